What follows belongs to an exercise in optimizing a design on an open flow for small area, a short achievable clock period and few clock cycles; a production flow would make more cautious choices. Where RTL was checked, it was by simulation tests only, not by an equivalence proof against the original. Runs are listed by start time; runs that overlapped did not see each other's results, and the first one shown may already differ from the original design. Some runs may be left out. An edit can pass the tests and still lose a function that they never use. Only the layout flow was run in runs 1 to 5, 12 and 13; the RTL was not checked for function there. Power and IR drop assume default switching activity.

[design/flow/design.v]
module arith_core #(parameter N = 32) (
    input  wire         clk,
    input  wire         rst,
    input  wire         start,
    input  wire [4:0]   cmd,
    input  wire [N-1:0] a_in,
    input  wire [N-1:0] b_in,
    output reg          busy,
    output reg          done,
    output reg  [1:0]   status,
    output wire [N-1:0] res_hi,
    output wire [N-1:0] res_lo,
    output reg  [3:0]   flags
);
    localparam K  = 2;                  
    localparam W  = 35;                 
    localparam [1:0] ST_OK = 2'd0, ST_DIV0 = 2'd1, ST_ILLEGAL = 2'd2;
    localparam [4:0] MUL_LAST0 = 15 / K;    
    localparam [4:0] MUL_LAST1 = 16 / K;    
    localparam [4:0] DIV_L00   = 31 / K;    
    localparam [4:0] DIV_L01   = 32 / K;    
    localparam [4:0] DIV_L11   = 33 / K;    
    localparam [4:0] DIV_L10   = 34 / K;    
    reg [31:0] A;
    reg [32:0] H;
    reg [31:0] L;
    reg        qm1;
    reg [4:0]  cnt;
    reg [4:0]  cmd_r;
    reg        a31;
    reg        qnz;
    assign res_hi = H[31:0];
    assign res_lo = L;
    wire s      = cmd_r[4];
    wire is_add = cmd_r[3:1] == 3'b000;
    wire sub    = cmd_r[0];
    wire is_mul = cmd_r[3:2] == 2'b01;
    wire is_div = cmd_r[3:1] == 3'b100;
    wire illegal = ~(is_add | is_mul | is_div);
    wire sa     = s & a31;
    wire sb     = s & A[31];
    wire corr   = ~s & a31;
    wire first  = cnt == 5'd0;
    wire a_zero = A == 32'd0;
    wire l_zero = L == 32'd0;
    wire [32:0] Hs [0:K];
    wire [31:0] Ls [0:K];
    wire        qs [0:K];
    wire [K-1:0] qbit;
    wire [W-1:0] sum0;
    wire [W-1:0] x0, y0;
    assign Hs[0] = H;
    assign Ls[0] = L;
    assign qs[0] = qm1;
    genvar j;
    generate
        for (j = 0; j < K; j = j + 1) begin : stg
            wire [6:0] g = cnt * K + j;
            wire op_booth = is_mul & (g < 7'd16);
            wire op_corr  = (((16 - j) % K) == 0) ? (is_mul & corr & (g == 7'd16)) : 1'b0;
            wire op_div   = is_div & (g >= {6'd0, sa}) & (g < 7'd32 + {6'd0, sa});
            wire negl_pre = (j == 0) ? (is_div & sa & first) : 1'b0;
            wire negl_q0  = ((32 - j) % K == 0) ? (is_div & ~sa & sb & (g == 7'd32)) : 1'b0;
            wire negl_q1  = ((34 - j) % K == 0) ? (is_div & sa & ~sb & (g == 7'd34)) : 1'b0;
            wire op_negl  = negl_pre | negl_q0 | negl_q1;
            wire op_negh  = ((33 - j) % K == 0) ? (is_div & sa & (g == 7'd33)) : 1'b0;
            wire op_add   = (j == 0) ? (is_add & first) : 1'b0;
            wire [32:0] hi = Hs[j];
            wire [31:0] li = Ls[j];
            wire        qi = qs[j];
            wire [2:0] bd = {li[1], li[0], qi};
            wire b_zero = (bd == 3'b000) | (bd == 3'b111);
            wire b_two  = (bd == 3'b011) | (bd == 3'b100);
            wire b_neg  = bd[2];
            wire y_en  = op_booth ? ~b_zero : (op_corr | op_div | op_add);
            wire y_sh  = op_booth & b_two;
            wire y_inv = op_booth ? b_neg : op_div ? ~sb : op_add ? sub : 1'b0;
            wire e     = s & A[31] & ~op_add;
            wire [W-1:0] aext = y_sh ? {e, e, A, 1'b0} : {e, e, e, A};
            wire [W-1:0] y    = y_en ? (aext ^ {W{y_inv}}) : {W{1'b0}};
            wire cin = (y_en & y_inv) | op_negl | op_negh;
            wire [W-1:0] x = (op_booth | op_corr) ? {hi[32], hi[32], hi} :
                             op_div               ? {2'b00, hi[31:0], li[31]} :
                             op_negh              ? {3'b000, ~hi[31:0]} :
                             op_negl              ? {3'b000, ~li} :
                                                    {3'b000, li};
            wire [W-1:0] sm = x + y + {{(W-1){1'b0}}, cin};
            wire neg = sm[W-1];
            assign Hs[j+1] = op_booth            ? sm[34:2] :
                             (op_corr | op_negh) ? sm[32:0] :
                             op_div              ? {1'b0, neg ? x[31:0] : sm[31:0]} :
                             op_add              ? 33'd0 : hi;
            assign Ls[j+1] = op_booth            ? {sm[1:0], li[31:2]} :
                             op_div              ? {li[30:0], ~neg} :
                             (op_add | op_negl)  ? sm[31:0] : li;
            assign qs[j+1] = op_booth ? li[1] : qi;
            assign qbit[j] = op_div & ~neg;
            if (j == 0) begin : tap
                assign sum0 = sm;
                assign x0 = x;
                assign y0 = y;
            end
        end
    endgenerate
    reg [4:0] last;
    always @* begin
        if (is_mul) last = corr ? MUL_LAST1 : MUL_LAST0;
        else case ({sa, sb})
            2'b00: last = DIV_L00;
            2'b01: last = DIV_L01;
            2'b11: last = DIV_L11;
            default: last = DIV_L10;
        endcase
    end
    wire early  = first & (illegal | is_add | (is_div & a_zero));
    wire finish = early | (~illegal & ~is_add & (cnt == last));
    wire add_c  = sum0[32] ^ sub;
    wire [3:0] add_flags = {sum0[31:0] == 32'd0, s & sum0[31],
                            x0[31] ^ y0[31] ^ sum0[31] ^ add_c, add_c};
    wire qnz_n = qnz | (|qbit);
    wire lq31  = Ls[K][31];
    wire [3:0] div_flags = {~qnz_n, s & lq31, sa & sb & lq31, 1'b0};
    wire mul_z = a_zero | l_zero;
    wire [3:0] mul_flags = {mul_z, s & (A[31] ^ L[31]) & ~mul_z, 2'b00};
    wire accept = ~busy & start;
    always @(posedge clk) begin
        if (rst) begin
            busy <= 1'b0;
            done <= 1'b0;
        end else if (accept) begin
            busy <= 1'b1;
            done <= 1'b0;
        end else if (busy & finish) begin
            busy <= 1'b0;
            done <= 1'b1;
        end
    end
    always @(posedge clk) begin
        if (accept) begin
            A     <= b_in;
            L     <= a_in;
            H     <= 33'd0;
            qm1   <= 1'b0;
            cnt   <= 5'd0;
            cmd_r <= cmd;
            a31   <= a_in[31];
            qnz   <= 1'b0;
        end else if (busy) begin
            H   <= Hs[K];
            L   <= Ls[K];
            qm1 <= qs[K];
            cnt <= cnt + 5'd1;
            qnz <= qnz_n;
        end
    end
    always @(posedge clk) begin
        if (busy & first & is_mul)
            flags <= mul_flags;
        else if (busy & finish & is_add)
            flags <= add_flags;
        else if (busy & finish & is_div)
            flags <= div_flags;
        if (busy & finish)
            status <= illegal ? ST_ILLEGAL : (early & is_div) ? ST_DIV0 : ST_OK;
    end
endmodule
[design/flow/config.mk]
export PLATFORM = sky130hd
export DESIGN_NAME = arith_core
export DESIGN_NICKNAME = arith_core
export VERILOG_FILES = /design/flow/design.v
export SDC_FILE = /design/flow/constraint.sdc
export NUM_CORES = 4
export LEC_CHECK = 0
export CAP_MARGIN = 20
export CORE_MARGIN = 2
export CORE_UTILIZATION = 40
export SLEW_MARGIN = 20
[design/flow/constraint.sdc]
create_clock -name core_clock -period 20.0 [get_ports {clk}]
set_input_delay 4.0000 -clock core_clock [delete_from_list [all_inputs] [get_ports {clk}]]
set_output_delay 4.0000 -clock core_clock [all_outputs]
set_load 0.01 [all_outputs]
[design/flow/run.sh]
#!/bin/bash
# synth_recipe.tcl (not shown) runs the flow's synth.tcl, then flattens the netlist and writes it again
# the make line also repeats each setting of config.mk as NAME=value (left out here)
make -C /OpenROAD-flow-scripts/flow DESIGN_CONFIG=/design/flow/config.mk WORK_HOME=/design/flow/orfs CLKGATE_MAP_FILE= SYNTH_SCRIPT=/design/flow/synth_recipe.tcl finish
==> key figures, run 1 <==
Outcome
  • Status: complete, no violations

Floorplanning
  • Total die area: 39700 sq um
  • Initial cell density of the core: 0.406
  • Rows: 71
  • Chip Width: 199 um
  • Die height: 199 um
  • I/O pins: 144
  • Core ar.: 37600 sq um

Worst setup path
  • CP max-delay cell: o21ai_1
  • Startpoint Class: register
  • Largest fanout on the critical path: 49
  • R2R Setup Slk: 8.10 ns
  • Worst path required time: 20.37 ns
  • Critical path capture point type: register
  • CP max stage delay: 0.87 ns
  • RR Startpoint: cnt[0]$_SDFFE_PP0P_
  • R2R cell count: 34
  • Cell mode on critical path: fa_1
  • Crit Path Category: reg2reg
  • Worst R2R End: H[13]$_SDFFE_PP0P_
  • Worst Path Arrival: 12.27 ns

Worst hold path
  • Hold Crit Depth: 2
  • Worst hold path type: reg2reg
  • Worst Hold Endpoint: done$_SDFFE_PP0P_
  • Hold Crit Start: done$_SDFFE_PP0P_

CTS
  • H-tree depth: 4
  • CTS tree: built
  • Setup Fix Bufs, Post-CTS: 0
  • CTS sink cnt: 118
  • Root Driver: clkbuf_16
  • Post-CTS resize count: 0
  • Clock-pin transition on the worst setup and hold timing paths: 0.08 ns
  • TritonCTS Buffers: 17
  • Hold_buf cts: 0
  • CTS Buffer Depth: 2
  • Worst-Skew Late Latency: 0.47 ns

Run
  • Maximum Capacitance Violations: 0

Yosys
  • Main area contributors after synthesis: edfxtp_1, xnor2_1, nand2_1, dfxtp_1, a21oi_1
  • Synth Net Count: 2217
  • Main flop type after synthesis: edfxtp_1
  • Mapped Avg Cell Area: 7.37 sq um
  • Share of the synthesized area in the top cell type: 0.146
  • Post-synthesis register bit count: 118
  • Post-synth EDFFs: 74
  • Mapped cell area: 15300 sq um
  • Number of distinct library cells after synthesis: 96
  • Register area share after synthesis: 0.203
  • Cell taking the most area after synthesis: edfxtp_1
  • Post-Synthesis Cells: 2071
  • Asr flop ratio synth: 0
  • Synth Warn #: 1

Place
  • Post-DP HPWL: 60000 um
  • IO Port Bufs: 143
  • Pre-CTS setup slack: 8.67 ns
  • # placed instances: 2583
  • Placer congestion estimate: 1.09
  • Placed cell area: 16900 sq um

Power and ir drop
  • Peak supply drop: 0.0682 mV
  • Psw: 1.07 mW
  • Sequential power share: 0.208
  • Internal power: 0.926 mW
  • Cell Pwr Density: 114 nW/um^2
  • P_leak: 6.37 nW
  • Switching Share: 0.536
  • Combinational power share: 0.628
  • Design Power: 2.00 mW
  • Clk network pwr share: 0.164

STA
  • Slew of the pin with the lowest slew margin: 1.14 ns
  • RSZ-0062 raised after global routing: no
  • Worst slew margin: 0.231
  • Final slew viol count: 0
  • Setup-failing EPs final: 0
  • Worst hold slack: 0.495 ns
  • Fmax achieved: 84.0 MHz
  • Fin crit share: 0.595
  • Post-route setup slack: 8.10 ns
  • Final Skew: 0.0226 ns
  • Setup TNS: 0 ns
  • Final Hold Fails: 0
  • Crit path time final: 11.90 ns

GRT
  • GRT Max-Usage Layer: met2
  • Remaining Overflow, GRT: 0
  • Initial antenna violation count: 3
  • Vias in the first global route: 16000
  • Global-route wire length before repair: 114000 um
  • Pin count of the biggest net entering global routing: 77
  • GRT met2 Usage: 0.578
  • Overall routing resource usage: 0.397
  • Met3 Resource Use GR: 0.112
  • GRT met1 Usage: 0.530

Finish
  • Final nets: 2237
  • Commonest non-fill, non-tap cell in the layout: nand2_1
  • Final Cell Area: 17500 sq um
  • Share of cells above drive strength 1: 0.0632
  • Area delta synth->final: 14.4%
  • Leading cell types in the layout, fill and taps excluded: nand2_1, nor2_1, a21oi_1
  • Fin cells: 2616
  • Layout Utilization: 0.464

Routing
  • Iter 0 DRT Violations: 2840
  • Vias/cell: 6.76
  • Remaining DRCs: 0
  • Routed wire length: 80100 um
  • Via count: 17700
  • Drt pass-1 iters: 8
  • Post-route ant nets: 0
  • Drt wl/cell: 30.6 um
-- logic make-up after synthesis --
family                   count (synthesis)  synth area share
AO/OA/AOI/OAI                          744             0.325
AND/OR/NAND/NOR                        679             0.200
buffers and inverters                  218            0.0646
XOR/XNOR                               155            0.0904
flip-flops                             118             0.203
multiplexers                            83            0.0548
adder cells (fa/ha/maj)                 74            0.0627
-- metal layers --
| layer | up-vias | part of all wire | wire, um |
|---|---|---|---|
| met1 | 8373 | 0.40 | 32100 |
| met4 | 2 | 0.061 | 4860 |
| met3 | 275 | 0.13 | 10300 |
| li1 | 7734 | - | - |
| met5 | - | 0.00014 | 11 |
| met2 | 1297 | 0.41 | 32800 |
-- flip-flops by register name (all words and copies together) (netlist names) --
name    count
A          32
H          33
L          32
a31         1
busy        1
cmd_r       5
cnt         5
done        1
flags       4
qm1         1
qnz         1
status      2
-- synthesized netlist by cell type (35+ instances only) --
cell type and n:
nand2_1 238, nor2_1 224, a21oi_1 175, o21ai_0 171, clkbuf_1 116, xnor2_1 109, mux2i_1 79, edfxtp_1 74
ha_1 70, a31oi_1 45, dfxtp_1 44, nor3_1 44, xor2_1 44, buf_4 35
-- how the worst max path moves through the flow --
stage | endpoint | start | depth (start not counted) | slack (ns)
global route | H[13]$_SDFFE_PP0P_ | cnt[0]$_SDFFE_PP0P_ | 34 | 7.84
CTS | H[13]$_SDFFE_PP0P_ | cnt[0]$_SDFFE_PP0P_ | 34 | 8.63
floorplan | H[29]$_SDFFE_PP0P_ | cnt[0]$_SDFFE_PP0P_ | 36 | 11.30
global placement | H[13]$_SDFFE_PP0P_ | cnt[0]$_SDFFE_PP0P_ | 34 | 8.95
detailed placement | H[13]$_SDFFE_PP0P_ | cnt[0]$_SDFFE_PP0P_ | 34 | 8.67
finish | H[13]$_SDFFE_PP0P_ | cnt[0]$_SDFFE_PP0P_ | 34 | 8.10
-- layout make-up --
type | count | area [sq um]
fill | 3836 | 20100
multi-input combinational | 1735 | 11200
sequential | 118 | 3100
timing repair buffer | 187 | 1760
tap | 511 | 639
clock buffer | 17 | 425
clock inverter | 15 | 153
inverter | 32 | 120
antenna | 1 | 2.50
-- power groups by stage --
stage	Sequential [mW]	Combinational [mW]	Clock (mW)
detailed placement	0.412	1.20	0
CTS	0.408	1.20	0.328
global route	0.415	1.31	0.336
global placement	0.414	1.20	0
finish	0.415	1.26	0.328
floorplan	0.361	0.773	0
-- worst max-delay path, delay by kind of cell (launching register included) --
kind | cells | cell delay [ns]
flip-flops | 1 | 0.49
AO/OA/AOI/OAI | 17 | 6.34
AND/OR/NAND/NOR | 7 | 1.79
adder cells (fa/ha/maj) | 5 | 1.98
buffers and inverters | 5 | 1.12
==> run 2, diff against run 1 <==
==> design/flow/design.v (replaced) <==
module arith_core #(parameter N = 32) (
    input  wire         clk,
    input  wire         rst,
    input  wire         start,
    input  wire [4:0]   cmd,
    input  wire [N-1:0] a_in,
    input  wire [N-1:0] b_in,
    output reg          busy,
    output reg          done,
    output reg  [1:0]   status,
    output wire [N-1:0] res_hi,
    output wire [N-1:0] res_lo,
    output reg  [3:0]   flags
);
    localparam W = 35;                  
    localparam [1:0] ST_OK = 2'd0, ST_DIV0 = 2'd1, ST_ILLEGAL = 2'd2;
    reg [31:0] A;
    reg [32:0] H;
    reg [31:0] L;
    reg        qm1;
    reg [5:0]  cnt;         
    reg [4:0]  sk;          
    reg [4:0]  cmd_r;
    reg        a31;
    reg        qnz;         
    reg        first;       
    reg        mge8, mge2;  
    reg r_booth, r_corr, r_negl, r_negh, r_step, r_sh8, r_sh2;
    assign res_hi = H[31:0];
    assign res_lo = L;
    wire s       = cmd_r[4];
    wire is_add  = cmd_r[3:1] == 3'b000;
    wire sub     = cmd_r[0];
    wire is_mul  = cmd_r[3:2] == 2'b01;
    wire is_div  = cmd_r[3:1] == 3'b100;
    wire illegal = ~(is_add | is_mul | is_div);
    wire sa      = s & a31;
    wire sb      = s & A[31];
    wire corr    = ~s & a31;
    wire a_zero  = A == 32'd0;
    wire op_booth = first ? is_mul : r_booth;
    wire op_corr  = ~first & r_corr;
    wire op_add   = first & is_add;
    wire op_negl  = first ? (is_div & sa) : r_negl;
    wire op_negh  = ~first & r_negh;
    wire op_sh8   = first ? (is_div & ~sa & mge8) : r_sh8;
    wire op_sh2   = first ? (is_div & ~sa & ~mge8 & mge2) : r_sh2;
    wire op_step  = first ? (is_div & ~sa & ~mge2) : r_step;
    wire [2:0] bd = {L[1], L[0], qm1};
    wire b_zero = (bd == 3'b000) | (bd == 3'b111);
    wire b_two  = (bd == 3'b011) | (bd == 3'b100);
    wire y_en  = op_booth ? ~b_zero : (op_corr | op_step | op_add);
    wire y_sh  = op_booth & b_two;
    wire y_inv = op_booth ? bd[2] : op_step ? ~sb : op_add & sub;
    wire e     = s & A[31] & ~op_add;
    wire [W-1:0] aext = y_sh ? {e, e, A, 1'b0} : {e, e, e, A};
    wire [W-1:0] y    = y_en ? (aext ^ {W{y_inv}}) : {W{1'b0}};
    wire cin = (y_en & y_inv) | op_negl | op_negh;
    wire [W-1:0] x = (op_booth | op_corr) ? {H[32], H[32], H} :
                     op_step              ? {2'b00, H[31:0], L[31]} :
                     op_negh              ? {3'b000, ~H[31:0]} :
                     op_negl              ? {3'b000, ~L} :
                                            {3'b000, L};
    wire [W-1:0] sm = x + y + {{(W-1){1'b0}}, cin};
    wire neg = sm[W-1];
    wire [32:0] h_n = op_booth            ? sm[34:2] :
                      (op_corr | op_negh) ? sm[32:0] :
                      op_step             ? {1'b0, neg ? {H[31:0], L[31]} : {1'b0, sm[31:0]}} :
                      op_sh8              ? {1'b0, H[23:0], L[31:24]} :
                      op_sh2              ? {1'b0, H[30:0], L[31:30]} :
                      op_add              ? 33'd0 : H;
    wire [31:0] l_n = op_booth            ? {sm[1:0], L[31:2]} :
                      op_step             ? {L[30:0], ~neg} :
                      op_sh8              ? {L[23:0], 8'd0} :
                      op_sh2              ? {L[29:0], 2'd0} :
                      (op_add | op_negl)  ? sm[31:0] : L;
    wire qbit = op_step & ~neg;
    wire [31:0] dd = sb ? ~A : A;
    reg  [4:0]  m;
    integer i;
    always @* begin
        m = 5'd0;
        for (i = 1; i < 32; i = i + 1)
            if (dd[i]) m = i[4:0];
    end
    wire [5:0] cnt_n = cnt + (op_sh8 ? 6'd8 : op_sh2 ? 6'd2 : (op_step | op_booth) ? 6'd1 : 6'd0);
    wire [4:0] sk_n  = (first ? m : sk) - (op_sh8 ? 5'd8 : op_sh2 ? 5'd2 : 5'd0);
    wire div_more = (op_negl & first) | ((op_sh8 | op_sh2 | op_step) & (cnt_n != 6'd32));
    wire div_end  = op_step & (cnt_n == 6'd32);
    wire mul_last = op_booth & (cnt == 6'd15);
    wire early  = first & (illegal | is_add | (is_div & a_zero));
    wire finish = early
                | (mul_last & ~corr)
                | op_corr
                | (div_end & ~sa & ~sb)
                | (op_negh & sb)
                | (op_negl & ~first);
    wire add_c  = sm[32] ^ sub;
    wire [3:0] add_flags = {sm[31:0] == 32'd0, s & sm[31],
                            x[31] ^ y[31] ^ sm[31] ^ add_c, add_c};
    wire qnz_n = qnz | qbit;
    wire [3:0] div_flags = {~qnz_n, s & l_n[31], sa & sb & l_n[31], 1'b0};
    wire mul_z = a_zero | (L == 32'd0);
    wire [3:0] mul_flags = {mul_z, s & (A[31] ^ L[31]) & ~mul_z, 2'b00};
    wire accept = ~busy & start;
    always @(posedge clk) begin
        if (rst) begin
            busy <= 1'b0;
            done <= 1'b0;
        end else if (accept) begin
            busy <= 1'b1;
            done <= 1'b0;
        end else if (busy & finish) begin
            busy <= 1'b0;
            done <= 1'b1;
        end
    end
    always @(posedge clk) begin
        if (accept) begin
            A     <= b_in;
            L     <= a_in;
            H     <= 33'd0;
            qm1   <= 1'b0;
            cnt   <= 6'd0;
            cmd_r <= cmd;
            a31   <= a_in[31];
            qnz   <= 1'b0;
            first <= 1'b1;
            mge8  <= (cmd[4] & b_in[31]) ? ~&b_in[31:8] : |b_in[31:8];
            mge2  <= (cmd[4] & b_in[31]) ? ~&b_in[31:2] : |b_in[31:2];
        end else if (busy) begin
            H     <= h_n;
            L     <= l_n;
            qm1   <= op_booth ? L[1] : qm1;
            cnt   <= cnt_n;
            sk    <= sk_n;
            qnz   <= qnz_n;
            first <= 1'b0;
            r_booth <= op_booth & ~mul_last;
            r_corr  <= mul_last & corr;
            r_sh8   <= div_more & (sk_n >= 5'd8);
            r_sh2   <= div_more & (sk_n < 5'd8) & (sk_n >= 5'd2);
            r_step  <= div_more & (sk_n < 5'd2);
            r_negh  <= div_end & sa;
            r_negl  <= (div_end & ~sa & sb) | (op_negh & ~sb);
        end
    end
    always @(posedge clk) begin
        if (busy & first & is_mul)
            flags <= mul_flags;
        else if (busy & finish & is_add)
            flags <= add_flags;
        else if (busy & finish & is_div)
            flags <= div_flags;
        if (busy & finish)
            status <= illegal ? ST_ILLEGAL : (early & is_div) ? ST_DIV0 : ST_OK;
    end
endmodule
==> key figures, run 2 <==
CTS
  • Post-CTS resize count: 0
  • Root Driver: clkbuf_16
  • TritonCTS Buffers: 17
  • Clock-pin transition on the worst setup and hold timing paths: 0.07 ns
  • Hold_buf cts: 0
  • CTS Buffer Depth: 2
  • Worst-Skew Late Latency: 0.44 ns
  • Setup Fix Bufs, Post-CTS: 0
  • CTS sink cnt: 133
  • H-tree depth: 4
  • CTS tree: built

Routing
  • Via count: 12900
  • Drt wl/cell: 23.8 um
  • Vias/cell: 6.54
  • Remaining DRCs: 0
  • Post-route ant nets: 0
  • Routed wire length: 46900 um
  • Iter 0 DRT Violations: 2286
  • Drt pass-1 iters: 7

Worst setup path
  • Crit Path Category: reg2reg
  • R2R cell count: 19
  • Crit. Startpoint: first$_SDFFE_PP1P_
  • Worst path required time: 20.36 ns
  • Critical path capture point type: register
  • R2R Setup Slk: 12.64 ns
  • Crit-path cells: clkinv_1 -> o2bb2ai_4 -> buf_4 -> a221o_1 -> o21ai_4 -> buf_4 -> o211ai_1 -> fa_1 -> fa_1 -> a21oi_1 -> o21ai_2 -> a31oi_4 -> o211ai_4 -> a311oi_4 -> o22ai_2 -> nor3_4 -> a221o_1 -> a21oi_1 -> a211oi_2
  • Worst Path Arrival: 7.72 ns
  • RR Startpoint: first$_SDFFE_PP1P_
  • CP max stage delay: 0.85 ns
  • Startpoint Class: register
  • CP max-delay cell: nor3_4
  • Worst R2R End: H[31]$_SDFFE_PP0P_
  • Largest fanout on the critical path: 67

Yosys
  • Number of distinct library cells after synthesis: 87
  • Cell with the most instances after synthesis: a21oi_1
  • Mapped Avg Cell Area: 7.87 sq um
  • Most common library cells after synthesis: a21oi_1, nand2_1, nor2_1
  • Mapped cell area: 12200 sq um
  • Post-synth EDFFs: 87
  • Synth Warn #: 1
  • Synth Net Count: 1661
  • Post-Synthesis Cells: 1547
  • Share of the synthesized area in the top cell type: 0.215
  • Asr flop ratio synth: 0
  • Main flop type after synthesis: edfxtp_1
  • Main area contributors after synthesis: edfxtp_1, dfxtp_1, a21oi_1, o21ai_0, nand2_1
  • Cell taking the most area after synthesis: edfxtp_1
  • Register area share after synthesis: 0.290
  • Post-synthesis register bit count: 133

Finish
  • Area delta synth->final: 17.0%
  • Share of cells above drive strength 1: 0.0615
  • Fin cells: 1968
  • Layout Utilization: 0.478
  • Biggest register: H
  • Largest regs: H x33, A x32, L x32
  • Largest register FFs: 33
  • Leading cell types in the layout, fill and taps excluded: a21oi_1, clkdlybuf4s50_1, nand2_1
  • Final nets: 1679
  • N_diodes: 0

STA
  • Fin crit share: 0.368
  • RSZ-0062 raised after global routing: no
  • Setup-failing EPs final: 0
  • Post-route setup slack: 12.64 ns
  • Slew of the pin with the lowest slew margin: 1.23 ns
  • Final slew viol count: 0
  • Crit path time final: 7.36 ns
  • Final Skew: 0.0110 ns
  • Setup TNS: 0 ns
  • Final Hold Fails: 0
  • Worst slew margin: 0.173
  • Fmax achieved: 136 MHz

Floorplanning
  • Rows: 63
  • Chip Width: 178 um
  • Die height: 178 um
  • Initial cell density of the core: 0.409
  • Total die area: 31900 sq um
  • I/O pins: 144
  • Core ar.: 29800 sq um

Place
  • Post-DP HPWL: 32800 um
  • Pre-CTS setup slack: 12.76 ns
  • # placed instances: 1935
  • IO Port Bufs: 143
  • Placer congestion estimate: 0.955

GRT
  • Initial antenna violation count: 0
  • Overall routing resource usage: 0.290
  • Remaining Overflow, GRT: 0
  • Global-route wire length before repair: 70200 um
  • Vias in the first global route: 11700
  • Pin count of the biggest net entering global routing: 73

Worst hold path
  • Hold Crit Start: done$_SDFFE_PP0P_
  • Worst Hold Endpoint: done$_SDFFE_PP0P_
  • Hold Crit Depth: 2
  • Worst hold path type: reg2reg

Power and ir drop
  • P_leak: 4.97 nW
  • Cell Pwr Density: 128 nW/um^2
  • Peak supply drop: 0.0552 mV

Outcome
  • Status: complete, no violations

Run
  • Maximum Capacitance Violations: 0
run 2: cells by family (layout without fill, tap and decap cells):
family | Yosys count | in the layout | share of synthesized area
XOR/XNOR | 102 | 102 | 0.0734
adder cells (fa/ha/maj) | 42 | 42 | 0.0450
multiplexers | 39 | 39 | 0.0323
buffers and inverters | 194 | 225 | 0.0714
AO/OA/AOI/OAI | 560 | 560 | 0.303
AND/OR/NAND/NOR | 477 | 477 | 0.185
flip-flops | 133 | 133 | 0.290
run 2: critical path: cells and delay by family, from the launching register on:
kind                       cells  cell delay, ns
AOI/OAI and AO/OA             13            3.30
buffers and inverters          3            1.32
adders and majority gates      2            1.03
and+or+nand+nor                1            0.85
DFF                            1            0.76
run 2: worst max-delay path by stage:
stage | end | slack (ns) | cells after the start
after detailed placement | H[16]$_SDFFE_PP0P_ | 12.76 | 19
after global routing | H[31]$_SDFFE_PP0P_ | 12.23 | 20
after global placement | H[16]$_SDFFE_PP0P_ | 12.79 | 19
final | H[31]$_SDFFE_PP0P_ | 12.64 | 19
after floorplan | L[0]$_DFFE_PP_ | 13.62 | 3
after CTS | H[31]$_SDFFE_PP0P_ | 12.71 | 19
run 2: power breakdown:
part / switching, mW / internal (mW)
registers: 0.120 / 0.350
logic: 0.631 / 0.380
clock network: 0.141 / 0.198
run 2: stage by stage:
stage | power, mW | area [sq um] | hold WS [ns]
finish | 1.82 | 14200 | 0.491
global route | 1.90 | 14200 | 0.521
CTS | 1.79 | 14200 | 0.486
detailed placement | 1.45 | 13600 | 0.466
global placement | 1.44 | 13600 | 0.466
floorplan | 1.08 | 12200 | 0.443
run 2: metal layers:
metal  global-route usage  share of wire
met1                0.393           0.42
met2                0.459           0.45
met3               0.0420          0.090
met4                0.125          0.042
met5                    0              0
run 2: area by class of cell:
cell class | instances | area (sq um)
Clock buffer | 18 | 429
Clock inverter | 14 | 174
Fill cell | 2961 | 15500
Inverter | 26 | 98.8
Multi-Input combinational cell | 1220 | 7900
Sequential cell | 133 | 3530
Tap cell | 390 | 488
Timing Repair Buffer | 167 | 1630
==> run 3, diff against run 2 <==
--- a/design/flow/design.v
+++ b/design/flow/design.v
@@ -14,3 +14,3 @@
 );
-    localparam W = 35;                  
+    localparam W = 37;                  
     localparam [1:0] ST_OK = 2'd0, ST_DIV0 = 2'd1, ST_ILLEGAL = 2'd2;
@@ -48,20 +48,30 @@
     wire op_step  = first ? (is_div & ~sa & ~mge2) : r_step;
-    wire [2:0] bd = {L[1], L[0], qm1};
-    wire b_zero = (bd == 3'b000) | (bd == 3'b111);
-    wire b_two  = (bd == 3'b011) | (bd == 3'b100);
-    wire y_en  = op_booth ? ~b_zero : (op_corr | op_step | op_add);
-    wire y_sh  = op_booth & b_two;
-    wire y_inv = op_booth ? bd[2] : op_step ? ~sb : op_add & sub;
+    wire [2:0] bd0 = {L[1], L[0], qm1};
+    wire [2:0] bd1 = {L[3], L[2], L[1]};
+    wire b0_zero = (bd0 == 3'b000) | (bd0 == 3'b111);
+    wire b0_two  = (bd0 == 3'b011) | (bd0 == 3'b100);
+    wire b1_zero = (bd1 == 3'b000) | (bd1 == 3'b111);
+    wire b1_two  = (bd1 == 3'b011) | (bd1 == 3'b100);
     wire e     = s & A[31] & ~op_add;
-    wire [W-1:0] aext = y_sh ? {e, e, A, 1'b0} : {e, e, e, A};
+    wire y_en  = op_booth ? ~b0_zero : (op_corr | op_step | op_add);
+    wire y_sh  = op_booth & b0_two;
+    wire y_inv = op_booth ? bd0[2] : op_step ? ~sb : op_add & sub;
+    wire [W-1:0] aext = y_sh ? {e, e, e, e, A, 1'b0} : {e, e, e, e, e, A};
     wire [W-1:0] y    = y_en ? (aext ^ {W{y_inv}}) : {W{1'b0}};
     wire cin = (y_en & y_inv) | op_negl | op_negh;
-    wire [W-1:0] x = (op_booth | op_corr) ? {H[32], H[32], H} :
-                     op_step              ? {2'b00, H[31:0], L[31]} :
-                     op_negh              ? {3'b000, ~H[31:0]} :
-                     op_negl              ? {3'b000, ~L} :
-                                            {3'b000, L};
-    wire [W-1:0] sm = x + y + {{(W-1){1'b0}}, cin};
+    wire z_en  = op_booth & ~b1_zero;
+    wire z_inv = bd1[2];
+    wire [W-1:0] zext = b1_two ? {e, e, A, 3'b000} : {e, e, e, A, 2'b00};
+    wire [W-1:0] z    = z_en ? (zext ^ {W{z_inv}}) : {W{1'b0}};
+    wire zcin = z_en & z_inv;
+    wire [W-1:0] x = (op_booth | op_corr) ? {{4{H[32]}}, H} :
+                     op_step              ? {4'b0000, H[31:0], L[31]} :
+                     op_negh              ? {5'b00000, ~H[31:0]} :
+                     op_negl              ? {5'b00000, ~L} :
+                                            {5'b00000, L};
+    wire [W-1:0] cs_s = x ^ y ^ z;
+    wire [W-1:0] cs_c = {(x[W-2:0] & y[W-2:0]) | (x[W-2:0] & z[W-2:0]) | (y[W-2:0] & z[W-2:0]), zcin};
+    wire [W-1:0] sm = cs_s + cs_c + {{(W-1){1'b0}}, cin};
     wire neg = sm[W-1];
-    wire [32:0] h_n = op_booth            ? sm[34:2] :
+    wire [32:0] h_n = op_booth            ? sm[36:4] :
                       (op_corr | op_negh) ? sm[32:0] :
@@ -71,3 +81,3 @@
                       op_add              ? 33'd0 : H;
-    wire [31:0] l_n = op_booth            ? {sm[1:0], L[31:2]} :
+    wire [31:0] l_n = op_booth            ? {sm[3:0], L[31:4]} :
                       op_step             ? {L[30:0], ~neg} :
@@ -89,3 +99,3 @@
     wire div_end  = op_step & (cnt_n == 6'd32);
-    wire mul_last = op_booth & (cnt == 6'd15);
+    wire mul_last = op_booth & (cnt == 6'd7);
     wire early  = first & (illegal | is_add | (is_div & a_zero));
@@ -133,3 +143,3 @@
             L     <= l_n;
-            qm1   <= op_booth ? L[1] : qm1;
+            qm1   <= op_booth ? L[3] : qm1;
             cnt   <= cnt_n;
==> key figures, run 3 <==
Yosys
  • Mapped Avg Cell Area: 7.86 sq um
  • Number of distinct library cells after synthesis: 82
  • Synth Net Count: 1986
  • Mux share of post-synthesis cell area: 0.0460
  • Asr flop ratio synth: 0
  • Post-synthesis xor/xnor area fraction: 0.0876
  • Share of the synthesized area in the top cell type: 0.181
  • Register area share after synthesis: 0.245
  • Main area contributors after synthesis: edfxtp_1, dfxtp_1, nand2_1, xnor2_1, fa_1
  • Fraction of the mapped netlist area in compound gates: 0.273
  • Synth Warn #: 1
  • Cell with the most instances after synthesis: nand2_1
  • Simple-Gate Fraction of Synth Area: 0.167
  • Cell taking the most area after synthesis: edfxtp_1
  • Post-synth EDFFs: 87
  • Post-Synthesis Cells: 1833
  • Post-synthesis register bit count: 133
  • Mapped cell area: 14400 sq um
  • Main flop type after synthesis: edfxtp_1
  • Largest family of logic cells by synthesized area: compound AO/OA/AOI/OAI gates
  • Most common library cells after synthesis: nand2_1, clkbuf_1, a21oi_1
  • Adder-cell area share of the yosys netlist: 0.0902

STA
  • Slew of the pin with the lowest slew margin: 1.10 ns
  • Setup TNS: 0 ns
  • RSZ-0062 raised after global routing: no
  • Crit path time final: 8.23 ns
  • Fin crit share: 0.411
  • Final Hold Fails: 0
  • Worst slew margin: 0.259
  • Setup-failing EPs final: 0
  • Final Skew: 0.0213 ns
  • Final slew viol count: 0
  • Fmax achieved: 122 MHz

CTS
  • Post-CTS resize count: 0
  • Root Driver: clkbuf_16
  • CTS Buffer Depth: 2
  • CTS tree: built
  • H-tree depth: 4
  • Worst-Skew Late Latency: 0.46 ns
  • Setup Fix Bufs, Post-CTS: 0
  • TritonCTS Buffers: 17
  • Hold_buf cts: 0
  • CTS sink cnt: 133
  • Clock-pin transition on the worst setup and hold timing paths: 0.08 ns

Routing
  • Remaining DRCs: 0
  • Metal2 WL: 25000 um
  • Drt pass-1 iters: 6
  • Via count: 14600
  • Iter 0 DRT Violations: 1831
  • Max layer used: met4
  • Post-route ant nets: 0
  • Met3 wire length: 5690 um
  • Routed wire length: 55700 um
  • Vias/cell: 6.37
  • M1 WL: 22600 um
  • Drt wl/cell: 24.4 um

Place
  • Post-DP HPWL: 40900 um
  • # placed instances: 2254
  • IO Port Bufs: 143
  • Placer congestion estimate: 0.941

Floorplanning
  • Initial cell density of the core: 0.406
  • Total die area: 37500 sq um
  • Die height: 194 um
  • Chip Width: 194 um
  • I/O pins: 144
  • Core ar.: 35500 sq um
  • Rows: 69

Finish
  • N_diodes: 0
  • Commonest non-fill, non-tap cell in the layout: nand2_1
  • Layout Utilization: 0.461
  • Fin cells: 2286
  • Final nets: 1965
  • Largest register FFs: 33
  • Share of cells above drive strength 1: 0.0586
  • Leading cell types in the layout, fill and taps excluded: nand2_1, a21oi_1, clkdlybuf4s50_1
  • Area delta synth->final: 13.6%
  • Biggest register: H
  • Largest regs: H x33, A x32, L x32

Worst hold path
  • Worst hold path type: reg2reg

Outcome
  • Status: complete, no violations

Worst setup path
  • Critical path capture point type: register
  • CP max-delay cell: dfxtp_1
  • Worst path required time: 20.28 ns
  • Crit Path Category: reg2reg
  • CP max stage delay: 0.65 ns
  • Worst Path Arrival: 8.50 ns
  • Largest fanout on the critical path: 77
  • Startpoint Class: register

Run
  • Maximum Capacitance Violations: 0

GRT
  • Pin count of the biggest net entering global routing: 78
  • Vias in the first global route: 13900
  • Remaining Overflow, GRT: 0
  • Initial antenna violation count: 0
  • Overall routing resource usage: 0.291
  • Global-route wire length before repair: 85000 um

Power and ir drop
  • Cell Pwr Density: 148 nW/um^2
  • P_leak: 6.56 nW
  • Peak supply drop: 0.0844 mV
run 3: final timing paths:
kind	slack (ns)	depth (start not counted)	startpoint	end
hold reg to reg	0.49	2	cnt[3]$_SDFFE_PP0P_	cnt[3]$_SDFFE_PP0P_
setup / recovery	11.77	25	first$_SDFFE_PP1P_	flags[3]$_DFFE_PP_
setup reg to reg	11.77	25	first$_SDFFE_PP1P_	flags[3]$_DFFE_PP_
hold / removal	0.49	2	cnt[3]$_SDFFE_PP0P_	cnt[3]$_SDFFE_PP0P_
run 3: critical path: cells and delay by family (launching register included):
family / cells / cell delay [ns]
compound gates: 9 / 2.44
xor+xnor: 2 / 0.66
fa+ha+maj: 2 / 0.78
buf+inv: 3 / 0.91
flops: 1 / 0.65
mux: 1 / 0.19
simple gates: 8 / 2.39
run 3: layout make-up:
type / instances / area (sq um)
Fill cell: 3513 / 19100
Multi-Input combinational cell: 1387 / 9640
Sequential cell: 133 / 3530
Timing Repair Buffer: 174 / 1660
Tap cell: 461 / 577
Clock buffer: 21 / 503
Inverter: 99 / 373
Clock inverter: 11 / 68.8
run 3: per-layer routing:
| layer | GRT usage | vias up |
|---|---|---|
| li1 | - | 6627 |
| met3 | 0.0703 | 163 |
| met2 | 0.446 | 849 |
| met4 | 0.135 | 0 |
| met5 | 0 | - |
| met1 | 0.387 | 6932 |
run 3: stage by stage:
stage	total power, mW	hold WS (ns)	area [sq um]	setup slack (ns)
finish	2.42	0.489	16400	11.77
global route	2.55	0.518	16400	11.42
CTS	2.38	0.494	16400	11.89
detailed placement	2.06	0.484	15800	11.90
global placement	2.06	0.478	15800	12.11
floorplan	1.49	0.455	14400	13.04
run 3: kinds of logic (layout without fill, tap and decap cells):
family                   Yosys count  count (layout)
AO/OA/AOI/OAI                    576             576
XOR/XNOR                         144             144
adder cells (fa/ha/maj)           81              81
AND/OR/NAND/NOR                  520             520
buffers and inverters            313             305
flip-flops                       133             133
multiplexers                      66              66
run 3: report_power, final:
| part | switching, mW | internal (mW) | total, mW | leakage [nW] |
|---|---|---|---|---|
| Combinational | 1.02 | 0.572 | 1.59 | 5.04 |
| Clock | 0.136 | 0.179 | 0.315 | 0.294 |
| Sequential | 0.159 | 0.357 | 0.516 | 1.22 |
==> run 4, diff against run 3 <==
--- a/design/flow/design.v
+++ b/design/flow/design.v
@@ -26,4 +26,3 @@
     reg        first;       
-    reg        mge8, mge2;  
-    reg r_booth, r_corr, r_negl, r_negh, r_step, r_sh8, r_sh2;
+    reg op_booth, op_corr, op_add, op_negl, op_step, op_sh8, op_sh2, op_fixr;
     assign res_hi = H[31:0];
@@ -40,10 +39,2 @@
     wire a_zero  = A == 32'd0;
-    wire op_booth = first ? is_mul : r_booth;
-    wire op_corr  = ~first & r_corr;
-    wire op_add   = first & is_add;
-    wire op_negl  = first ? (is_div & sa) : r_negl;
-    wire op_negh  = ~first & r_negh;
-    wire op_sh8   = first ? (is_div & ~sa & mge8) : r_sh8;
-    wire op_sh2   = first ? (is_div & ~sa & ~mge8 & mge2) : r_sh2;
-    wire op_step  = first ? (is_div & ~sa & ~mge2) : r_step;
     wire [2:0] bd0 = {L[1], L[0], qm1};
@@ -54,9 +45,12 @@
     wire b1_two  = (bd1 == 3'b011) | (bd1 == 3'b100);
+    wire r_neg   = H[32];           
     wire e     = s & A[31] & ~op_add;
-    wire y_en  = op_booth ? ~b0_zero : (op_corr | op_step | op_add);
+    wire y_en  = op_booth ? ~b0_zero : (op_corr | op_step | op_add | (op_fixr & r_neg));
     wire y_sh  = op_booth & b0_two;
-    wire y_inv = op_booth ? bd0[2] : op_step ? ~sb : op_add & sub;
+    wire y_inv = op_booth ? bd0[2] :
+                 op_step  ? ~r_neg ^ sb :
+                 op_fixr  ? sa ^ sb : op_add & sub;
     wire [W-1:0] aext = y_sh ? {e, e, e, e, A, 1'b0} : {e, e, e, e, e, A};
     wire [W-1:0] y    = y_en ? (aext ^ {W{y_inv}}) : {W{1'b0}};
-    wire cin = (y_en & y_inv) | op_negl | op_negh;
+    wire ycin = y_en & y_inv;
     wire z_en  = op_booth & ~b1_zero;
@@ -66,22 +60,23 @@
     wire zcin = z_en & z_inv;
-    wire [W-1:0] x = (op_booth | op_corr) ? {{4{H[32]}}, H} :
-                     op_step              ? {4'b0000, H[31:0], L[31]} :
-                     op_negh              ? {5'b00000, ~H[31:0]} :
-                     op_negl              ? {5'b00000, ~L} :
-                                            {5'b00000, L};
+    wire [W-1:0] hext = {{4{H[32]}}, H};
+    wire [W-1:0] x = (op_booth | op_corr | op_fixr) ? (hext ^ {W{op_fixr & sa}}) :
+                     op_step                        ? {{3{H[32]}}, H, L[31]} :
+                                                      {5'b00000, L ^ {32{op_negl}}};
     wire [W-1:0] cs_s = x ^ y ^ z;
-    wire [W-1:0] cs_c = {(x[W-2:0] & y[W-2:0]) | (x[W-2:0] & z[W-2:0]) | (y[W-2:0] & z[W-2:0]), zcin};
-    wire [W-1:0] sm = cs_s + cs_c + {{(W-1){1'b0}}, cin};
+    wire [W-1:0] cs_c = {(x[W-2:0] & y[W-2:0]) | (x[W-2:0] & z[W-2:0]) | (y[W-2:0] & z[W-2:0]),
+                         op_booth ? zcin : ycin};
+    wire cpa_cin = op_booth ? ycin : (op_negl | (op_fixr & sa));
+    wire [W:0] sm1 = {cs_s, 1'b1} + {cs_c, cpa_cin};
+    wire [W-1:0] sm = sm1[W:1];
     wire neg = sm[W-1];
-    wire [32:0] h_n = op_booth            ? sm[36:4] :
-                      (op_corr | op_negh) ? sm[32:0] :
-                      op_step             ? {1'b0, neg ? {H[31:0], L[31]} : {1'b0, sm[31:0]}} :
-                      op_sh8              ? {1'b0, H[23:0], L[31:24]} :
-                      op_sh2              ? {1'b0, H[30:0], L[31:30]} :
-                      op_add              ? 33'd0 : H;
-    wire [31:0] l_n = op_booth            ? {sm[3:0], L[31:4]} :
-                      op_step             ? {L[30:0], ~neg} :
-                      op_sh8              ? {L[23:0], 8'd0} :
-                      op_sh2              ? {L[29:0], 2'd0} :
-                      (op_add | op_negl)  ? sm[31:0] : L;
+    wire [32:0] h_n = op_booth                      ? sm[36:4] :
+                      (op_corr | op_step | op_fixr) ? sm[32:0] :
+                      op_sh8                        ? {1'b0, H[23:0], L[31:24]} :
+                      op_sh2                        ? {1'b0, H[30:0], L[31:30]} :
+                      op_add                        ? 33'd0 : H;
+    wire [31:0] l_n = op_booth                      ? {sm[3:0], L[31:4]} :
+                      op_step                       ? {L[30:0], ~neg} :
+                      op_sh8                        ? {L[23:0], 8'd0} :
+                      op_sh2                        ? {L[29:0], 2'd0} :
+                      (op_add | op_negl)            ? sm[31:0] : L;
     wire qbit = op_step & ~neg;
@@ -104,7 +99,10 @@
                 | op_corr
-                | (div_end & ~sa & ~sb)
-                | (op_negh & sb)
+                | (div_end & ~neg & ~sa & ~sb)
+                | (op_fixr & ~(sa ^ sb))
                 | (op_negl & ~first);
     wire add_c  = sm[32] ^ sub;
-    wire [3:0] add_flags = {sm[31:0] == 32'd0, s & sm[31],
+    wire [31:0] zp = x[31:0] ^ y[31:0];
+    wire [31:0] zc = {x[30:0] | y[30:0], sub};
+    wire add_z = &(zp ~^ zc);
+    wire [3:0] add_flags = {add_z, s & sm[31],
                             x[31] ^ y[31] ^ sm[31] ^ add_c, add_c};
@@ -114,2 +112,10 @@
     wire [3:0] mul_flags = {mul_z, s & (A[31] ^ L[31]) & ~mul_z, 2'b00};
+    wire in_mul = cmd[3:2] == 2'b01;
+    wire in_add = cmd[3:1] == 3'b000;
+    wire in_div = cmd[3:1] == 3'b100;
+    wire in_sa  = cmd[4] & a_in[31];
+    wire in_sb  = cmd[4] & b_in[31];
+    wire in_ge8 = in_sb ? ~&b_in[31:8] : |b_in[31:8];
+    wire in_ge2 = in_sb ? ~&b_in[31:2] : |b_in[31:2];
+    wire in_dv  = in_div & ~in_sa;
     wire accept = ~busy & start;
@@ -138,4 +144,10 @@
             first <= 1'b1;
-            mge8  <= (cmd[4] & b_in[31]) ? ~&b_in[31:8] : |b_in[31:8];
-            mge2  <= (cmd[4] & b_in[31]) ? ~&b_in[31:2] : |b_in[31:2];
+            op_booth <= in_mul;
+            op_corr  <= 1'b0;
+            op_add   <= in_add;
+            op_negl  <= in_div & in_sa;
+            op_sh8   <= in_dv & in_ge8;
+            op_sh2   <= in_dv & ~in_ge8 & in_ge2;
+            op_step  <= in_dv & ~in_ge2;
+            op_fixr  <= 1'b0;
         end else if (busy) begin
@@ -148,9 +160,10 @@
             first <= 1'b0;
-            r_booth <= op_booth & ~mul_last;
-            r_corr  <= mul_last & corr;
-            r_sh8   <= div_more & (sk_n >= 5'd8);
-            r_sh2   <= div_more & (sk_n < 5'd8) & (sk_n >= 5'd2);
-            r_step  <= div_more & (sk_n < 5'd2);
-            r_negh  <= div_end & sa;
-            r_negl  <= (div_end & ~sa & sb) | (op_negh & ~sb);
+            op_booth <= op_booth & ~mul_last;
+            op_corr  <= mul_last & corr;
+            op_add   <= 1'b0;
+            op_negl  <= (div_end & ~neg & ~sa & sb) | (op_fixr & (sa ^ sb));
+            op_sh8   <= div_more & (sk_n >= 5'd8);
+            op_sh2   <= div_more & (sk_n < 5'd8) & (sk_n >= 5'd2);
+            op_step  <= div_more & (sk_n < 5'd2);
+            op_fixr  <= div_end & (neg | sa);
         end
==> key figures, run 4 <==
Outcome
  • Status: complete, no violations

CTS
  • H-tree depth: 4
  • Clock-pin transition on the worst setup and hold timing paths: 0.06 ns
  • CTS sink cnt: 132
  • Setup Fix Bufs, Post-CTS: 0
  • Hold_buf cts: 0
  • Root Driver: clkbuf_16
  • Post-CTS resize count: 0
  • Worst-Skew Late Latency: 0.46 ns
  • CTS Buffer Depth: 2
  • CTS tree: built
  • TritonCTS Buffers: 17

STA
  • Worst slew margin: 0.299
  • Post-route setup slack: 12.82 ns
  • Crit path time final: 7.18 ns
  • Final Skew: 0.0227 ns
  • Fmax achieved: 139 MHz
  • Slew of the pin with the lowest slew margin: 1.05 ns
  • Final Hold Fails: 0
  • Fin crit share: 0.359
  • Setup TNS: 0 ns
  • Worst hold slack: 0.471 ns
  • RSZ-0062 raised after global routing: no
  • Final slew viol count: 0
  • Setup-failing EPs final: 0

Yosys
  • Mapped Avg Cell Area: 8.02 sq um
  • Post-Synthesis Cells: 1867
  • Mapped cell area: 15000 sq um
  • Cell with the most instances after synthesis: nand2_1
  • Register area share after synthesis: 0.233
  • Cell taking the most area after synthesis: edfxtp_1
  • Main area contributors after synthesis: edfxtp_1, dfxtp_1, ha_1, xor2_1, xnor2_1
  • Asr flop ratio synth: 0
  • Post-synthesis register bit count: 132
  • Most common library cells after synthesis: nand2_1, nor2_1, a21oi_1
  • Synth Net Count: 2052
  • Number of distinct library cells after synthesis: 105
  • Main flop type after synthesis: edfxtp_1
  • Synth Warn #: 1
  • Share of the synthesized area in the top cell type: 0.168
  • Post-synth EDFFs: 84

GRT
  • Remaining Overflow, GRT: 0
  • Overall routing resource usage: 0.288
  • Vias in the first global route: 13900
  • Initial antenna violation count: 1
  • Pin count of the biggest net entering global routing: 83
  • Global-route wire length before repair: 85500 um

Place
  • Placer congestion estimate: 0.969
  • # placed instances: 2345
  • Post-DP HPWL: 42300 um
  • Placed cell area: 16600 sq um
  • Pre-CTS setup slack: 12.47 ns
  • IO Port Bufs: 143

Finish
  • Largest regs: H x33, A x32, L x32
  • Biggest register: H
  • N_diodes: 0
  • Layout Utilization: 0.465
  • Share of cells above drive strength 1: 0.0576
  • Final nets: 2081
  • Commonest non-fill, non-tap cell in the layout: nand2_1
  • Leading cell types in the layout, fill and taps excluded: nand2_1, clkdlybuf4s50_1, nor2_1
  • Final Cell Area: 17100 sq um
  • Fin cells: 2377
  • Largest register FFs: 33
  • Area delta synth->final: 14.2%

Worst hold path
  • Hold Crit Depth: 2
  • Worst hold path type: reg2reg
  • Hold Crit Start: qnz$_SDFFE_PP0P_
  • Worst Hold Endpoint: qnz$_SDFFE_PP0P_

Floorplanning
  • Core ar.: 36800 sq um
  • Rows: 70
  • I/O pins: 144
  • Chip Width: 198 um
  • Total die area: 39000 sq um
  • Die height: 198 um
  • Initial cell density of the core: 0.407

Power and ir drop
  • Design Power: 2.75 mW
  • Psw: 1.50 mW
  • P_leak: 6.85 nW
  • Switching Share: 0.547
  • Combinational power share: 0.709
  • Clk network pwr share: 0.111
  • Sequential power share: 0.181
  • Internal power: 1.25 mW
  • Cell Pwr Density: 161 nW/um^2
  • Peak supply drop: 0.100 mV

Routing
  • Iter 0 DRT Violations: 1721
  • Routed wire length: 56300 um
  • Remaining DRCs: 0
  • Drt pass-1 iters: 6
  • Post-route ant nets: 0
  • Vias/cell: 6.18
  • Drt wl/cell: 23.7 um
  • Via count: 14700

Worst setup path
  • Worst path required time: 20.30 ns
  • Startpoint Class: register
  • Worst Path Arrival: 7.48 ns
  • Crit Path Category: reg2reg
  • Critical path capture point type: register
  • RR Startpoint: cmd_r[4]$_DFFE_PP_
  • R2R Setup Slk: 12.82 ns
  • Worst R2R End: flags[2]$_DFFE_PP_
  • Largest fanout on the critical path: 39
  • R2R cell count: 22

Run
  • Maximum Capacitance Violations: 0
-- run 4: changes by cell type after synthesis, sizes merged, moves of 19 or more --
cell	change
ha	+32
o221ai	-26
o211ai	+43
o2111ai	-30
nor2	+27
xor2	+52
clkbuf	-40
a21oi	-19
a211oi	+20
and3	+24
-- run 4: cell families (layout without fill, tap and decap cells) --
family,after synthesis,after routing,share of synthesized area
compound gates,542,542,0.247
xor+xnor,205,205,0.121
fa+ha+maj,113,113,0.113
buf+inv,258,300,0.0717
flops,132,132,0.233
mux,52,52,0.0350
simple gates,565,565,0.179
-- run 4: worst max-delay path: stages, from the launching register on --
cell,delay (ns)
edfxtp_1,0.62
nand2_1,0.45
clkinv_1,0.45
ha_1,0.43
nand2_1,0.09
a21oi_1,0.10
o31ai_4,0.22
buf_4,0.55
and3_1,0.24
o21ai_0,0.17
fa_1,0.59
inv_1,0.06
fa_1,0.41
a21oi_1,0.26
o211ai_2,0.18
a311o_2,0.51
o211ai_1,0.22
a21boi_1,0.14
a211oi_4,0.54
o21ai_2,0.08
a2bb2oi_1,0.41
mux2i_1,0.13
o21ai_1,0.14
-- run 4: power by group through the flow --
stage / logic [mW] / registers, mW / clock network, mW
floorplan: 1.30 / 0.440 / 0
global placement: 1.90 / 0.493 / 0
detailed placement: 1.91 / 0.492 / 0
CTS: 1.92 / 0.487 / 0.308
global route: 2.09 / 0.498 / 0.318
finish: 1.95 / 0.496 / 0.304
-- run 4: layout make-up --
| type | count | area, sq um |
|---|---|---|
| clock buffers | 21 | 440 |
| clock inverters | 11 | 106 |
| fillers | 3688 | 19700 |
| inverters | 101 | 380 |
| multi-input cells | 1477 | 10500 |
| flip-flops and latches | 132 | 3480 |
| well taps | 468 | 586 |
| repair buffers | 167 | 1630 |
-- run 4: worst max path at each step --
stage / startpoint / end / cells after the start
2_1_floorplan: start / op_negl$_DFFE_PP_ / 7
3_3_place_gp: start / L[4]$_DFFE_PP_ / 6
3_5_place_dp: start / L[4]$_DFFE_PP_ / 6
4_1_cts: A[31]$_DFFE_PP_ / flags[2]$_DFFE_PP_ / 22
5_1_grt: A[31]$_DFFE_PP_ / flags[2]$_DFFE_PP_ / 22
6_report: cmd_r[4]$_DFFE_PP_ / flags[2]$_DFFE_PP_ / 22
-- run 4: per-layer routing --
layer,global-route usage,wire length (um),vias to the layer above
met4,0.0771,1360,2
met2,0.461,26000,715
met5,0,19,-
met1,0.400,24200,7105
met3,0.0483,4710,88
li1,-,-,6784
==> run 5, diff against run 4 <==
==> design/flow/flow/run.sh (new file) <==
#!/bin/bash
# Standard layout, with timing repair asked to reach 6 ns paths (a setup
# margin on the unchanged 20 ns constraint); every tool's log stays under
# orfs/logs, make's own output goes to flow_make.log.
set -euo pipefail
bash standard.sh SETUP_SLACK_MARGIN=14 finish > flow_make.log 2>&1
==> design/flow/standard.sh (new file) <==
#!/bin/bash
# synth_recipe.tcl (not shown) runs the flow's synth.tcl, then flattens the netlist and writes it again
# the make line also repeats each setting of config.mk as NAME=value (left out here)
make -C /OpenROAD-flow-scripts/flow DESIGN_CONFIG=/design/flow/config.mk WORK_HOME=/design/flow/orfs CLKGATE_MAP_FILE= SYNTH_SCRIPT=/design/flow/synth_recipe.tcl "${@:-finish}"
removed: design/flow/run.sh
==> key figures, run 5 <==
CTS
  • Root Driver: clkbuf_16
  • Clock-pin transition on the worst setup and hold timing paths: 0.06 ns
  • TritonCTS Buffers: 17
  • CTS Buffer Depth: 2
  • H-tree depth: 4
  • Worst-Skew Late Latency: 0.46 ns
  • CTS sink cnt: 132
  • CTS tree: built

STA
  • Final Hold Fails: 0
  • Final slew viol count: 0
  • Worst hold slack: 0.481 ns
  • Setup-failing EPs final: 0
  • Fin crit share: 0.295
  • Worst slew margin: 0.271
  • Fmax achieved: 169 MHz
  • RSZ-0062 raised after global routing: yes
  • Slew of the pin with the lowest slew margin: 1.09 ns
  • Setup TNS: 0 ns
  • Crit path time final: 5.91 ns
  • Final Skew: 0.0143 ns

Finish
  • Fill cell count: 3685
  • Area delta synth->final: 15.6%
  • Biggest register: H
  • Final nets: 2091
  • Register area: 3480 sq um
  • Largest regs: H x33, A x32, L x32
  • N_diodes: 0
  • Area of the multi-input gates: 10500 sq um
  • Leading cell types in the layout, fill and taps excluded: nand2_1, clkdlybuf4s50_1, nor2_1
  • Largest register FFs: 33
  • Commonest non-fill, non-tap cell in the layout: nand2_1
  • Share of cells above drive strength 1: 0.0688

Power and ir drop
  • Psw: 1.52 mW
  • Sequential power share: 0.176
  • Switching Share: 0.542
  • P_leak: 6.96 nW
  • Combinational power share: 0.710
  • Design Power: 2.81 mW
  • Internal power: 1.29 mW
  • Clk network pwr share: 0.114
  • Cell Pwr Density: 162 nW/um^2
  • Peak supply drop: 0.0949 mV

Routing
  • Via count: 14800
  • Vias/cell: 6.18
  • Drt pass-1 iters: 6
  • Iter 0 DRT Violations: 1883
  • Drt wl/cell: 24.3 um
  • Remaining DRCs: 0
  • Routed wire length: 58000 um
  • Post-route ant nets: 0

Worst setup path
  • Largest fanout on the critical path: 9
  • Worst Path Arrival: 1.91 ns
  • CP max-delay cell: edfxtp_1
  • Kind of cell adding the most delay to the critical path: flip-flops
  • CP Depth: 1
  • Crit. Startpoint: L[31]$_DFFE_PP_
  • Worst setup endpoint: res_lo[31]
  • Crit path buf inv count: 1
  • R2R Setup Slk: 14.28 ns
  • Crit Path Category: reg2out
  • Critical path capture point type: output pin
  • CP max stage delay: 0.78 ns
  • Crit-path cells: clkdlybuf4s50_1
  • R2R cell count: 20
  • Worst path required time: 16.00 ns
  • Worst R2R End: L[26]$_DFFE_PP_
  • RR Startpoint: L[3]$_DFFE_PP_
  • Startpoint Class: register

GRT
  • Remaining Overflow, GRT: 0
  • Initial antenna violation count: 0
  • Global-route wire length before repair: 87600 um
  • Overall routing resource usage: 0.296
  • Vias in the first global route: 14200
  • Pin count of the biggest net entering global routing: 99

Floorplanning
  • Chip Width: 198 um
  • Die height: 198 um
  • Total die area: 39000 sq um
  • Rows: 70
  • Core ar.: 36800 sq um
  • I/O pins: 144
  • Initial cell density of the core: 0.407

Yosys
  • Register area share after synthesis: 0.233
  • Main area contributors after synthesis: edfxtp_1, dfxtp_1, ha_1, xor2_1, xnor2_1
  • Post-synth EDFFs: 84
  • Mapped cell area: 15000 sq um
  • Number of distinct library cells after synthesis: 105
  • Most common library cells after synthesis: nand2_1, nor2_1, a21oi_1
  • Post-Synthesis Cells: 1867
  • Post-synthesis register bit count: 132
  • Asr flop ratio synth: 0
  • Mapped Avg Cell Area: 8.02 sq um
  • Synth Net Count: 2052
  • Share of the synthesized area in the top cell type: 0.168
  • Cell taking the most area after synthesis: edfxtp_1
  • Cell with the most instances after synthesis: nand2_1
  • Synth Warn #: 1
  • Main flop type after synthesis: edfxtp_1

Worst hold path
  • Worst hold path type: reg2reg

Place
  • Post-DP HPWL: 43400 um
  • Placer congestion estimate: 0.982
  • IO Port Bufs: 143

Run
  • Maximum Capacitance Violations: 0

Outcome
  • Status: complete, no violations
run 5: cell counts after synthesis:
Identical to the previous run, type by type.
run 5: power groups by stage:
| stage | Combinational [mW] | Sequential [mW] | Clock, mW |
|---|---|---|---|
| after global routing | 2.15 | 0.497 | 0.335 |
| after global placement | 1.90 | 0.493 | 0 |
| final | 2.00 | 0.495 | 0.322 |
| after detailed placement | 1.91 | 0.492 | 0 |
| after CTS | 1.94 | 0.486 | 0.326 |
| after floorplan | 1.30 | 0.440 | 0 |
run 5: layout make-up:
type | count | share of cell area
Multi-Input combinational cell | 1477 | 0.609
Sequential cell | 132 | 0.201
Timing Repair Buffer | 177 | 0.101
Tap cell | 468 | 0.0338
Clock buffer | 18 | 0.0248
Inverter | 101 | 0.0220
Clock inverter | 14 | 0.00875
run 5: per-layer routing:
metal	track usage	routed length [um]	vias to the layer above
li1	-	-	6808
met1	0.396	24300	7117
met2	0.481	27100	723
met3	0.0562	4950	102
met4	0.0922	1620	0
met5	0	0	-
run 5: stage by stage:
stage / std cells / util / setup slack [ns] / instance area (sq um)
detailed placement: 2346 / 0.450 / 12.92 / 16600
global route: 2387 / 0.471 / 13.94 / 17300
finish: 2387 / 0.471 / 14.09 / 17300
global placement: 2345 / 0.450 / 13.01 / 16500
CTS: 2380 / 0.467 / 13.99 / 17200
floorplan: 1867 / - / 14.03 / 15000
run 5: timing repair:
| item | CTS | global route |
|---|---|---|
| endpoints found under the setup margin | 108 | 64 |
| setup buffers | 2 | 6 |
| gates resized for setup | 8 | 12 |
| cloned | 0 | 1 |
| pin swaps | 1 | 2 |
| hold buffers | 0 | 0 |
run 5: cells by family (layout without fill, tap and decap cells):
| group | after synthesis | in the layout | share of synthesized area |
|---|---|---|---|
| AND/OR/NAND/NOR | 565 | 565 | 0.179 |
| XOR/XNOR | 205 | 205 | 0.121 |
| flip-flops | 132 | 132 | 0.233 |
| buffers and inverters | 258 | 310 | 0.0717 |
| adder cells (fa/ha/maj) | 113 | 113 | 0.113 |
| AO/OA/AOI/OAI | 542 | 542 | 0.247 |
| multiplexers | 52 | 52 | 0.0350 |
run 5: how the worst min path moves through the flow:
stage | startpoint | end | slack (ns) | cells past startpoint
2_1_floorplan | qnz$_SDFFE_PP0P_ | qnz$_SDFFE_PP0P_ | 0.44 | 2
3_3_place_gp | qnz$_SDFFE_PP0P_ | qnz$_SDFFE_PP0P_ | 0.45 | 2
3_5_place_dp | qnz$_SDFFE_PP0P_ | qnz$_SDFFE_PP0P_ | 0.46 | 2
4_1_cts | qnz$_SDFFE_PP0P_ | qnz$_SDFFE_PP0P_ | 0.48 | 2
5_1_grt | flags[0]$_SDFFE_PP0P_ | flags[0]$_SDFFE_PP0P_ | 0.52 | 2
6_report | qnz$_SDFFE_PP0P_ | qnz$_SDFFE_PP0P_ | 0.48 | 2
==> run 6, diff against run 5 <==
--- a/design/flow/design.v
+++ b/design/flow/design.v
@@ -24,2 +24,4 @@
     reg        a31;
+    reg        b31s;        
+    reg        sa_r;        
     reg        qnz;         
@@ -35,27 +37,18 @@
     wire illegal = ~(is_add | is_mul | is_div);
-    wire sa      = s & a31;
-    wire sb      = s & A[31];
+    wire sa      = sa_r;
+    wire sb      = b31s;
     wire corr    = ~s & a31;
     wire a_zero  = A == 32'd0;
-    wire [2:0] bd0 = {L[1], L[0], qm1};
-    wire [2:0] bd1 = {L[3], L[2], L[1]};
-    wire b0_zero = (bd0 == 3'b000) | (bd0 == 3'b111);
-    wire b0_two  = (bd0 == 3'b011) | (bd0 == 3'b100);
-    wire b1_zero = (bd1 == 3'b000) | (bd1 == 3'b111);
-    wire b1_two  = (bd1 == 3'b011) | (bd1 == 3'b100);
-    wire r_neg   = H[32];           
-    wire e     = s & A[31] & ~op_add;
-    wire y_en  = op_booth ? ~b0_zero : (op_corr | op_step | op_add | (op_fixr & r_neg));
-    wire y_sh  = op_booth & b0_two;
-    wire y_inv = op_booth ? bd0[2] :
-                 op_step  ? ~r_neg ^ sb :
-                 op_fixr  ? sa ^ sb : op_add & sub;
-    wire [W-1:0] aext = y_sh ? {e, e, e, e, A, 1'b0} : {e, e, e, e, e, A};
-    wire [W-1:0] y    = y_en ? (aext ^ {W{y_inv}}) : {W{1'b0}};
-    wire ycin = y_en & y_inv;
-    wire z_en  = op_booth & ~b1_zero;
-    wire z_inv = bd1[2];
-    wire [W-1:0] zext = b1_two ? {e, e, A, 3'b000} : {e, e, e, A, 2'b00};
-    wire [W-1:0] z    = z_en ? (zext ^ {W{z_inv}}) : {W{1'b0}};
-    wire zcin = z_en & z_inv;
+    reg ye, ys, yi, ze, zs, zi;
+    wire e = b31s;
+    wire [W-1:0] aext = ys ? {e, e, e, e, A, 1'b0} : {e, e, e, e, e, A};
+    wire [W-1:0] y    = ye ? (aext ^ {W{yi}}) : {W{1'b0}};
+    wire ycin = ye & yi;
+    wire [W-1:0] zext = zs ? {e, e, A, 3'b000} : {e, e, e, A, 2'b00};
+    wire [W-1:0] z    = ze ? (zext ^ {W{zi}}) : {W{1'b0}};
+    wire zcin = ze & zi;
+    function [2:0] booth;           
+        input [2:0] bd;
+        booth = {~((bd == 3'b000) | (bd == 3'b111)), (bd == 3'b011) | (bd == 3'b100), bd[2]};
+    endfunction
     wire [W-1:0] hext = {{4{H[32]}}, H};
@@ -102,3 +95,3 @@
                 | (op_negl & ~first);
-    wire add_c  = sm[32] ^ sub;
+    wire add_c  = sm[32] ^ e ^ sub;
     wire [31:0] zp = x[31:0] ^ y[31:0];
@@ -120,2 +113,20 @@
     wire in_dv  = in_div & ~in_sa;
+    wire [2:0] in_b0 = booth({a_in[1], a_in[0], 1'b0});
+    wire [2:0] in_b1 = booth({a_in[3], a_in[2], a_in[1]});
+    wire [2:0] in_y  = in_mul ? in_b0 :
+                       in_add ? {2'b10, cmd[0]} :
+                       (in_dv & ~in_ge2) ? {2'b10, ~in_sb} : 3'b000;
+    wire [2:0] in_z  = in_mul ? in_b1 : 3'b000;
+    wire nx_booth = op_booth & ~mul_last;
+    wire nx_corr  = mul_last & corr;
+    wire nx_step  = div_more & (sk_n < 5'd2);
+    wire nx_fixr  = div_end & (neg | sa);
+    wire rsign_n  = op_step & neg;       
+    wire [2:0] nb0 = booth({L[5], L[4], L[3]});
+    wire [2:0] nb1 = booth({L[7], L[6], L[5]});
+    wire [2:0] nx_y = nx_booth ? nb0 :
+                      nx_corr  ? 3'b100 :
+                      nx_step  ? {2'b10, ~rsign_n ^ sb} :
+                      nx_fixr  ? {neg, 1'b0, sa ^ sb} : 3'b000;
+    wire [2:0] nx_z = nx_booth ? nb1 : 3'b000;
     wire accept = ~busy & start;
@@ -142,2 +153,4 @@
             a31   <= a_in[31];
+            b31s  <= in_sb;
+            sa_r  <= in_sa;
             qnz   <= 1'b0;
@@ -152,2 +165,4 @@
             op_fixr  <= 1'b0;
+            {ye, ys, yi} <= in_y;
+            {ze, zs, zi} <= in_z;
         end else if (busy) begin
@@ -168,2 +183,4 @@
             op_fixr  <= div_end & (neg | sa);
+            {ye, ys, yi} <= nx_y;
+            {ze, zs, zi} <= nx_z;
         end
==> design/flow/flow/run.sh (replaced) <==
#!/bin/bash
# Standard layout, with timing repair asked to reach 5 ns paths (a setup
# margin on the unchanged 20 ns constraint); every tool's log stays under
# orfs/logs, make's own output goes to flow_make.log.
set -euo pipefail
bash standard.sh SETUP_SLACK_MARGIN=15 finish > flow_make.log 2>&1
==> key figures, run 6 <==
Yosys
  • Synth Warn #: 1
  • Cell with the most instances after synthesis: xnor2_1
  • Main flop type after synthesis: edfxtp_1
  • Most common library cells after synthesis: xnor2_1, a21oi_1, nand2_1
  • Main area contributors after synthesis: edfxtp_1, xnor2_1, dfxtp_1, ha_1, a21oi_1
  • Register area share after synthesis: 0.246
  • Cell taking the most area after synthesis: edfxtp_1
  • Post-Synthesis Cells: 1835
  • Number of distinct library cells after synthesis: 100
  • Mapped Avg Cell Area: 8.22 sq um
  • Post-synth EDFFs: 92
  • Mapped cell area: 15100 sq um
  • Post-synthesis register bit count: 139
  • Synth Net Count: 2020
  • Asr flop ratio synth: 0
  • Share of the synthesized area in the top cell type: 0.183

STA
  • Final Hold Fails: 0
  • Worst slew margin: 0.264
  • RSZ-0062 raised after global routing: yes
  • Final slew viol count: 0
  • Crit path time final: 5.32 ns
  • Setup-failing EPs final: 0
  • Slew of the pin with the lowest slew margin: 1.10 ns
  • Fin crit share: 0.266
  • Fmax achieved: 188 MHz
  • Setup TNS: 0 ns
  • Final Skew: 0.00996 ns

Routing
  • Vias/cell: 6.11
  • Post-route ant nets: 0
  • Drt pass-1 iters: 6
  • Routed wire length: 59900 um
  • Remaining DRCs: 0
  • Via count: 15200
  • Iter 0 DRT Violations: 1799
  • Drt wl/cell: 24.1 um

Power and ir drop
  • Design Power: 2.54 mW
  • P_leak: 7.48 nW
  • Peak supply drop: 0.0803 mV
  • Cell Pwr Density: 137 nW/um^2

Worst setup path
  • Critical path capture point type: register
  • CP max-delay cell: o41ai_4
  • RR Startpoint: op_booth$_DFFE_PP_
  • Startpoint Class: input port
  • Worst Path Arrival: 5.60 ns
  • Largest fanout on the critical path: 3
  • Crit Path Category: in2reg
  • CP max stage delay: 0.40 ns
  • Crit. Startpoint: b_in[11]
  • Worst path required time: 20.28 ns
  • Crit-path cells: buf_8 -> nor4_4 -> and4_1 -> nand3_2 -> o41ai_4 -> a41o_1 -> a222oi_1 -> o31ai_1

Finish
  • N_diodes: 0
  • Largest regs: H x33, A x32, L x32
  • Final nets: 2143
  • Commonest non-fill, non-tap cell in the layout: xnor2_1
  • Biggest register: H
  • Area delta synth->final: 22.8%
  • Largest register FFs: 33
  • Fill cell count: 3602
  • Share of cells above drive strength 1: 0.215
  • Leading cell types in the layout, fill and taps excluded: xnor2_1, nand2_1, nor2_1

Place
  • IO Port Bufs: 143
  • Post-DP HPWL: 40900 um
  • Placer congestion estimate: 0.945

GRT
  • Global-route wire length before repair: 87600 um
  • Remaining Overflow, GRT: 0
  • GRT met1 Usage: 0.407
  • Met3 Resource Use GR: 0.0542
  • GRT Max-Usage Layer: met2
  • Vias in the first global route: 14200
  • GRT met2 Usage: 0.466
  • Overall routing resource usage: 0.296
  • Pin count of the biggest net entering global routing: 73
  • Initial antenna violation count: 0

Outcome
  • Status: complete, no violations

CTS
  • Clock-pin transition on the worst setup and hold timing paths: 0.07 ns
  • Hold_buf cts: 0
  • Root Driver: clkbuf_16
  • CTS sink cnt: 139
  • Worst-Skew Late Latency: 0.45 ns
  • H-tree depth: 4
  • CTS Buffer Depth: 2
  • TritonCTS Buffers: 17
  • CTS tree: built

Floorplanning
  • Core ar.: 37400 sq um
  • Die height: 198 um
  • Chip Width: 198 um
  • Total die area: 39300 sq um
  • I/O pins: 144
  • Rows: 71
  • Initial cell density of the core: 0.403

Worst hold path
  • Worst hold path type: reg2reg
  • Hold Crit Start: cnt[3]$_SDFFE_PP0P_

Run
  • Maximum Capacitance Violations: 0
-- run 6: cell count changes after synthesis, moves of 14 or more --
cell and change:
a211oi_1 -14, a21oi_1 +30, a221oi_1 +21, and2_1 +32
and3_1 -20, buf_4 +30, mux2i_1 +19, nand2_1 -47
o211ai_1 -33, o21ai_0 -32, xnor2_1 +63, xor2_1 -57
-- run 6: layout make-up --
class | count | area [sq um] | area share
sequential | 139 | 3820 | 0.206
clock buffer | 17 | 425 | 0.0230
timing repair inverter | 1 | 8.76 | 0.000473
inverter | 95 | 369 | 0.0199
timing repair buffer | 280 | 2270 | 0.123
multi-input combinational | 1424 | 10900 | 0.586
clock inverter | 15 | 125 | 0.00676
tap | 511 | 639 | 0.0345
-- run 6: final timing paths --
path                         end  slack [ns]  depth (start not counted)
min          cnt[3]$_SDFFE_PP0P_        0.50                          2
max                 yi$_DFFE_PP_       14.68                          8
min reg2reg  cnt[3]$_SDFFE_PP0P_        0.50                          2
max reg2reg   flags[2]$_DFFE_PP_       15.02                         19
-- run 6: cell families (layout without fill, tap and decap cells) --
group,Yosys count,after routing,share of synthesized area
xor gates and xnor gates,210,210,0.123
buffers and inverters,274,408,0.0776
and+or+nand+nor,523,525,0.165
DFF,139,139,0.246
AOI/OAI and AO/OA,507,507,0.230
muxes,69,69,0.0459
adders and majority gates,113,113,0.113
-- run 6: critical path, delay by kind of cell --
| kind | cells | cell delay (ns) |
|---|---|---|
| AO/OA/AOI/OAI | 4 | 0.84 |
| buffers and inverters | 1 | 0.10 |
| AND/OR/NAND/NOR | 3 | 0.65 |
-- run 6: power breakdown --
| part | leakage [nW] | total, mW | internal (mW) | switching (mW) |
|---|---|---|---|---|
| clock | 0.258 | 0.307 | 0.170 | 0.137 |
| sequential | 1.31 | 0.445 | 0.384 | 0.0611 |
| combinational | 5.91 | 1.79 | 0.673 | 1.11 |
| total | 7.48 | 2.54 | 1.23 | 1.31 |
-- run 6: timing repair --
item,in CTS,in global routing
gates cloned,3,6
setup buffers,76,32
endpoints found under the setup margin,245,79
pin swaps,20,28
gates resized for setup,534,87
-- run 6: routing by layer --
layer  routed length [um]  share of wire
met5                    0              0
met4                 1800          0.030
met3                 5820          0.097
met2                26900           0.45
met1                25400           0.42
-- run 6: metrics by stage --
step                instance area (sq um)  cells   util  setup slack [ns]  hold WS (ns)
CTS                                 17800   2444  0.477             14.78         0.497
detailed placement                  16600   2333  0.444             12.64         0.490
global placement                    16600   2333  0.444             12.71         0.476
global route                        18500   2482  0.495             14.62         0.518
floorplan                           15200   1835      -             14.63         0.461
finish                              18500   2482  0.495             14.68         0.496
Testbench counts for the RTL of run 6, summed over its fixed seeds: cycles 74,844.
==> run 7, diff against run 6 <==
--- a/design/flow/design.v
+++ b/design/flow/design.v
@@ -28,3 +28,10 @@
     reg        first;       
-    reg op_booth, op_corr, op_add, op_negl, op_step, op_sh8, op_sh2, op_fixr;
+    reg op_booth, op_corr, op_add, op_negl, op_fixr;
+    reg r_step, r_sh8, r_sh2;   
+    reg dv0;                    
+    reg ge8_r, ge2_r;           
+    wire op_sh8  = r_sh8 | (dv0 & ge8_r);
+    wire op_sh2  = r_sh2 | (dv0 & ~ge8_r & ge2_r);
+    wire op_step = r_step | (dv0 & ~ge2_r);
+    wire x_step  = r_step | dv0;
     assign res_hi = H[31:0];
@@ -55,3 +62,3 @@
     wire [W-1:0] x = (op_booth | op_corr | op_fixr) ? (hext ^ {W{op_fixr & sa}}) :
-                     op_step                        ? {{3{H[32]}}, H, L[31]} :
+                     x_step                         ? {{3{H[32]}}, H, L[31]} :
                                                       {5'b00000, L ^ {32{op_negl}}};
@@ -117,3 +124,3 @@
                        in_add ? {2'b10, cmd[0]} :
-                       (in_dv & ~in_ge2) ? {2'b10, ~in_sb} : 3'b000;
+                       in_dv ? {2'b10, ~in_sb} : 3'b000;
     wire [2:0] in_z  = in_mul ? in_b1 : 3'b000;
@@ -161,5 +168,8 @@
             op_negl  <= in_div & in_sa;
-            op_sh8   <= in_dv & in_ge8;
-            op_sh2   <= in_dv & ~in_ge8 & in_ge2;
-            op_step  <= in_dv & ~in_ge2;
+            r_sh8    <= 1'b0;
+            r_sh2    <= 1'b0;
+            r_step   <= 1'b0;
+            dv0      <= in_dv;
+            ge8_r    <= in_ge8;
+            ge2_r    <= in_ge2;
             op_fixr  <= 1'b0;
@@ -179,5 +189,6 @@
             op_negl  <= (div_end & ~neg & ~sa & sb) | (op_fixr & (sa ^ sb));
-            op_sh8   <= div_more & (sk_n >= 5'd8);
-            op_sh2   <= div_more & (sk_n < 5'd8) & (sk_n >= 5'd2);
-            op_step  <= div_more & (sk_n < 5'd2);
+            r_sh8    <= div_more & (sk_n >= 5'd8);
+            r_sh2    <= div_more & (sk_n < 5'd8) & (sk_n >= 5'd2);
+            r_step   <= div_more & (sk_n < 5'd2);
+            dv0      <= 1'b0;
             op_fixr  <= div_end & (neg | sa);
==> design/flow/flow/run.sh (replaced) <==
#!/bin/bash
# Standard layout, with two changes to how it is made:
#  - timing repair is asked to reach 5 ns paths (a setup margin on the
#    unchanged 20 ns constraint);
#  - every input and output port still gets its own buffer, but a buf_1
#    instead of the larger cell buffer_ports picks by default.
# Every tool's log stays under orfs/logs; make's own output goes to
# flow_make.log.
set -euo pipefail
bash standard.sh SETUP_SLACK_MARGIN=15 \
  "BUFFER_PORTS_ARGS=-buffer_cell sky130_fd_sc_hd__buf_1" finish > flow_make.log 2>&1
==> key figures, run 7 <==
STA
  • Setup-failing EPs final: 0
  • Slew of the pin with the lowest slew margin: 1.16 ns
  • RSZ-0062 raised after global routing: yes
  • Setup TNS: 0 ns
  • Final slew viol count: 0
  • Worst slew margin: 0.224
  • Final Skew: 0.0176 ns
  • Final Hold Fails: 0
  • Post-route setup slack: 14.88 ns
  • Fin crit share: 0.256
  • Fmax achieved: 195 MHz
  • Crit path time final: 5.12 ns

Place
  • Pre-CTS setup slack: 13.24 ns
  • Placer congestion estimate: 0.916
  • IO Port Bufs: 143
  • Post-DP HPWL: 39900 um

Floorplanning
  • Chip Width: 200 um
  • Core ar.: 37700 sq um
  • I/O pins: 144
  • Rows: 71
  • Die height: 200 um
  • Total die area: 39900 sq um
  • Initial cell density of the core: 0.407

Routing
  • Drt wl/cell: 23.0 um
  • Drt pass-1 iters: 6
  • Iter 0 DRT Violations: 1692
  • Via count: 15400
  • Routed wire length: 58100 um
  • Post-route ant nets: 0
  • Vias/cell: 6.09
  • Remaining DRCs: 0

Power and ir drop
  • Peak supply drop: 0.0797 mV
  • Sequential power share: 0.177
  • Cell Pwr Density: 144 nW/um^2
  • Clk network pwr share: 0.125
  • Psw: 1.30 mW
  • P_leak: 7.11 nW
  • Design Power: 2.58 mW
  • Internal power: 1.28 mW
  • Combinational power share: 0.697
  • Switching Share: 0.503

GRT
  • Overall routing resource usage: 0.285
  • Remaining Overflow, GRT: 0
  • Pin count of the biggest net entering global routing: 67
  • Global-route wire length before repair: 86000 um
  • Vias in the first global route: 14300
  • Initial antenna violation count: 1

Worst setup path
  • Largest fanout on the critical path: 2
  • Worst Path Arrival: 1.12 ns
  • Crit path buf inv count: 1
  • Crit. Startpoint: L[30]$_DFFE_PP_
  • Startpoint Class: register
  • R2R Setup Slk: 15.09 ns
  • Critical path capture point type: output pin
  • Crit-path cells: clkbuf_2
  • CP Depth: 1
  • CP max-delay cell: edfxtp_1
  • RR Startpoint: op_booth$_DFFE_PP_
  • Kind of cell adding the most delay to the critical path: flip-flops
  • Crit Path Category: reg2out
  • CP max stage delay: 0.49 ns
  • Worst path required time: 16.00 ns
  • Worst setup endpoint: res_lo[30]
  • R2R cell count: 18
  • Worst R2R End: flags[1]$_SDFFE_PP0P_

Yosys
  • Mapped Avg Cell Area: 8.03 sq um
  • Cell with the most instances after synthesis: a21oi_1
  • Asr flop ratio synth: 0
  • Post-synthesis register bit count: 142
  • Synth Net Count: 2095
  • Share of the synthesized area in the top cell type: 0.180
  • Number of distinct library cells after synthesis: 89
  • Cell taking the most area after synthesis: edfxtp_1
  • Main flop type after synthesis: edfxtp_1
  • Main area contributors after synthesis: edfxtp_1, xnor2_1, dfxtp_1, a21oi_1, ha_1
  • Post-synth EDFFs: 92
  • Mapped cell area: 15300 sq um
  • Post-Synthesis Cells: 1910
  • Register area share after synthesis: 0.245
  • Synth Warn #: 1
  • Most common library cells after synthesis: a21oi_1, xnor2_1, nand2_1

CTS
  • Root Driver: clkbuf_16
  • CTS sink cnt: 142
  • CTS Buffer Depth: 2
  • CTS tree: built
  • H-tree depth: 4
  • Hold_buf cts: 0
  • Clock-pin transition on the worst setup and hold timing paths: 0.06 ns
  • TritonCTS Buffers: 17
  • Worst-Skew Late Latency: 0.46 ns

Finish
  • Share of cells above drive strength 1: 0.167
  • Final nets: 2189
  • Biggest register: H
  • Fill cell count: 3795
  • Largest regs: H x33, A x32, L x32
  • Commonest non-fill, non-tap cell in the layout: xnor2_1
  • Area delta synth->final: 17.4%
  • Largest register FFs: 33
  • Leading cell types in the layout, fill and taps excluded: xnor2_1, a21oi_1, nand2_1
  • N_diodes: 0

Run
  • Maximum Capacitance Violations: 0

Worst hold path
  • Worst hold path type: reg2reg

Outcome
  • Status: complete, no violations
==> run 7: changes by cell type in the layout (fill, tap and decap cells not counted), sizes merged, moves of 9 or more <==
cell / change
clkdlybuf4s50: -40
o31ai: -19
inv: +11
xor2: -36
o22ai: -19
nand2: +9
nand3: +13
clkbuf: +37
a21oi: +36
o21ai: +46
buf: -10
nor4: +9
xnor2: +33
==> run 7: power by group through the flow <==
stage / clock, mW / sequential (mW) / combinational (mW)
finish: 0.324 / 0.459 / 1.80
CTS: 0.325 / 0.460 / 1.65
global placement: 0 / 0.518 / 1.47
global route: 0.336 / 0.463 / 1.92
detailed placement: 0 / 0.519 / 1.48
floorplan: 0 / 0.451 / 1.08
==> run 7: metal layers <==
layer  wire length, um  vias up  global-route usage
met1             23800     7436               0.384
met5                13        -                   0
met2             26600      810               0.457
met4              2300        2               0.111
li1                  -     6993                   -
met3              5450      141              0.0479
==> run 7: cells by family (layout without fill, tap and decap cells) <==
group	Yosys count	after routing	synth area share
and+or+nand+nor	539	543	0.166
xor gates and xnor gates	207	207	0.121
DFF	142	142	0.245
buffers and inverters	291	392	0.0797
muxes	70	70	0.0459
AOI/OAI and AO/OA	548	549	0.230
adders and majority gates	113	113	0.111
==> run 7: repair_timing <==
item / CTS / global route
gates resized for setup: 139 / 87
gates cloned: 8 / 3
setup buffers: 54 / 31
endpoints found under the hold margin: 0 / 0
pin swaps: 3 / 8
setup endpoints to repair: 219 / 91
==> run 7: layout make-up <==
class,instances,area [sq um],area share
Multi-Input combinational cell,1482,10800,0.599
Sequential cell,142,3880,0.216
Timing Repair Buffer,253,1680,0.0932
Tap cell,511,639,0.0355
Clock buffer,22,454,0.0252
Inverter,105,410,0.0228
Clock inverter,9,119,0.00660
Timing Repair inverter,3,26.3,0.00146
==> run 7: stage by stage <==
| step | cells | instance area [sq um] | hold slack (ns) | utilization |
|---|---|---|---|---|
| floorplan | 1910 | 15400 | 0.458 | - |
| global placement | 2400 | 15900 | 0.465 | 0.423 |
| detailed placement | 2400 | 15900 | 0.466 | 0.423 |
| CTS | 2493 | 17400 | 0.481 | 0.462 |
| global route | 2527 | 18000 | 0.498 | 0.478 |
| finish | 2527 | 18000 | 0.476 | 0.478 |
==> run 7: how the worst min path moves through the flow <==
stage / startpoint / endpoint / cells past startpoint
3_3_place_gp: flags[0]$_SDFFE_PP0P_ / flags[0]$_SDFFE_PP0P_ / 1
4_1_cts: flags[0]$_SDFFE_PP0P_ / flags[0]$_SDFFE_PP0P_ / 1
5_1_grt: flags[0]$_SDFFE_PP0P_ / flags[0]$_SDFFE_PP0P_ / 1
6_report: flags[0]$_SDFFE_PP0P_ / flags[0]$_SDFFE_PP0P_ / 1
3_5_place_dp: flags[0]$_SDFFE_PP0P_ / flags[0]$_SDFFE_PP0P_ / 1
2_1_floorplan: qnz$_SDFFE_PP0P_ / qnz$_SDFFE_PP0P_ / 2
Testbench counts for the RTL of run 7, summed over its fixed seeds: cycles 74,844.
==> run 8, diff against run 7 <==
--- a/design/flow/design.v
+++ b/design/flow/design.v
@@ -28,10 +28,3 @@
     reg        first;       
-    reg op_booth, op_corr, op_add, op_negl, op_fixr;
-    reg r_step, r_sh8, r_sh2;   
-    reg dv0;                    
-    reg ge8_r, ge2_r;           
-    wire op_sh8  = r_sh8 | (dv0 & ge8_r);
-    wire op_sh2  = r_sh2 | (dv0 & ~ge8_r & ge2_r);
-    wire op_step = r_step | (dv0 & ~ge2_r);
-    wire x_step  = r_step | dv0;
+    reg op_booth, op_corr, op_add, op_negl, op_step, op_sh8, op_sh2, op_fixr;
     assign res_hi = H[31:0];
@@ -62,3 +55,3 @@
     wire [W-1:0] x = (op_booth | op_corr | op_fixr) ? (hext ^ {W{op_fixr & sa}}) :
-                     x_step                         ? {{3{H[32]}}, H, L[31]} :
+                     op_step                        ? {{3{H[32]}}, H, L[31]} :
                                                       {5'b00000, L ^ {32{op_negl}}};
@@ -124,3 +117,3 @@
                        in_add ? {2'b10, cmd[0]} :
-                       in_dv ? {2'b10, ~in_sb} : 3'b000;
+                       (in_dv & ~in_ge2) ? {2'b10, ~in_sb} : 3'b000;
     wire [2:0] in_z  = in_mul ? in_b1 : 3'b000;
@@ -168,8 +161,5 @@
             op_negl  <= in_div & in_sa;
-            r_sh8    <= 1'b0;
-            r_sh2    <= 1'b0;
-            r_step   <= 1'b0;
-            dv0      <= in_dv;
-            ge8_r    <= in_ge8;
-            ge2_r    <= in_ge2;
+            op_sh8   <= in_dv & in_ge8;
+            op_sh2   <= in_dv & ~in_ge8 & in_ge2;
+            op_step  <= in_dv & ~in_ge2;
             op_fixr  <= 1'b0;
@@ -189,6 +179,5 @@
             op_negl  <= (div_end & ~neg & ~sa & sb) | (op_fixr & (sa ^ sb));
-            r_sh8    <= div_more & (sk_n >= 5'd8);
-            r_sh2    <= div_more & (sk_n < 5'd8) & (sk_n >= 5'd2);
-            r_step   <= div_more & (sk_n < 5'd2);
-            dv0      <= 1'b0;
+            op_sh8   <= div_more & (sk_n >= 5'd8);
+            op_sh2   <= div_more & (sk_n < 5'd8) & (sk_n >= 5'd2);
+            op_step  <= div_more & (sk_n < 5'd2);
             op_fixr  <= div_end & (neg | sa);
==> key figures, run 8 <==
STA
  • Setup-failing EPs final: 0
  • Worst hold slack: 0.504 ns
  • Setup TNS: 0 ns
  • Final slew viol count: 0
  • Fin crit share: 0.261
  • Fmax achieved: 191 MHz
  • Crit path time final: 5.23 ns
  • Final Hold Fails: 0
  • RSZ-0062 raised after global routing: yes
  • Worst slew margin: 0.231
  • Final Skew: 0.0175 ns
  • Slew of the pin with the lowest slew margin: 1.15 ns

Place
  • Placer congestion estimate: 0.951
  • IO Port Bufs: 143
  • Post-DP HPWL: 40500 um
  • Placed cell area: 15700 sq um

Worst setup path
  • Largest fanout on the critical path: 3
  • Worst Path Arrival: 5.51 ns
  • Startpoint Class: input port
  • R2R cell count: 17
  • RR Startpoint: op_fixr$_SDFFE_PP0P_
  • Crit Path Category: in2reg
  • Crit-path cells: buf_8 -> nor4_4 -> and4_1 -> nand3_2 -> o41ai_4 -> a41o_1 -> a222oi_1 -> o31ai_1
  • CP max-delay cell: o41ai_4
  • CP max stage delay: 0.35 ns
  • Critical path capture point type: register
  • Kind of cell adding the most delay to the critical path: compound AO/OA/AOI/OAI gates
  • Worst path required time: 20.29 ns
  • Worst R2R End: flags[2]$_DFFE_PP_
  • R2R Setup Slk: 14.99 ns
  • Crit path buf inv count: 1

Floorplanning
  • Die height: 198 um
  • Core ar.: 37400 sq um
  • Total die area: 39300 sq um
  • Rows: 71
  • I/O pins: 144
  • Chip Width: 198 um
  • Initial cell density of the core: 0.403

Routing
  • Iter 0 DRT Violations: 1799
  • Drt pass-1 iters: 8
  • Vias/cell: 6.12
  • Post-route ant nets: 0
  • Routed wire length: 57500 um
  • Via count: 15000
  • Drt wl/cell: 23.4 um
  • Remaining DRCs: 0

Yosys
  • Main area contributors after synthesis: edfxtp_1, xnor2_1, dfxtp_1, ha_1, a21oi_1
  • Register area share after synthesis: 0.246
  • Synth Warn #: 1
  • Cell with the most instances after synthesis: xnor2_1
  • Share of the synthesized area in the top cell type: 0.183
  • Mapped cell area: 15100 sq um
  • Post-Synthesis Cells: 1835
  • Cell taking the most area after synthesis: edfxtp_1
  • Post-synth EDFFs: 92
  • Mapped Avg Cell Area: 8.22 sq um
  • Most common library cells after synthesis: xnor2_1, a21oi_1, nand2_1
  • Asr flop ratio synth: 0
  • Number of distinct library cells after synthesis: 100
  • Synth Net Count: 2020
  • Main flop type after synthesis: edfxtp_1
  • Post-synthesis register bit count: 139

GRT
  • Global-route wire length before repair: 85500 um
  • Pin count of the biggest net entering global routing: 74
  • Vias in the first global route: 14100
  • Initial antenna violation count: 1
  • Overall routing resource usage: 0.288
  • Remaining Overflow, GRT: 0

CTS
  • Root Driver: clkbuf_16
  • CTS sink cnt: 139
  • H-tree depth: 4
  • CTS tree: built
  • Hold_buf cts: 0
  • TritonCTS Buffers: 17
  • CTS Buffer Depth: 2
  • Clock-pin transition on the worst setup and hold timing paths: 0.07 ns
  • Worst-Skew Late Latency: 0.46 ns

Finish
  • Share of cells above drive strength 1: 0.175
  • Area delta synth->final: 17.0%
  • Leading cell types in the layout, fill and taps excluded: xnor2_1, a21oi_1, nand2_1
  • Final nets: 2112
  • Largest regs: H x33, A x32, L x32
  • Biggest register: H
  • Final Cell Area: 17600 sq um
  • Largest register FFs: 33
  • Commonest non-fill, non-tap cell in the layout: xnor2_1
  • Area of the multi-input gates: 10600 sq um
  • Fill cell count: 3704
  • Register area: 3820 sq um
  • N_diodes: 0

Power and ir drop
  • Design Power: 2.46 mW
  • Cell Pwr Density: 140 nW/um^2
  • P_leak: 7.09 nW
  • Peak supply drop: 0.0824 mV

Worst hold path
  • Worst hold path type: reg2reg
  • Hold Crit Start: cnt[5]$_SDFFE_PP0P_
  • Worst Hold Endpoint: cnt[5]$_SDFFE_PP0P_
  • Hold Crit Depth: 2

Run
  • Maximum Capacitance Violations: 0

Outcome
  • Status: complete, no violations
[run 8: cell count changes in the layout (fill, tap and decap cells not counted), sizes merged, moves of 7 or more]
cell    change
nand3      -13
o31ai      +19
inv         -8
o211ai      +7
o22ai      +19
nor4        -9
a21oi      -36
a22oi       -8
xor2       +36
nand2       -8
o21ai      -46
o221ai      +7
xnor2      -33
[run 8: repair_timing]
action	in CTS	in global routing
gates cloned	3	1
setup buffers	65	18
pin swaps	12	16
resized for setup	167	84
endpoints found under the hold margin	0	0
endpoints found under the setup margin	219	72
[run 8: cell type report]
class	count	area share
multi-input cells	1425	0.602
flip-flops and latches	139	0.217
repair buffers	249	0.0921
well taps	511	0.0362
clock buffers	18	0.0243
inverters	95	0.0209
clock inverters	14	0.00780
[run 8: worst max path at each step]
stage | from | endpoint | slack [ns] | cells after the start
final | b_in[30] | yi$_DFFE_PP_ | 14.77 | 8
after global routing | b_in[14] | yi$_DFFE_PP_ | 14.71 | 10
after CTS | b_in[30] | yi$_DFFE_PP_ | 14.79 | 8
after detailed placement | start | yi$_DFFE_PP_ | 13.01 | 7
after global placement | start | yi$_DFFE_PP_ | 13.06 | 7
after floorplan | b_in[24] | yi$_DFFE_PP_ | 14.63 | 7
[run 8: worst reg2reg max path, stage by stage (launching register included)]
cell       delay, ns
dfxtp_2         0.63
nand2_8         0.24
xnor2_1         0.23
nor2_1          0.06
a21oi_1         0.25
fa_1            0.50
ha_1            0.47
and3_1          0.27
a221oi_4        0.10
o31ai_4         0.46
nand3_1         0.18
nand2_2         0.17
a41o_1          0.24
a2111oi_4       0.06
buf_4           0.21
buf_4           0.16
o311a_1         0.33
a32o_1          0.21
[run 8: layer usage]
layer	global-route usage	wire length, um
met1	0.387	23900
met2	0.453	25600
met3	0.0533	5420
met4	0.125	2580
met5	0	12
[run 8: through the flow]
step           setup slack [ns]  std cells  utilization
2_1_floorplan             14.63       1835            -
3_3_place_gp              13.06       2332        0.420
3_5_place_dp              13.01       2332        0.420
4_1_cts                   14.79       2432        0.461
5_1_grt                   14.71       2451        0.472
6_report                  14.77       2451        0.472
[run 8: cell families (layout without fill, tap and decap cells)]
kind of cell | Yosys count | count (layout) | share of synthesized area
AO/OA/AOI/OAI | 507 | 507 | 0.230
XOR/XNOR | 210 | 210 | 0.123
adder cells (fa/ha/maj) | 113 | 113 | 0.113
buffers and inverters | 274 | 376 | 0.0776
flip-flops | 139 | 139 | 0.246
multiplexers | 69 | 69 | 0.0459
AND/OR/NAND/NOR | 523 | 526 | 0.165
[run 8: power by group]
group	total, mW	switching [mW]	leakage [nW]	internal (mW)
Sequential	0.444	0.0594	1.31	0.384
Combinational	1.70	1.08	5.51	0.624
Clock	0.318	0.144	0.272	0.174
Total	2.46	1.28	7.09	1.18
Testbench counts for the RTL of run 8, summed over its fixed seeds: cycles 74,844.
==> run 9, diff against run 8 <==
--- a/design/flow/design.v
+++ b/design/flow/design.v
@@ -28,3 +28,10 @@
     reg        first;       
-    reg op_booth, op_corr, op_add, op_negl, op_step, op_sh8, op_sh2, op_fixr;
+    reg op_booth, op_corr, op_add, op_negl, op_fixr;
+    reg r_step, r_sh8, r_sh2;   
+    reg dv0;                    
+    reg ge8_r, ge2_r;           
+    wire op_sh8  = r_sh8 | (dv0 & ge8_r);
+    wire op_sh2  = r_sh2 | (dv0 & ~ge8_r & ge2_r);
+    wire op_step = r_step | (dv0 & ~ge2_r);
+    wire x_step  = r_step | dv0;
     assign res_hi = H[31:0];
@@ -55,3 +62,3 @@
     wire [W-1:0] x = (op_booth | op_corr | op_fixr) ? (hext ^ {W{op_fixr & sa}}) :
-                     op_step                        ? {{3{H[32]}}, H, L[31]} :
+                     x_step                         ? {{3{H[32]}}, H, L[31]} :
                                                       {5'b00000, L ^ {32{op_negl}}};
@@ -117,3 +124,3 @@
                        in_add ? {2'b10, cmd[0]} :
-                       (in_dv & ~in_ge2) ? {2'b10, ~in_sb} : 3'b000;
+                       in_dv ? {2'b10, ~in_sb} : 3'b000;
     wire [2:0] in_z  = in_mul ? in_b1 : 3'b000;
@@ -161,5 +168,8 @@
             op_negl  <= in_div & in_sa;
-            op_sh8   <= in_dv & in_ge8;
-            op_sh2   <= in_dv & ~in_ge8 & in_ge2;
-            op_step  <= in_dv & ~in_ge2;
+            r_sh8    <= 1'b0;
+            r_sh2    <= 1'b0;
+            r_step   <= 1'b0;
+            dv0      <= in_dv;
+            ge8_r    <= in_ge8;
+            ge2_r    <= in_ge2;
             op_fixr  <= 1'b0;
@@ -179,5 +189,6 @@
             op_negl  <= (div_end & ~neg & ~sa & sb) | (op_fixr & (sa ^ sb));
-            op_sh8   <= div_more & (sk_n >= 5'd8);
-            op_sh2   <= div_more & (sk_n < 5'd8) & (sk_n >= 5'd2);
-            op_step  <= div_more & (sk_n < 5'd2);
+            r_sh8    <= div_more & (sk_n >= 5'd8);
+            r_sh2    <= div_more & (sk_n < 5'd8) & (sk_n >= 5'd2);
+            r_step   <= div_more & (sk_n < 5'd2);
+            dv0      <= 1'b0;
             op_fixr  <= div_end & (neg | sa);
--- a/design/flow/flow/run.sh
+++ b/design/flow/flow/run.sh
@@ -2,3 +2,3 @@
 # Standard layout, with two changes to how it is made:
-#  - timing repair is asked to reach 5 ns paths (a setup margin on the
+#  - timing repair is asked to reach 5.5 ns paths (a setup margin on the
 #    unchanged 20 ns constraint);
@@ -9,3 +9,3 @@
 set -euo pipefail
-bash standard.sh SETUP_SLACK_MARGIN=15 \
+bash standard.sh SETUP_SLACK_MARGIN=14.5 \
   "BUFFER_PORTS_ARGS=-buffer_cell sky130_fd_sc_hd__buf_1" finish > flow_make.log 2>&1
==> key figures, run 9 <==
Outcome
  • Status: complete, no violations

STA
  • Fmax achieved: 184 MHz
  • Slew of the pin with the lowest slew margin: 0.973 ns
  • RSZ-0062 raised after global routing: yes
  • Worst slew margin: 0.351
  • Setup TNS: 0 ns
  • Crit path time final: 5.45 ns
  • Fin crit share: 0.272
  • Setup-failing EPs final: 0
  • Final Hold Fails: 0
  • Final slew viol count: 0
  • Final Skew: 0.0100 ns

Routing
  • Iter 0 DRT Violations: 1631
  • Drt pass-1 iters: 6
  • Via count: 14700
  • Routed wire length: 54000 um
  • Post-route ant nets: 0
  • Remaining DRCs: 0
  • Vias/cell: 6.03
  • Drt wl/cell: 22.1 um

Worst hold path
  • Worst Hold Endpoint: qnz$_SDFFE_PP0P_
  • Worst hold path type: reg2reg
  • Hold Crit Start: qnz$_SDFFE_PP0P_
  • Hold Crit Depth: 2

CTS
  • Clock-pin transition on the worst setup and hold timing paths: 0.06 ns
  • CTS tree: built
  • Worst-Skew Late Latency: 0.45 ns
  • H-tree depth: 4
  • CTS Buffer Depth: 2
  • TritonCTS Buffers: 17
  • Root Driver: clkbuf_16
  • Hold_buf cts: 0
  • CTS sink cnt: 142

Floorplanning
  • Total die area: 39900 sq um
  • I/O pins: 144
  • Die height: 200 um
  • Core ar.: 37700 sq um
  • Chip Width: 200 um
  • Initial cell density of the core: 0.407
  • Rows: 71

Yosys
  • Mux share of post-synthesis cell area: 0.0459
  • Asr flop ratio synth: 0
  • Fraction of the mapped netlist area in compound gates: 0.230
  • Cell taking the most area after synthesis: edfxtp_1
  • Post-Synthesis Cells: 1910
  • Number of distinct library cells after synthesis: 89
  • Post-synth EDFFs: 92
  • Main area contributors after synthesis: edfxtp_1, xnor2_1, dfxtp_1, a21oi_1, ha_1
  • Synth Net Count: 2095
  • Cell with the most instances after synthesis: a21oi_1
  • Mapped Avg Cell Area: 8.03 sq um
  • Post-synthesis register bit count: 142
  • Simple-Gate Fraction of Synth Area: 0.166
  • Register area share after synthesis: 0.245
  • Largest family of logic cells by synthesized area: compound AO/OA/AOI/OAI gates
  • Share of the synthesized area in the top cell type: 0.180
  • Adder-cell area share of the yosys netlist: 0.111
  • Post-synthesis xor/xnor area fraction: 0.121
  • Synth Warn #: 1
  • Most common library cells after synthesis: a21oi_1, xnor2_1, nand2_1
  • Mapped cell area: 15300 sq um
  • Main flop type after synthesis: edfxtp_1

Finish
  • Final nets: 2099
  • Leading cell types in the layout, fill and taps excluded: a21oi_1, xnor2_1, nand2_1
  • Largest register FFs: 33
  • Area delta synth->final: 8.83%
  • Share of cells above drive strength 1: 0.0514
  • Largest regs: H x33, A x32, L x32
  • Biggest register: H
  • Fill cell count: 3867
  • N_diodes: 0
  • Fin cells: 2438
  • Final Cell Area: 16700 sq um
  • Commonest non-fill, non-tap cell in the layout: a21oi_1

Worst setup path
  • Worst R2R End: L[28]$_DFFE_PP_
  • RR Startpoint: op_fixr$_SDFFE_PP0P_
  • Critical path capture point type: output pin
  • R2R Setup Slk: 14.76 ns
  • Crit-path cells: buf_1
  • Crit path buf inv count: 1
  • Kind of cell adding the most delay to the critical path: flip-flops
  • Startpoint Class: register
  • Largest fanout on the critical path: 9
  • Worst Path Arrival: 1.45 ns
  • R2R cell count: 15
  • CP max stage delay: 0.79 ns
  • Crit Path Category: reg2out
  • Worst path required time: 16.00 ns
  • CP max-delay cell: edfxtp_1

GRT
  • Global-route wire length before repair: 81500 um
  • Remaining Overflow, GRT: 0
  • GRT met2 Usage: 0.435
  • Met3 Resource Use GR: 0.0477
  • Initial antenna violation count: 0
  • GRT met1 Usage: 0.359
  • Vias in the first global route: 13900
  • GRT Max-Usage Layer: met2
  • Overall routing resource usage: 0.269
  • Pin count of the biggest net entering global routing: 81

Place
  • Placer congestion estimate: 0.933
  • IO Port Bufs: 143
  • Placed cell area: 15900 sq um
  • # placed instances: 2402
  • Post-DP HPWL: 40400 um

Run
  • Maximum Capacitance Violations: 0

Power and ir drop
  • Design Power: 2.36 mW
  • Cell Pwr Density: 141 nW/um^2
  • Peak supply drop: 0.0839 mV
  • P_leak: 6.30 nW
==> run 9: cell count changes in the layout (fill, tap and decap cells not counted), moves of 13 or more <==
cell      delta
nor4_1      +13
dfxtp_1     +36
buf_1       +81
dfxtp_4     -32
o21ai_0     +47
o22ai_1     -18
clkbuf_2    -35
a21oi_1     +42
xor2_1      -34
o31ai_1     -16
buf_4       -82
xnor2_1     +37
buf_2       -30
==> run 9: stage by stage <==
stage / setup WS (ns) / util / hold slack, ns
2_1_floorplan: 14.59 / - / 0.458
3_3_place_gp: 13.46 / 0.422 / 0.475
3_5_place_dp: 13.37 / 0.422 / 0.487
4_1_cts: 14.44 / 0.440 / 0.500
5_1_grt: 14.44 / 0.443 / 0.520
6_report: 14.55 / 0.443 / 0.493
==> run 9: area by class of cell <==
type / instances / area, sq um / area share
multi-input cells: 1478 / 10500 / 0.627
flip-flops and latches: 142 / 3760 / 0.226
repair buffers: 170 / 817 / 0.0490
well taps: 511 / 639 / 0.0383
clock buffers: 17 / 425 / 0.0255
inverters: 105 / 395 / 0.0237
clock inverters: 15 / 176 / 0.0106
==> run 9: worst max-delay path by stage <==
stage / startpoint / end / slack, ns / depth (start not counted)
final: L[31]$_DFFE_PP_ / res_lo[31] / 14.55 / 1
after global routing: start / yi$_DFFE_PP_ / 14.44 / 8
after CTS: start / zi$_DFFE_PP_ / 14.44 / 3
after detailed placement: start / L[24]$_DFFE_PP_ / 13.37 / 6
after global placement: start / L[19]$_DFFE_PP_ / 13.46 / 6
after floorplan: start / L[0]$_DFFE_PP_ / 14.59 / 4
==> run 9: power breakdown <==
| part | total (mW) | internal (mW) | switching [mW] |
|---|---|---|---|
| Clock | 0.337 | 0.205 | 0.132 |
| Combinational | 1.50 | 0.569 | 0.927 |
| Sequential | 0.525 | 0.381 | 0.144 |
==> run 9: kinds of logic after synthesis <==
family,count (synthesis)
XOR/XNOR,207
multiplexers,70
flip-flops,142
adder cells (fa/ha/maj),113
buffers and inverters,291
AND/OR/NAND/NOR,539
AO/OA/AOI/OAI,548
==> run 9: what timing repair did <==
| action | CTS | global route |
|---|---|---|
| pin swaps | 1 | 0 |
| setup endpoints to repair | 107 | 53 |
| setup buffers | 0 | 1 |
| cloned | 1 | 1 |
| resized for setup | 8 | 11 |
==> run 9: routing by layer <==
metal	share of wire	wire length, um
met1	0.41	22300
met5	0	0
met2	0.47	25200
met3	0.087	4670
met4	0.033	1810
Testbench counts for the RTL of run 9, summed over its fixed seeds: cycles 74,844.
==> run 10, diff against run 9 <==
--- a/design/flow/flow/run.sh
+++ b/design/flow/flow/run.sh
@@ -2,3 +2,3 @@
 # Standard layout, with two changes to how it is made:
-#  - timing repair is asked to reach 5.5 ns paths (a setup margin on the
+#  - timing repair is asked to reach 5.3 ns paths (a setup margin on the
 #    unchanged 20 ns constraint);
@@ -9,3 +9,3 @@
 set -euo pipefail
-bash standard.sh SETUP_SLACK_MARGIN=14.5 \
+bash standard.sh SETUP_SLACK_MARGIN=14.7 \
   "BUFFER_PORTS_ARGS=-buffer_cell sky130_fd_sc_hd__buf_1" finish > flow_make.log 2>&1
==> key figures, run 10 <==
Outcome
  • Status: complete, no violations

Worst setup path
  • Critical path capture point type: output pin
  • Largest fanout on the critical path: 7
  • Startpoint Class: register
  • Worst path required time: 16.00 ns
  • Worst Path Arrival: 1.33 ns
  • Kind of cell adding the most delay to the critical path: flip-flops
  • Crit path buf inv count: 1
  • CP max stage delay: 0.67 ns
  • CP max-delay cell: edfxtp_1
  • Crit Path Category: reg2out
  • Crit-path cells: buf_1

Yosys
  • Cell taking the most area after synthesis: edfxtp_1
  • Main flop type after synthesis: edfxtp_1
  • Number of distinct library cells after synthesis: 89
  • Mapped cell area: 15300 sq um
  • Main area contributors after synthesis: edfxtp_1, xnor2_1, dfxtp_1, a21oi_1, ha_1
  • Post-synthesis register bit count: 142
  • Register area share after synthesis: 0.245
  • Mapped Avg Cell Area: 8.03 sq um
  • Post-Synthesis Cells: 1910
  • Asr flop ratio synth: 0
  • Most common library cells after synthesis: a21oi_1, xnor2_1, nand2_1
  • Post-synth EDFFs: 92
  • Cell with the most instances after synthesis: a21oi_1
  • Synth Warn #: 1
  • Share of the synthesized area in the top cell type: 0.180
  • Synth Net Count: 2095

STA
  • Post-route setup slack: 14.67 ns
  • Worst slew margin: 0.344
  • Slew of the pin with the lowest slew margin: 0.985 ns
  • Crit path time final: 5.33 ns
  • Fin crit share: 0.266
  • Final slew viol count: 0
  • Final Skew: 0.0107 ns
  • RSZ-0062 raised after global routing: yes
  • Setup-failing EPs final: 0
  • Fmax achieved: 188 MHz
  • Setup TNS: 0 ns
  • Final Hold Fails: 0

Routing
  • Via count: 14800
  • Vias/cell: 6.05
  • Routed wire length: 55600 um
  • Post-route ant nets: 0
  • Drt wl/cell: 22.7 um
  • Remaining DRCs: 0
  • Drt pass-1 iters: 5
  • Iter 0 DRT Violations: 1597

Place
  • # placed instances: 2402
  • Post-DP HPWL: 40600 um
  • IO Port Bufs: 143
  • Pre-CTS setup slack: 13.52 ns
  • Placer congestion estimate: 0.926

Finish
  • Largest register FFs: 33
  • Area delta synth->final: 10.0%
  • Leading cell types in the layout, fill and taps excluded: a21oi_1, xnor2_1, nand2_1
  • Register area: 3770 sq um
  • Final nets: 2112
  • Area of the multi-input gates: 10500 sq um
  • Biggest register: H
  • Commonest non-fill, non-tap cell in the layout: a21oi_1
  • Fill cell count: 3820
  • Fin cells: 2453
  • Largest regs: H x33, A x32, L x32
  • Share of cells above drive strength 1: 0.0660

Floorplanning
  • Total die area: 39900 sq um
  • I/O pins: 144
  • Die height: 200 um
  • Initial cell density of the core: 0.407
  • Rows: 71
  • Chip Width: 200 um
  • Core ar.: 37700 sq um

GRT
  • Overall routing resource usage: 0.271
  • Remaining Overflow, GRT: 0
  • Vias in the first global route: 14000
  • Pin count of the biggest net entering global routing: 86
  • Global-route wire length before repair: 82100 um
  • Initial antenna violation count: 2

CTS
  • CTS sink cnt: 142
  • Hold_buf cts: 0
  • CTS Buffer Depth: 2
  • Root Driver: clkbuf_16
  • Clock-pin transition on the worst setup and hold timing paths: 0.07 ns
  • TritonCTS Buffers: 17
  • H-tree depth: 4
  • Worst-Skew Late Latency: 0.46 ns
  • CTS tree: built

Run
  • Maximum Capacitance Violations: 0

Power and ir drop
  • P_leak: 6.42 nW
  • Peak supply drop: 0.0814 mV
  • Cell Pwr Density: 142 nW/um^2

Worst hold path
  • Worst hold path type: reg2reg
==> run 10: cell counts after synthesis <==
No cell type changed its count.
==> run 10: cell type report <==
class                      instances  area share
multi-input combinational       1478       0.623
sequential                       142       0.223
timing repair buffer             183      0.0571
tap                              511      0.0379
clock buffer                      19      0.0282
inverter                         105      0.0235
clock inverter                    13     0.00668
antenna                            2    0.000297
==> run 10: routing by layer <==
metal / wire length [um] / global-route usage / vias to the layer above
met5: 32 / 0 / -
met4: 2010 / 0.110 / 4
met2: 25700 / 0.436 / 711
li1: - / - / 6832
met1: 23100 / 0.361 / 7160
met3: 4780 / 0.0445 / 135
==> run 10: through the flow <==
stage               area (sq um)  power, mW  hold WS, ns   util
floorplan                  15400       1.53        0.458      -
global placement           15900       1.98        0.474  0.423
detailed placement         15900       1.99        0.489  0.423
CTS                        16700       2.33        0.500  0.443
global route               16900       2.53        0.535  0.448
finish                     16900       2.40        0.494  0.448
==> run 10: cell families after synthesis <==
| kind of cell | Yosys count | synth area share |
|---|---|---|
| AO/OA/AOI/OAI | 548 | 0.230 |
| AND/OR/NAND/NOR | 539 | 0.166 |
| buffers and inverters | 291 | 0.0797 |
| XOR/XNOR | 207 | 0.121 |
| flip-flops | 142 | 0.245 |
| adder cells (fa/ha/maj) | 113 | 0.111 |
| multiplexers | 70 | 0.0459 |
==> run 10: what timing repair did <==
action / 4_1_cts / 5_1_grt
setup buffers: 11 / 1
gates resized for setup: 11 / 24
setup endpoints to repair: 135 / 66
cloned: 1 / 3
pin swaps: 2 / 0
==> run 10: final timing paths <==
kind / startpoint / end / slack [ns] / cells past startpoint
worst max-delay path: L[26]$_DFFE_PP_ / res_lo[26] / 14.67 / 1
worst min register to register: cnt[0]$_SDFFE_PP0P_ / cnt[0]$_SDFFE_PP0P_ / 0.49 / 2
worst max register to register: zs$_DFFE_PP_ / L[29]$_DFFE_PP_ / 14.84 / 16
worst min-delay path: cnt[0]$_SDFFE_PP0P_ / cnt[0]$_SDFFE_PP0P_ / 0.49 / 2
==> run 10: worst register-to-register path, delay by kind of cell, from the launching register on <==
kind                     cells  cell delay (ns)
AO/OA/AOI/OAI                6             1.39
XOR/XNOR                     1             0.08
adder cells (fa/ha/maj)      2             0.92
buffers and inverters        1             0.49
flip-flops                   1             0.37
multiplexers                 1             0.31
AND/OR/NAND/NOR              5             1.33
==> run 10: report_power, final <==
group	internal [mW]	total [mW]	switching [mW]	leakage, nW
Combinational	0.587	1.57	0.982	4.81
Sequential	0.381	0.503	0.122	1.31
Clock	0.178	0.323	0.145	0.298
Total	1.15	2.40	1.25	6.42
==> run 11, diff against run 10 <==
--- a/design/flow/flow/run.sh
+++ b/design/flow/flow/run.sh
@@ -2,3 +2,3 @@
 # Standard layout, with two changes to how it is made:
-#  - timing repair is asked to reach 5.3 ns paths (a setup margin on the
+#  - timing repair is asked to reach 5.2 ns paths (a setup margin on the
 #    unchanged 20 ns constraint);
@@ -9,3 +9,3 @@
 set -euo pipefail
-bash standard.sh SETUP_SLACK_MARGIN=14.7 \
+bash standard.sh SETUP_SLACK_MARGIN=14.8 \
   "BUFFER_PORTS_ARGS=-buffer_cell sky130_fd_sc_hd__buf_1" finish > flow_make.log 2>&1
==> key figures, run 11 <==
Outcome
  • Status: complete, no violations

Floorplanning
  • Core ar.: 37700 sq um
  • I/O pins: 144
  • Initial cell density of the core: 0.407
  • Total die area: 39900 sq um
  • Rows: 71
  • Die height: 200 um
  • Chip Width: 200 um

CTS
  • TritonCTS Buffers: 17
  • CTS sink cnt: 142
  • Clock-pin transition on the worst setup and hold timing paths: 0.06 ns
  • CTS Buffer Depth: 2
  • Worst-Skew Late Latency: 0.45 ns
  • H-tree depth: 4
  • Root Driver: clkbuf_16
  • CTS tree: built

Worst setup path
  • Crit Path Category: reg2out
  • Crit-path cells: buf_1
  • CP max-delay cell: dfxtp_1
  • Largest fanout on the critical path: 6
  • Worst path required time: 16.00 ns
  • CP max stage delay: 0.52 ns
  • Crit path buf inv count: 1
  • Kind of cell adding the most delay to the critical path: flip-flops
  • Startpoint Class: register
  • Critical path capture point type: output pin
  • Worst Path Arrival: 1.16 ns

Power and ir drop
  • Peak supply drop: 0.108 mV
  • Psw: 1.26 mW
  • P_leak: 6.54 nW
  • Design Power: 2.46 mW
  • Combinational power share: 0.670
  • Internal power: 1.20 mW
  • Cell Pwr Density: 144 nW/um^2
  • Switching Share: 0.510
  • Sequential power share: 0.191
  • Clk network pwr share: 0.139

Place
  • IO Port Bufs: 143
  • Placer congestion estimate: 0.909
  • Post-DP HPWL: 39700 um

Yosys
  • Adder-cell area share of the yosys netlist: 0.111
  • Post-synthesis register bit count: 142
  • Cell with the most instances after synthesis: a21oi_1
  • Mux share of post-synthesis cell area: 0.0459
  • Mapped cell area: 15300 sq um
  • Main flop type after synthesis: edfxtp_1
  • Simple-Gate Fraction of Synth Area: 0.166
  • Number of distinct library cells after synthesis: 89
  • Fraction of the mapped netlist area in compound gates: 0.230
  • Largest family of logic cells by synthesized area: compound AO/OA/AOI/OAI gates
  • Share of the synthesized area in the top cell type: 0.180
  • Main area contributors after synthesis: edfxtp_1, xnor2_1, dfxtp_1, a21oi_1, ha_1
  • Post-synthesis xor/xnor area fraction: 0.121
  • Synth Net Count: 2095
  • Synth Warn #: 1
  • Asr flop ratio synth: 0
  • Cell taking the most area after synthesis: edfxtp_1
  • Most common library cells after synthesis: a21oi_1, xnor2_1, nand2_1
  • Mapped Avg Cell Area: 8.03 sq um
  • Post-synth EDFFs: 92
  • Register area share after synthesis: 0.245
  • Post-Synthesis Cells: 1910

STA
  • Fmax achieved: 194 MHz
  • Worst slew margin: 0.227
  • Setup-failing EPs final: 0
  • RSZ-0062 raised after global routing: yes
  • Final slew viol count: 0
  • Setup TNS: 0 ns
  • Final Skew: 0.0137 ns
  • Slew of the pin with the lowest slew margin: 1.15 ns
  • Final Hold Fails: 0
  • Fin crit share: 0.258
  • Crit path time final: 5.16 ns

Finish
  • Leading cell types in the layout, fill and taps excluded: a21oi_1, xnor2_1, nand2_1
  • Biggest register: H
  • Layout Utilization: 0.454
  • Share of cells above drive strength 1: 0.0885
  • Final nets: 2138
  • Area delta synth->final: 11.5%
  • Commonest non-fill, non-tap cell in the layout: a21oi_1
  • Largest regs: H x33, A x32, L x32
  • N_diodes: 0
  • Largest register FFs: 33

Routing
  • Vias/cell: 6.01
  • Drt pass-1 iters: 6
  • Routed wire length: 54900 um
  • Iter 0 DRT Violations: 1379
  • Drt wl/cell: 22.2 um
  • Remaining DRCs: 0
  • Post-route ant nets: 0
  • Via count: 14900

Worst hold path
  • Worst hold path type: reg2reg

Run
  • Maximum Capacitance Violations: 0

GRT
  • Vias in the first global route: 14000
  • Initial antenna violation count: 0
  • Remaining Overflow, GRT: 0
  • Overall routing resource usage: 0.275
  • Pin count of the biggest net entering global routing: 101
  • Global-route wire length before repair: 83000 um
[run 11: cells by family (layout without fill, tap and decap cells)]
| kind of cell | count (synthesis) | after routing |
|---|---|---|
| AOI/OAI and AO/OA | 548 | 549 |
| xor gates and xnor gates | 207 | 207 |
| muxes | 70 | 70 |
| adders and majority gates | 113 | 113 |
| DFF | 142 | 142 |
| buffers and inverters | 291 | 344 |
| and+or+nand+nor | 539 | 541 |
[run 11: what timing repair did]
item                       4_1_cts  5_1_grt
setup buffers                   29       11
pin swaps                        2        1
cloned                           5        0
resized for setup               25       26
hold buffers                     0        0
setup endpoints to repair      177       82
[run 11: layout make-up]
cell class                 instances  area (sq um)
clock buffer                      19           433
clock inverter                    13           190
fill                            3853         20600
inverter                         105           410
multi-input combinational       1480         10600
sequential                       142          3790
tap                              511           639
timing repair buffer             205          1060
timing repair inverter             2          17.5
[run 11: final timing paths]
check | from | endpoint | slack [ns] | cells past startpoint
min | flags[0]$_SDFFE_PP0P_ | flags[0]$_SDFFE_PP0P_ | 0.50 | 1
min reg2reg | flags[0]$_SDFFE_PP0P_ | flags[0]$_SDFFE_PP0P_ | 0.50 | 1
max reg2reg | op_booth$_DFFE_PP_ | flags[2]$_DFFE_PP_ | 14.88 | 16
max | H[16]$_SDFFE_PP0P_ | res_hi[16] | 14.84 | 1
[run 11: metal layers]
| metal | vias up | track usage | share of wire |
|---|---|---|---|
| li1 | 6902 | - | - |
| met5 | - | 0 | 0 |
| met3 | 146 | 0.0481 | 0.082 |
| met2 | 709 | 0.441 | 0.46 |
| met1 | 7133 | 0.365 | 0.42 |
| met4 | 0 | 0.120 | 0.045 |
[run 11: power groups by stage]
| stage | Clock [mW] | Combinational [mW] | Sequential, mW |
|---|---|---|---|
| floorplan | 0 | 1.08 | 0.451 |
| global placement | 0 | 1.46 | 0.523 |
| detailed placement | 0 | 1.48 | 0.523 |
| CTS | 0.346 | 1.58 | 0.474 |
| global route | 0.357 | 1.77 | 0.475 |
| finish | 0.342 | 1.65 | 0.470 |
[run 11: metrics by stage]
stage	area [sq um]	hold slack, ns	instances	worst slack (ns)
final	17100	0.500	2477	14.84
after global routing	17100	0.507	2477	14.70
after CTS	16900	0.499	2465	14.78
after detailed placement	15900	0.477	2399	13.20
after global placement	15900	0.465	2399	13.30
after floorplan	15400	0.458	1910	14.80
==> run 12, diff against run 11 <==
--- a/design/flow/design.v
+++ b/design/flow/design.v
@@ -153,5 +153,12 @@
         if (accept) begin
-            A     <= b_in;
             L     <= a_in;
             H     <= 33'd0;
+        end else if (busy) begin
+            H     <= h_n;
+            L     <= l_n;
+        end
+    end
+    always @(posedge clk) begin
+        if (~busy) begin
+            A     <= b_in;
             qm1   <= 1'b0;
@@ -177,5 +184,3 @@
             {ze, zs, zi} <= in_z;
-        end else if (busy) begin
-            H     <= h_n;
-            L     <= l_n;
+        end else begin
             qm1   <= op_booth ? L[3] : qm1;
==> key figures, run 12 <==
Worst setup path
  • Critical path capture point type: output pin
  • RR Startpoint: op_fixr$_SDFF_PN0_
  • R2R Setup Slk: 15.04 ns
  • R2R cell count: 16
  • Worst Path Arrival: 1.20 ns
  • Startpoint Class: register
  • Crit Path Category: reg2out
  • Crit path buf inv count: 1
  • CP max-delay cell: edfxtp_1
  • Largest fanout on the critical path: 6
  • Worst path required time: 16.00 ns
  • CP max stage delay: 0.55 ns
  • Worst R2R End: flags[3]$_DFFE_PP_
  • Crit-path cells: clkbuf_2
  • CP Depth: 1
  • Kind of cell adding the most delay to the critical path: flip-flops

STA
  • Setup TNS: 0 ns
  • Final Skew: 0.0145 ns
  • RSZ-0062 raised after global routing: no
  • Worst slew margin: 0.283
  • Fin crit share: 0.260
  • Crit path time final: 5.20 ns
  • Setup-failing EPs final: 0
  • Post-route setup slack: 14.80 ns
  • Fmax achieved: 192 MHz
  • Slew of the pin with the lowest slew margin: 1.07 ns
  • Final Hold Fails: 0
  • Final slew viol count: 0

Power and ir drop
  • Psw: 0.732 mW
  • Sequential power share: 0.256
  • Internal power: 0.855 mW
  • P_leak: 6.46 nW
  • Combinational power share: 0.530
  • Clk network pwr share: 0.215
  • Peak supply drop: 0.0791 mV
  • Cell Pwr Density: 93.0 nW/um^2
  • Switching Share: 0.461

Place
  • # placed instances: 2407
  • IO Port Bufs: 143
  • Pre-CTS setup slack: 13.31 ns
  • Post-DP HPWL: 42500 um
  • Placer congestion estimate: 0.952

Yosys
  • Mapped Avg Cell Area: 7.96 sq um
  • Synth Net Count: 2109
  • Cell with the most instances after synthesis: xnor2_1
  • Main flop type after synthesis: edfxtp_1
  • Largest family of logic cells by synthesized area: compound AO/OA/AOI/OAI gates
  • Fraction of the mapped netlist area in compound gates: 0.223
  • Post-synthesis register bit count: 142
  • Post-Synthesis Cells: 1924
  • Share of the synthesized area in the top cell type: 0.161
  • Main area contributors after synthesis: edfxtp_1, xnor2_1, dfxtp_1, ha_1, a21oi_1
  • Number of distinct library cells after synthesis: 96
  • Mux share of post-synthesis cell area: 0.0454
  • Asr flop ratio synth: 0
  • Register area share after synthesis: 0.239
  • Most common library cells after synthesis: xnor2_1, a21oi_1, nor2_1
  • Mapped cell area: 15300 sq um
  • Simple-Gate Fraction of Synth Area: 0.178
  • Cell taking the most area after synthesis: edfxtp_1
  • Adder-cell area share of the yosys netlist: 0.111
  • Synth Warn #: 1
  • Post-synth EDFFs: 82
  • Post-synthesis xor/xnor area fraction: 0.121

Floorplanning
  • Initial cell density of the core: 0.407
  • Core ar.: 37700 sq um
  • Chip Width: 200 um
  • Total die area: 39900 sq um
  • Die height: 200 um
  • Rows: 71
  • I/O pins: 144

Finish
  • Final nets: 2148
  • Area delta synth->final: 11.4%
  • N_diodes: 0
  • Largest register FFs: 33
  • Leading cell types in the layout, fill and taps excluded: xnor2_1, a21oi_1, nor2_1
  • Commonest non-fill, non-tap cell in the layout: xnor2_1
  • Largest regs: H x33, A x32, L x32
  • Fin cells: 2487
  • Share of cells above drive strength 1: 0.0936
  • Biggest register: H

GRT
  • Met3 Resource Use GR: 0.0473
  • Global-route wire length before repair: 86800 um
  • Pin count of the biggest net entering global routing: 91
  • GRT Max-Usage Layer: met2
  • Overall routing resource usage: 0.290
  • GRT met1 Usage: 0.398
  • GRT met2 Usage: 0.455
  • Remaining Overflow, GRT: 0
  • Initial antenna violation count: 0
  • Vias in the first global route: 14300

Worst hold path
  • Hold Crit Start: qnz$_SDFF_PN0_
  • Worst Hold Endpoint: qnz$_SDFF_PN0_
  • Hold Crit Depth: 2
  • Worst hold path type: reg2reg

CTS
  • Root Driver: clkbuf_16
  • TritonCTS Buffers: 17
  • Hold_buf cts: 0
  • Clock-pin transition on the worst setup and hold timing paths: 0.06 ns
  • CTS tree: built
  • H-tree depth: 4
  • Worst-Skew Late Latency: 0.46 ns
  • CTS sink cnt: 142
  • CTS Buffer Depth: 2

Routing
  • Post-route ant nets: 0
  • Drt wl/cell: 23.4 um
  • Remaining DRCs: 0
  • Routed wire length: 58200 um
  • Via count: 15200
  • Vias/cell: 6.12
  • Iter 0 DRT Violations: 1849
  • Drt pass-1 iters: 5

Run
  • Maximum Capacitance Violations: 0

Outcome
  • Status: complete, no violations
==> run 12: cell type report <==
type	instances	area, sq um
Clock buffer	22	500
Clock inverter	10	124
Fill cell	3858	20600
Inverter	102	383
Multi-Input combinational cell	1491	10700
Sequential cell	142	3700
Tap cell	511	639
Timing Repair Buffer	209	1080
==> run 12: worst max path at each step <==
stage                             startpoint         endpoint  slack [ns]
final                         L[1]$_DFFE_PP_        res_lo[1]       14.80
after global routing              ys$_DFF_P_  L[13]$_DFFE_PP_       14.80
after CTS                 op_fixr$_SDFF_PN0_  L[16]$_DFFE_PP_       14.80
after detailed placement               start  L[15]$_DFFE_PP_       13.31
after global placement                 start  L[17]$_DFFE_PP_       13.34
after floorplan                        start   L[0]$_DFFE_PP_       14.52
==> run 12: routing by layer <==
metal | wire length (um) | share of wire | vias to the layer above
li1 | - | - | 6959
met1 | 24800 | 0.43 | 7341
met2 | 26300 | 0.45 | 779
met3 | 5020 | 0.086 | 130
met4 | 2010 | 0.035 | 0
met5 | 0 | 0 | -
==> run 12: repair_timing <==
action	in CTS	in global routing
resized for setup	29	18
setup buffers	29	15
endpoints found under the setup margin	124	42
gates cloned	3	1
pin swaps	2	6
==> run 12: cells by family (layout without fill, tap and decap cells) <==
| logic type | after synthesis | in the layout |
|---|---|---|
| multiplexers | 69 | 69 |
| adder cells (fa/ha/maj) | 113 | 113 |
| AND/OR/NAND/NOR | 565 | 568 |
| XOR/XNOR | 211 | 211 |
| flip-flops | 142 | 142 |
| buffers and inverters | 295 | 343 |
| AO/OA/AOI/OAI | 529 | 530 |
==> run 12: per-stage QoR <==
step            util  power [mW]  hold WS [ns]  area, sq um
2_1_floorplan      -       0.935         0.424        15400
3_3_place_gp   0.421        1.18         0.438        15900
3_5_place_dp   0.421        1.18         0.444        15900
4_1_cts        0.448        1.55         0.461        16900
5_1_grt        0.453        1.67         0.469        17100
6_report       0.453        1.59         0.460        17100
==> run 12: power by group through the flow <==
stage | Clock, mW | Sequential (mW) | Combinational [mW]
2_1_floorplan | 0 | 0.388 | 0.547
3_3_place_gp | 0 | 0.432 | 0.747
3_5_place_dp | 0 | 0.432 | 0.752
4_1_cts | 0.345 | 0.404 | 0.803
5_1_grt | 0.356 | 0.409 | 0.907
6_report | 0.341 | 0.406 | 0.841
==> run 13, diff against run 12 <==
--- a/design/flow/config.mk
+++ b/design/flow/config.mk
@@ -9,3 +9,3 @@
 export CORE_MARGIN = 2
-export CORE_UTILIZATION = 40
+export CORE_UTILIZATION = 60
 export SLEW_MARGIN = 20
==> key figures, run 13 <==
GRT
  • Initial antenna violation count: 0
  • Vias in the first global route: 14000
  • Pin count of the biggest net entering global routing: 67
  • Remaining Overflow, GRT: 0
  • Global-route wire length before repair: 82100 um
  • Overall routing resource usage: 0.401

Power and ir drop
  • P_leak: 6.38 nW
  • Peak supply drop: 0.0549 mV
  • Cell Pwr Density: 92.3 nW/um^2

CTS
  • TritonCTS Buffers: 17
  • CTS sink cnt: 142
  • Root Driver: clkbuf_16
  • CTS Buffer Depth: 2
  • Worst-Skew Late Latency: 0.44 ns
  • Clock-pin transition on the worst setup and hold timing paths: 0.07 ns
  • Hold_buf cts: 0
  • CTS tree: built
  • H-tree depth: 4

Floorplanning
  • Initial cell density of the core: 0.610
  • Chip Width: 164 um
  • Rows: 58
  • Total die area: 26800 sq um
  • Core ar.: 25100 sq um
  • I/O pins: 144
  • Die height: 164 um

Finish
  • Biggest register: H
  • N_diodes: 0
  • Final nets: 2147
  • Area delta synth->final: 9.19%
  • Fin cells: 2304
  • Share of cells above drive strength 1: 0.0861
  • Leading cell types in the layout, fill and taps excluded: xnor2_1, a21oi_1, nor2_1
  • Largest regs: H x33, A x32, L x32
  • Largest register FFs: 33
  • Commonest non-fill, non-tap cell in the layout: xnor2_1

Yosys
  • Main flop type after synthesis: edfxtp_1
  • Share of the synthesized area in the top cell type: 0.161
  • Mapped cell area: 15300 sq um
  • Post-Synthesis Cells: 1924
  • Synth Warn #: 1
  • Synth Net Count: 2109
  • Main area contributors after synthesis: edfxtp_1, xnor2_1, dfxtp_1, ha_1, a21oi_1
  • Number of distinct library cells after synthesis: 96
  • Asr flop ratio synth: 0
  • Register area share after synthesis: 0.239
  • Post-synthesis register bit count: 142
  • Mapped Avg Cell Area: 7.96 sq um
  • Most common library cells after synthesis: xnor2_1, a21oi_1, nor2_1
  • Cell taking the most area after synthesis: edfxtp_1
  • Cell with the most instances after synthesis: xnor2_1
  • Post-synth EDFFs: 82

Place
  • Placer congestion estimate: 0.970
  • Post-DP HPWL: 39500 um
  • IO Port Bufs: 143
  • # placed instances: 2227

STA
  • Worst slew margin: 0.294
  • Setup TNS: 0 ns
  • Setup-failing EPs final: 0
  • RSZ-0062 raised after global routing: yes
  • Final slew viol count: 0
  • Fmax achieved: 192 MHz
  • Final Hold Fails: 0
  • Fin crit share: 0.260
  • Slew of the pin with the lowest slew margin: 1.06 ns
  • Final Skew: 0.0153 ns
  • Crit path time final: 5.20 ns

Run
  • Maximum Capacitance Violations: 0

Worst setup path
  • Largest fanout on the critical path: 7
  • Crit-path cells: buf_1
  • CP max stage delay: 0.57 ns
  • Startpoint Class: register
  • CP max-delay cell: edfxtp_1
  • Worst Path Arrival: 1.20 ns
  • Crit path buf inv count: 1
  • Critical path capture point type: output pin
  • Crit Path Category: reg2out
  • Worst path required time: 16.00 ns
  • Kind of cell adding the most delay to the critical path: flip-flops

Routing
  • Post-route ant nets: 0
  • Iter 0 DRT Violations: 2130
  • Via count: 15400
  • Drt pass-1 iters: 6
  • Routed wire length: 54800 um
  • Vias/cell: 6.67
  • Drt wl/cell: 23.8 um
  • Remaining DRCs: 0

Outcome
  • Status: complete, no violations

Worst hold path
  • Worst hold path type: reg2reg
-- run 13: cell types whose count changed in the layout (fill, tap and decap cells not counted), sizes merged --
cell | previous run | this run
clkbuf | 23 | 17
clkinvlp | 1 | 5
inv | 104 | 108
buf | 208 | 211
bufinv | 2 | 0
clkinv | 5 | 3
nor2b | 5 | 3
nand2 | 148 | 147
-- run 13: cell type report --
class	count	area, sq um
Tap cell	330	413
Inverter	102	383
Clock inverter	14	129
Fill cell	2223	8380
Clock buffer	17	425
Timing Repair Buffer	211	1080
Sequential cell	142	3690
Multi-Input combinational cell	1488	10600
-- run 13: where the power goes --
group          internal, mW  switching (mW)  total [mW]
Sequential            0.348          0.0655       0.414
Clock                 0.163           0.156       0.319
Combinational         0.301           0.511       0.812
Total                 0.812           0.733        1.54
-- run 13: stage by stage --
stage / hold slack, ns / power [mW] / setup slack, ns / instance area, sq um / utilization
2_1_floorplan: 0.424 / 0.935 / 14.52 / 15400 / -
3_3_place_gp: 0.443 / 1.16 / 13.77 / 15600 / 0.623
3_5_place_dp: 0.450 / 1.17 / 13.72 / 15600 / 0.623
4_1_cts: 0.471 / 1.50 / 14.80 / 16400 / 0.655
5_1_grt: 0.485 / 1.61 / 14.78 / 16700 / 0.666
6_report: 0.468 / 1.54 / 14.80 / 16700 / 0.666
-- run 13: timing repair --
action | 4_1_cts | 5_1_grt
endpoints found under the setup margin | 110 | 44
setup buffers | 23 | 22
gates cloned | 1 | 0
gates resized for setup | 10 | 25
pin swaps | 3 | 1
-- run 13: path summary, 6_finish.rpt --
check / from / to / slack [ns] / cells after the start
setup reg to reg: op_booth$_DFF_P_ / L[29]$_DFFE_PP_ / 14.85 / 16
hold / removal: flags[0]$_SDFFE_PP0P_ / flags[0]$_SDFFE_PP0P_ / 0.47 / 2
setup / recovery: L[13]$_DFFE_PP_ / res_lo[13] / 14.80 / 1
hold reg to reg: flags[0]$_SDFFE_PP0P_ / flags[0]$_SDFFE_PP0P_ / 0.47 / 2
-- run 13: logic make-up after synthesis --
kind of cell,after synthesis,share of synthesized area
AOI/OAI and AO/OA,529,0.223
xor gates and xnor gates,211,0.121
adders and majority gates,113,0.111
buffers and inverters,295,0.0823
DFF,142,0.239
muxes,69,0.0454
and+or+nand+nor,565,0.178
-- run 13: layer usage --
metal,share of wire,global-route usage
met1,0.40,0.547
met2,0.44,0.607
met3,0.10,0.0692
met4,0.058,0.217
met5,0,0
==> run 14, diff against run 13 <==
--- a/design/flow/design.v
+++ b/design/flow/design.v
@@ -153,12 +153,5 @@
         if (accept) begin
+            A     <= b_in;
             L     <= a_in;
             H     <= 33'd0;
-        end else if (busy) begin
-            H     <= h_n;
-            L     <= l_n;
-        end
-    end
-    always @(posedge clk) begin
-        if (~busy) begin
-            A     <= b_in;
             qm1   <= 1'b0;
@@ -184,3 +177,5 @@
             {ze, zs, zi} <= in_z;
-        end else begin
+        end else if (busy) begin
+            H     <= h_n;
+            L     <= l_n;
             qm1   <= op_booth ? L[3] : qm1;
==> key figures, run 14 <==
Floorplanning
  • Core ar.: 25100 sq um
  • Die height: 164 um
  • Chip Width: 164 um
  • I/O pins: 144
  • Initial cell density of the core: 0.611
  • Rows: 58
  • Total die area: 26800 sq um

CTS
  • CTS sink cnt: 142
  • Worst-Skew Late Latency: 0.43 ns
  • Hold_buf cts: 0
  • Root Driver: clkbuf_16
  • CTS Buffer Depth: 2
  • Clock-pin transition on the worst setup and hold timing paths: 0.07 ns
  • TritonCTS Buffers: 17
  • H-tree depth: 4
  • CTS tree: built

Finish
  • Biggest register: H
  • N_diodes: 0
  • Largest register FFs: 33
  • Area delta synth->final: 9.09%
  • Final nets: 2128
  • Leading cell types in the layout, fill and taps excluded: a21oi_1, xnor2_1, nand2_1
  • Commonest non-fill, non-tap cell in the layout: a21oi_1
  • Largest regs: H x33, A x32, L x32
  • Final Cell Area: 16700 sq um
  • Share of cells above drive strength 1: 0.0741

Yosys
  • Main flop type after synthesis: edfxtp_1
  • Main area contributors after synthesis: edfxtp_1, xnor2_1, dfxtp_1, a21oi_1, ha_1
  • Number of distinct library cells after synthesis: 89
  • Cell with the most instances after synthesis: a21oi_1
  • Synth Warn #: 1
  • Fraction of the mapped netlist area in compound gates: 0.230
  • Most common library cells after synthesis: a21oi_1, xnor2_1, nand2_1
  • Simple-Gate Fraction of Synth Area: 0.166
  • Adder-cell area share of the yosys netlist: 0.111
  • Synth Net Count: 2095
  • Register area share after synthesis: 0.245
  • Mapped Avg Cell Area: 8.03 sq um
  • Post-Synthesis Cells: 1910
  • Mapped cell area: 15300 sq um
  • Post-synthesis xor/xnor area fraction: 0.121
  • Largest family of logic cells by synthesized area: compound AO/OA/AOI/OAI gates
  • Cell taking the most area after synthesis: edfxtp_1
  • Mux share of post-synthesis cell area: 0.0459
  • Share of the synthesized area in the top cell type: 0.180
  • Post-synthesis register bit count: 142
  • Post-synth EDFFs: 92
  • Asr flop ratio synth: 0

Worst setup path
  • Critical path capture point type: output pin
  • Worst Path Arrival: 1.19 ns
  • CP max stage delay: 0.53 ns
  • Largest fanout on the critical path: 6
  • Startpoint Class: register
  • Crit path buf inv count: 1
  • Crit Path Category: reg2out
  • Kind of cell adding the most delay to the critical path: flip-flops
  • Crit-path cells: buf_1
  • CP max-delay cell: dfxtp_1
  • Worst path required time: 16.00 ns

STA
  • Crit path time final: 5.19 ns
  • Setup-failing EPs final: 0
  • Fin crit share: 0.260
  • Final Hold Fails: 0
  • Final slew viol count: 0
  • RSZ-0062 raised after global routing: yes
  • Worst slew margin: 0.324
  • Slew of the pin with the lowest slew margin: 1.01 ns
  • Final Skew: 0.0199 ns
  • Setup TNS: 0 ns
  • Fmax achieved: 193 MHz

Worst hold path
  • Worst hold path type: reg2reg

Routing
  • Remaining DRCs: 0
  • Via count: 15100
  • Drt wl/cell: 23.3 um
  • Post-route ant nets: 0
  • Iter 0 DRT Violations: 2333
  • Vias/cell: 6.59
  • Drt pass-1 iters: 7
  • Routed wire length: 53200 um

Place
  • IO Port Bufs: 143
  • Post-DP HPWL: 38100 um
  • Placed cell area: 15700 sq um
  • Placer congestion estimate: 0.964

GRT
  • GRT met2 Usage: 0.615
  • Pin count of the biggest net entering global routing: 68
  • GRT met1 Usage: 0.537
  • Initial antenna violation count: 1
  • Global-route wire length before repair: 81000 um
  • Met3 Resource Use GR: 0.0710
  • Vias in the first global route: 13900
  • Overall routing resource usage: 0.395
  • GRT Max-Usage Layer: met2
  • Remaining Overflow, GRT: 0

Outcome
  • Status: complete, no violations

Power and ir drop
  • P_leak: 6.46 nW
  • Cell Pwr Density: 145 nW/um^2
  • Peak supply drop: 0.124 mV

Run
  • Maximum Capacitance Violations: 0
==> run 14: cell types whose count changed in the layout (fill, tap and decap cells not counted), sizes merged, moves of 14 or more <==
| cell | before | now |
|---|---|---|
| buf | 211 | 194 |
| xor2 | 36 | 13 |
| a21oi | 169 | 194 |
| nand2 | 147 | 161 |
| xnor2 | 174 | 193 |
| nor2 | 163 | 145 |
==> run 14: power by group <==
| part | leakage, nW | total (mW) | switching (mW) | internal, mW |
|---|---|---|---|---|
| registers | 1.31 | 0.472 | 0.0924 | 0.380 |
| logic | 4.87 | 1.63 | 1.02 | 0.611 |
| clock network | 0.276 | 0.329 | 0.152 | 0.177 |
==> run 14: final timing paths <==
kind | startpoint | endpoint | slack [ns] | depth (start not counted)
min reg2reg | done$_SDFFE_PP0P_ | done$_SDFFE_PP0P_ | 0.50 | 2
min | done$_SDFFE_PP0P_ | done$_SDFFE_PP0P_ | 0.50 | 2
max reg2reg | dv0$_SDFFCE_PN0P_ | L[28]$_DFFE_PP_ | 14.91 | 15
max | H[7]$_SDFFE_PP0P_ | res_hi[7] | 14.81 | 1
==> run 14: layout make-up <==
| cell class | instances | area (sq um) |
|---|---|---|
| clock buffers | 18 | 429 |
| clock inverters | 14 | 151 |
| fillers | 2162 | 8380 |
| inverters | 105 | 410 |
| multi-input cells | 1480 | 10600 |
| flip-flops and latches | 142 | 3770 |
| well taps | 330 | 413 |
| repair buffers | 195 | 971 |
| repair inverters | 2 | 17.5 |
==> run 14: logic make-up (layout without fill, tap and decap cells) <==
logic type | after synthesis | in the layout
DFF | 142 | 142
muxes | 70 | 70
buffers and inverters | 291 | 334
and+or+nand+nor | 539 | 541
AOI/OAI and AO/OA | 548 | 549
xor gates and xnor gates | 207 | 207
adders and majority gates | 113 | 113
==> run 14: metrics by stage <==
stage | setup WS [ns] | hold slack, ns | utilization | std cells | total power [mW]
CTS | 14.80 | 0.499 | 0.660 | 2278 | 2.34
global placement | 13.35 | 0.463 | 0.625 | 2217 | 1.96
floorplan | 14.80 | 0.458 | - | 1910 | 1.54
global route | 14.68 | 0.526 | 0.666 | 2286 | 2.56
detailed placement | 13.32 | 0.485 | 0.625 | 2217 | 1.98
finish | 14.81 | 0.497 | 0.666 | 2286 | 2.43
==> run 14: per-layer routing <==
layer	up-vias	part of all wire
met5	-	0.00024
met3	205	0.11
met4	2	0.053
li1	6860	-
met2	934	0.44
met1	7057	0.40
==> run 14: repair_timing <==
action	in CTS	in global routing
setup buffers	24	8
gates resized for setup	11	18
gates cloned	5	0
pin swaps	2	1
hold endpoints to repair	0	0
endpoints found under the setup margin	157	89
Testbench counts for the RTL of run 14, summed over its fixed seeds: cycles 74,844.

## what the ideal ports hide
No port has a modelled driver above. Below, the same layouts with a new extraction and two added sets of constraints. Step 1 (the two cells are an assumption about what drives the block):
set clk [get_ports {clk}]
set_driving_cell -lib_cell sky130_fd_sc_hd__clkbuf_16 $clk
set_driving_cell -lib_cell sky130_fd_sc_hd__buf_2 [delete_from_list [all_inputs] $clk]
Step 2 moves the port delays by t, midway between the first and last clock arrival at a register: inputs arrive t later, outputs are due t later. That takes back most of the time a late clock gives input paths. Three values: ideal ports, drivers, drivers and shift; two values: the first two.
run	t, ns	setup slack, ns	slew at the worst register clock pin (ns)
run 1	0.510	8.100 / 8.100 / 8.100	0.08 / 0.08
run 2	0.485	12.635 / 12.635 / 12.635	0.07 / 0.07
run 3	0.502	11.774 / 11.774 / 11.774	0.08 / 0.08
run 4	0.494	12.825 / 12.825 / 12.501	0.07 / 0.07
run 5	0.504	14.095 / 14.043 / 13.648	0.07 / 0.07
run 6	0.507	14.684 / 14.699 / 14.192	0.07 / 0.07
run 7	0.510	14.880 / 14.824 / 14.641	0.07 / 0.07
run 8	0.503	14.772 / 14.786 / 14.283	0.08 / 0.08
run 9	0.497	14.552 / 14.500 / 14.088	0.07 / 0.07
run 10	0.504	14.671 / 14.619 / 14.346	0.07 / 0.07
run 11	0.499	14.840 / 14.788 / 14.375	0.07 / 0.07
run 12	0.499	14.804 / 14.753 / 14.349	0.07 / 0.07
run 13	0.483	14.797 / 14.745 / 14.388	0.08 / 0.08
run 14	0.474	14.807 / 14.755 / 14.408	0.08 / 0.08
After both steps setup and hold are still met in every run listed. For run 6, which loses most, drivers alone change the setup slack by +0.015 ns; drivers and shift together by -0.492 ns.
